Background: an optimization exercise with open tools, aiming at small area. Do not read the settings as production practice.
Only simulation tests tie the RTL to the original design; equivalence was not proved.
The runs stand in the order in which they began. Some may have run side by side, so a run need not build on the results above it, and the first need not be the original design.
The series may have gaps, and a smaller design here may also do less where the tests do not look.

[flow/design.v]
module frame_sync (
    input  wire         clk,
    input  wire         rst,
    input  wire         in_valid,
    input  wire [7:0]   in_data,
    output wire         in_ready,
    output wire         out_valid,
    input  wire         out_ready,
    output wire [287:0] out_frame,
    output wire         desync_evt,
    output wire [15:0]  desync_count
);
    localparam [7:0] SOF      = 8'h24;
    localparam [7:0] EOF      = 8'h23;
    localparam [5:0] LAST_IDX = 6'd35;
    reg [287:0] buf_q;         
    reg [5:0]   idx_q;         
    reg [287:0] out_frame_q;
    reg         out_valid_q;
    reg [15:0]  desync_count_q;
    reg         desync_evt_q;
    wire accept = in_valid && !out_valid_q;
    wire hunting = (idx_q == 6'd0);
    wire at_last = (idx_q == LAST_IDX);
    wire do_start = accept && hunting && (in_data == SOF);
    wire do_fill  = accept && !hunting && !at_last;
    wire do_emit  = accept && at_last && (in_data == EOF);
    wire do_drop  = accept && at_last && (in_data != EOF);
    wire do_take  = out_valid_q && out_ready;
    integer k;
    always @(posedge clk) begin
        if (do_start || do_fill || do_emit || do_drop) begin
            for (k = 0; k < 36; k = k + 1) begin
                if (idx_q == k[5:0])
                    buf_q[8*k +: 8] <= in_data;
            end
        end
    end
    always @(posedge clk) begin
        if (do_emit)
            out_frame_q <= {in_data, buf_q[279:0]};
    end
    always @(posedge clk) begin
        if (rst) begin
            idx_q          <= 6'd0;
            out_valid_q    <= 1'b0;
            desync_count_q <= 16'd0;
            desync_evt_q   <= 1'b0;
        end else begin
            desync_evt_q <= do_drop;
            if (do_start)
                idx_q <= 6'd1;
            else if (do_fill)
                idx_q <= idx_q + 6'd1;
            else if (do_emit || do_drop)
                idx_q <= 6'd0;
            if (do_emit)
                out_valid_q <= 1'b1;
            else if (do_take)
                out_valid_q <= 1'b0;
            if (do_drop && desync_count_q != 16'hFFFF)
                desync_count_q <= desync_count_q + 16'd1;
        end
    end
    assign in_ready     = !out_valid_q;
    assign out_valid    = out_valid_q;
    assign out_frame    = out_frame_q;
    assign desync_evt   = desync_evt_q;
    assign desync_count = desync_count_q;
endmodule
module field_decode (
    input  wire [287:0] frame,
    output wire [15:0]  status_raw,
    output wire [23:0]  gyro_x_raw,
    output wire [23:0]  gyro_y_raw,
    output wire [23:0]  gyro_z_raw,
    output wire [23:0]  acc_x_raw,
    output wire [23:0]  acc_y_raw,
    output wire [23:0]  acc_z_raw,
    output wire [23:0]  acc_hg_x_raw,
    output wire [15:0]  temp_raw,
    output wire [7:0]   sw_version,
    output wire [7:0]   frame_counter,
    output wire [15:0]  checksum_raw
);
    assign status_raw    = frame[55:40];     
    assign gyro_x_raw    = frame[87:64];     
    assign gyro_y_raw    = frame[111:88];    
    assign gyro_z_raw    = frame[135:112];   
    assign acc_x_raw     = frame[159:136];   
    assign acc_y_raw     = frame[183:160];   
    assign acc_z_raw     = frame[207:184];   
    assign acc_hg_x_raw  = frame[231:208];   
    assign temp_raw      = frame[247:232];   
    assign sw_version    = frame[255:248];   
    assign frame_counter = frame[263:256];   
    assign checksum_raw  = frame[279:264];   
endmodule
module status_decode (
    input  wire [15:0] status,
    output wire        high_g_sensor_in_all_axes,
    output wire        acc_x_ok,
    output wire        acc_y_ok,
    output wire        acc_z_ok,
    output wire        gyro_x_ok,
    output wire        gyro_y_ok,
    output wire        gyro_z_ok,
    output wire        sync_signal_exists,
    output wire        normal_mode,
    output wire        bit_mode,
    output wire        fault_mode,
    output wire        gyro_ranges_ok
);
    assign high_g_sensor_in_all_axes = status[4];
    assign acc_x_ok           = ~status[5];
    assign acc_y_ok           = ~status[6];
    assign acc_z_ok           = ~status[7];
    assign gyro_x_ok          = ~status[9];
    assign gyro_y_ok          = ~status[10];
    assign gyro_z_ok          = ~status[11];
    assign sync_signal_exists = ~status[12];
    assign normal_mode        = (status[14:13] == 2'b00);
    assign bit_mode           = status[13];
    assign fault_mode         = (status[14:13] == 2'b11);
    assign gyro_ranges_ok     = ~status[15];
endmodule
module scale_convert (
    input  wire [23:0] gyro_x_raw,
    input  wire [23:0] gyro_y_raw,
    input  wire [23:0] gyro_z_raw,
    input  wire [23:0] acc_x_raw,
    input  wire [23:0] acc_y_raw,
    input  wire [23:0] acc_z_raw,
    input  wire [23:0] acc_hg_x_raw,
    input  wire [15:0] temp_raw,
    output wire [23:0] gyro_x_s,
    output wire [23:0] gyro_y_s,
    output wire [23:0] gyro_z_s,
    output wire [23:0] acc_x_s,
    output wire [23:0] acc_y_s,
    output wire [24:0] acc_z_s,
    output wire [23:0] acc_hg_x_s,
    output wire [15:0] temp_tenths
);
    localparam signed [24:0] ONE_G = 25'sd32768;
    wire [23:0] acc_z_rec;
    srec24 u_gx (.raw(gyro_x_raw),   .value(gyro_x_s));
    srec24 u_gy (.raw(gyro_y_raw),   .value(gyro_y_s));
    srec24 u_gz (.raw(gyro_z_raw),   .value(gyro_z_s));
    srec24 u_ax (.raw(acc_x_raw),    .value(acc_x_s));
    srec24 u_ay (.raw(acc_y_raw),    .value(acc_y_s));
    srec24 u_az (.raw(acc_z_raw),    .value(acc_z_rec));
    srec24 u_hg (.raw(acc_hg_x_raw), .value(acc_hg_x_s));
    assign acc_z_s     = $signed({acc_z_rec[23], acc_z_rec}) - ONE_G;
    assign temp_tenths = temp_raw;
endmodule
module srec24 (
    input  wire [23:0] raw,
    output wire [23:0] value
);
    wire [23:0] magnitude = 24'hFFFFFF - raw + 24'd1;
    assign value = raw[23] ? (24'd0 - magnitude) : raw;
endmodule
module imu_frame_sync (
    input  wire         clk,
    input  wire         rst,
    input  wire         in_valid,
    input  wire [7:0]   in_data,
    output wire         in_ready,
    output wire         out_valid,
    input  wire         out_ready,
    output wire [287:0] out_frame,
    output wire [15:0]  status_raw,
    output wire [23:0]  gyro_x_raw,
    output wire [23:0]  gyro_y_raw,
    output wire [23:0]  gyro_z_raw,
    output wire [23:0]  acc_x_raw,
    output wire [23:0]  acc_y_raw,
    output wire [23:0]  acc_z_raw,
    output wire [23:0]  acc_hg_x_raw,
    output wire [15:0]  temp_raw,
    output wire [7:0]   sw_version,
    output wire [7:0]   frame_counter,
    output wire [15:0]  checksum_raw,
    output wire         high_g_sensor_in_all_axes,
    output wire         acc_x_ok,
    output wire         acc_y_ok,
    output wire         acc_z_ok,
    output wire         gyro_x_ok,
    output wire         gyro_y_ok,
    output wire         gyro_z_ok,
    output wire         sync_signal_exists,
    output wire         normal_mode,
    output wire         bit_mode,
    output wire         fault_mode,
    output wire         gyro_ranges_ok,
    output wire [23:0]  gyro_x_s,
    output wire [23:0]  gyro_y_s,
    output wire [23:0]  gyro_z_s,
    output wire [23:0]  acc_x_s,
    output wire [23:0]  acc_y_s,
    output wire [24:0]  acc_z_s,
    output wire [23:0]  acc_hg_x_s,
    output wire [15:0]  temp_tenths,
    output wire         desync_evt,
    output wire [15:0]  desync_count
);
    frame_sync u_sync (
        .clk          (clk),
        .rst          (rst),
        .in_valid     (in_valid),
        .in_data      (in_data),
        .in_ready     (in_ready),
        .out_valid    (out_valid),
        .out_ready    (out_ready),
        .out_frame    (out_frame),
        .desync_evt   (desync_evt),
        .desync_count (desync_count)
    );
    field_decode u_fields (
        .frame         (out_frame),
        .status_raw    (status_raw),
        .gyro_x_raw    (gyro_x_raw),
        .gyro_y_raw    (gyro_y_raw),
        .gyro_z_raw    (gyro_z_raw),
        .acc_x_raw     (acc_x_raw),
        .acc_y_raw     (acc_y_raw),
        .acc_z_raw     (acc_z_raw),
        .acc_hg_x_raw  (acc_hg_x_raw),
        .temp_raw      (temp_raw),
        .sw_version    (sw_version),
        .frame_counter (frame_counter),
        .checksum_raw  (checksum_raw)
    );
    status_decode u_status (
        .status                    (status_raw),
        .high_g_sensor_in_all_axes (high_g_sensor_in_all_axes),
        .acc_x_ok                  (acc_x_ok),
        .acc_y_ok                  (acc_y_ok),
        .acc_z_ok                  (acc_z_ok),
        .gyro_x_ok                 (gyro_x_ok),
        .gyro_y_ok                 (gyro_y_ok),
        .gyro_z_ok                 (gyro_z_ok),
        .sync_signal_exists        (sync_signal_exists),
        .normal_mode               (normal_mode),
        .bit_mode                  (bit_mode),
        .fault_mode                (fault_mode),
        .gyro_ranges_ok            (gyro_ranges_ok)
    );
    scale_convert u_scale (
        .gyro_x_raw   (gyro_x_raw),
        .gyro_y_raw   (gyro_y_raw),
        .gyro_z_raw   (gyro_z_raw),
        .acc_x_raw    (acc_x_raw),
        .acc_y_raw    (acc_y_raw),
        .acc_z_raw    (acc_z_raw),
        .acc_hg_x_raw (acc_hg_x_raw),
        .temp_raw     (temp_raw),
        .gyro_x_s     (gyro_x_s),
        .gyro_y_s     (gyro_y_s),
        .gyro_z_s     (gyro_z_s),
        .acc_x_s      (acc_x_s),
        .acc_y_s      (acc_y_s),
        .acc_z_s      (acc_z_s),
        .acc_hg_x_s   (acc_hg_x_s),
        .temp_tenths  (temp_tenths)
    );
endmodule
[flow/run.sh]
#!/bin/bash
# synth_recipe.tcl (not shown) runs the flow's synth.tcl, then flattens the netlist and writes it again
# the make line also repeats each setting of config.mk as NAME=value (left out here)
make -C /OpenROAD-flow-scripts/flow DESIGN_CONFIG=/design/flow/config.mk WORK_HOME=/design/flow/orfs CLKGATE_MAP_FILE= SYNTH_SCRIPT=/design/flow/synth_recipe.tcl finish
[flow/config.mk]
export PLATFORM = sky130hd
export DESIGN_NAME = imu_frame_sync
export DESIGN_NICKNAME = imu_frame_sync
export VERILOG_FILES = /design/flow/design.v
export SDC_FILE = /design/flow/constraint.sdc
export NUM_CORES = 4
export LEC_CHECK = 0
export CAP_MARGIN = 20
export CORE_AREA = 5 5 315 315
export DIE_AREA = 0 0 320 320
export SLEW_MARGIN = 20
[flow/constraint.sdc]
create_clock -name core_clock -period 5.0 [get_ports {clk}]
set_input_delay 1.0000 -clock core_clock [delete_from_list [all_inputs] [get_ports {clk}]]
set_output_delay 1.0000 -clock core_clock [all_outputs]
set_load 0.01 [all_outputs]
==> results of run 1 <==
-- metal layers --
metal | routed length (µm) | share of wire, % | vias up | global-route usage (%)
met5 | 0 | 0 | - | 0
met4 | 1320 | 2.0 | 0 | 2.79
met3 | 5440 | 8.3 | 85 | 3.06
met2 | 33800 | 52 | 597 | 21.4
met1 | 24700 | 38 | 5710 | 14.4
li1 | - | - | 4860 | -
-- cell type report --
cell class	count	share of cell area (%)
antenna	3	0.0249
clock buffer	66	5.13
clock inverter	46	1.60
inverter	22	0.274
multi-input combinational	190	4.14
sequential	592	58.3
tap	1265	5.26
timing repair buffer	765	25.3
-- per-stage QoR --
stage | hold WS (ns) | setup TNS (ns) | instance area (µm²) | util, %
floorplan | 0.400 | -1208.41 | 22000 | -
detailed placement | 0.405 | 0 | 28100 | 29.5
CTS | 0.411 | 0 | 30100 | 31.6
finish | 0.411 | 0 | 30100 | 31.6
global route | 0.421 | 0 | 30100 | 31.6
global placement | 0.402 | 0 | 28100 | 29.5
-- cells by family after synthesis --
logic type	synth area share, %
flip-flops	79.9
AO/OA/AOI/OAI	1.03
XOR/XNOR	0.439
buffers and inverters	14.6
adder cells (fa/ha/maj)	0.342
multiplexers	0.148
AND/OR/NAND/NOR	3.56
-- flip-flops by register name (all words and copies together) (netlist names) --
register / count
u_sync.out_frame_q: 288
u_sync.buf_q: 280
u_sync.desync_count_q: 16
u_sync.idx_q: 6
u_sync.out_valid_q: 1
u_sync.desync_evt_q: 1
-- cell usage after synthesis, drive strengths merged --
cell type    n  share of area, %
nand3       10              0.28
nand2       15              0.26
or3          3             0.085
dfxtp       24               2.2
a211oi       1             0.034
edfxtp     568                78
nor2b        5              0.14
xor2         6              0.24
nor3        10              0.27
buf        411                14
and4bb       1             0.074
a21oi       15              0.34
nand2b       3             0.085
ha           6              0.34
clkbuf       8              0.14
nand4b       2             0.080
mux2i        1             0.046
a31oi        2             0.057
mux2         2              0.10
inv         22              0.38
o31ai        6              0.21
or2          3             0.085
nor4         7              0.23
or3b         1             0.040
nand4        4              0.11
or4b         2             0.091
o211ai       1             0.034
nand3b       2             0.068
and3        24              0.68
or4          7              0.24
xnor2        5              0.20
nor2        26              0.46
o21ai        7              0.16
o211a        2             0.091
nor4b        1             0.040
nor3b        1             0.034
and2         4              0.11
a311oi       1             0.040
and4         2             0.080
a21o         2             0.068
-- worst min-delay path by stage --
stage / depth (start not counted) / startpoint / slack [ns] / end
final: 0 / u_sync.buf_q[192]$_DFFE_PP_ / 0.41 / u_sync.out_frame_q[192]$_DFFE_PP_
after global routing: 0 / u_sync.buf_q[266]$_DFFE_PP_ / 0.42 / u_sync.out_frame_q[266]$_DFFE_PP_
after CTS: 0 / u_sync.buf_q[192]$_DFFE_PP_ / 0.41 / u_sync.out_frame_q[192]$_DFFE_PP_
after detailed placement: 0 / u_sync.buf_q[117]$_DFFE_PP_ / 0.40 / u_sync.out_frame_q[117]$_DFFE_PP_
after global placement: 0 / u_sync.buf_q[43]$_DFFE_PP_ / 0.40 / u_sync.out_frame_q[43]$_DFFE_PP_
after floorplan: 0 / u_sync.buf_q[0]$_DFFE_PP_ / 0.40 / u_sync.out_frame_q[0]$_DFFE_PP_
==> results.cfg, run 1 <==
[run_status]
status = no timing/DRC/antenna violations

[timing]
grt_setup_unrepaired = false
worst_slack_ns = 1.15
slew_headroom_pct = 38.9
post-route-min-period_ns = 3.85
tightest_slew_ns = 0.916
final_max_slew_viol_count = 0
period_share_pct = 77.0
finalSetupViolCount = 0
max_freq_mhz = 260
finalHoldViolations = 0
finClkSkew_ns = 0.0126

[clock_tree]
numCtsBuffers = 60
clockBufferDepth = 3
clkTransAtPathRegs_ns = 0.06
cts_root_buf = clkbuf_16
cts_tree = done
postCtsSetupBuffers = 0
post_cts_resized = 0
clk_latency_ns = 0.61
cts.htree.levels = 2
numClockSinks = 592
postCtsHoldBufs = 0

[floorplanning]
dieArea_um2 = 102000
die_x_um = 320
fp.coreArea_um2 = 95200
die_h_um = 320
initial_core_util_pct = 23.1
pin_count = 748
fp-row-count = 113

[cells_and_area]
nets = 1649
drive_gt1_share_pct = 7.97
multi_input_area_um2 = 1250
layout_common_cells = clkdlybuf4s50_1, edfxtp_1, clkbuf_16
fill_cells = 9096
regArea_um2 = 17500
layout_commonest_cell = clkdlybuf4s50_1
instances_no_fill = 2949
area_growth_pct = 37.1

[setup_path]
critPathArrivalTime_ns = 2.85
crit_start = u_sync.out_frame_q[204]$_DFFE_PP_
end_kind = output pin
critPathLaunchType = flop
crit_chain = or4_1, nor4_1, a21o_1, clkdlybuf4s50_1
r2r_slack_ns = 2.22
cp.required_ns = 4.00
r2r-end = u_sync.buf_q[27]$_DFFE_PP_
cp-endpoint = acc_z_s[24]
worstSetupPathType = flop to output pin
r2r_start = u_sync.idx_q[0]$_SDFFE_PP0P_
worstPathMaxFanout = 4
crit_cells = 4
cp_top_family = simple AND/OR/NAND/NOR gates
reg2reg_depth = 5
crit_buf_inv = 1
cpPeakStageDelay_ns = 0.62
cp_slowest_cell = clkdlybuf4s50_1

[synth]
synthCells = 1223
syn_area_um2 = 22000
syn_area_per_cell_um2 = 18.0
synth_warnings = 1
synth_seq_area_share_pct = 79.9
synth_cell_types = 46
ys_ff_latch = 592

[grt]
overflow = 0
grt_max_degree = 126
grt_pass1_wl_um = 88900
antenna_found_initial = 14
grtUsageTotal_pct = 11.9
grt_pass1_vias = 11600

[drt]
firstDrtPassIters = 5
drtIter0Drc = 986
drc_errors = 0
ant_nets = 0
wirelength_um = 65300
avgViaCountPerCell = 3.82
vias = 11300
wire_per_inst_um = 22.1

[place]
dp_cells = 2834
io_buffers = 747
hpwl_um = 46100
place.gp.congestion = 0.779
pre_cts_ws_ns = 1.45

[run]
cap_viol_max_count = 0

[worst_hold_path]
hp-class = flop to flop
Power of run 1 is not shown: the default activity estimate is doubtful for this run.
==> run 2: changes to the inputs <==
--- a/flow/design.v
+++ b/flow/design.v
@@ -13,13 +13,12 @@
     localparam [7:0] SOF      = 8'h24;
     localparam [7:0] EOF      = 8'h23;
     localparam [5:0] LAST_IDX = 6'd35;
-    reg [287:0] buf_q;         
+    reg [271:0] body_q;        
     reg [5:0]   idx_q;         
-    reg [287:0] out_frame_q;
     reg         out_valid_q;
     reg [15:0]  desync_count_q;
     reg         desync_evt_q;
-    wire accept = in_valid && !out_valid_q;
+    wire accept  = in_valid && !out_valid_q;
     wire hunting = (idx_q == 6'd0);
     wire at_last = (idx_q == LAST_IDX);
     wire do_start = accept && hunting && (in_data == SOF);
@@ -27,18 +26,9 @@
     wire do_emit  = accept && at_last && (in_data == EOF);
     wire do_drop  = accept && at_last && (in_data != EOF);
     wire do_take  = out_valid_q && out_ready;
-    integer k;
     always @(posedge clk) begin
-        if (do_start || do_fill || do_emit || do_drop) begin
-            for (k = 0; k < 36; k = k + 1) begin
-                if (idx_q == k[5:0])
-                    buf_q[8*k +: 8] <= in_data;
-            end
-        end
-    end
-    always @(posedge clk) begin
-        if (do_emit)
-            out_frame_q <= {in_data, buf_q[279:0]};
+        if (do_fill)
+            body_q <= {in_data, body_q[271:8]};
     end
     always @(posedge clk) begin
         if (rst) begin
@@ -64,7 +54,7 @@
     end
     assign in_ready     = !out_valid_q;
     assign out_valid    = out_valid_q;
-    assign out_frame    = out_frame_q;
+    assign out_frame    = {EOF, body_q, SOF};
     assign desync_evt   = desync_evt_q;
     assign desync_count = desync_count_q;
 endmodule
@@ -158,8 +148,7 @@
     input  wire [23:0] raw,
     output wire [23:0] value
 );
-    wire [23:0] magnitude = 24'hFFFFFF - raw + 24'd1;
-    assign value = raw[23] ? (24'd0 - magnitude) : raw;
+    assign value = raw;
 endmodule
 module imu_frame_sync (
     input  wire         clk,
==> run 2 against run 1 <==
Against the previous run: still clean on timing, DRC and antenna; cell count is 14% lower; core utilization is 11 points lower; critical path depth up 1; worst hold slack improved by 0.037 ns; first-iteration DRC count is 56% lower; area after synthesis down 42%.
==> results.cfg, run 2 <==
[clock_tree]
post_cts_resized = 0
numCtsBuffers = 38
numClockSinks = 296
clockBufferDepth = 3
clkTransAtPathRegs_ns = 0.06
cts.htree.levels = 2
postCtsSetupBuffers = 0
cts_root_buf = clkbuf_16
clk_latency_ns = 0.57
postCtsHoldBufs = 0
cts_tree = done

[setup_path]
worstPathMaxFanout = 6
worstSetupPathType = flop to output pin
critPathArrivalTime_ns = 2.76
r2r_start = u_sync.idx_q[0]$_SDFFE_PP0P_
end_kind = output pin
critPathLaunchType = flop
crit_start = u_sync.body_q[194]$_DFFE_PP_
cp.required_ns = 4.00

[synth]
synth_warnings = 1
synth_top_cells_by_count = buf_4, edfxtp_1, dfxtp_1
synth_area_leaders = edfxtp_1, buf_4, dfxtp_1, a21oi_1, inv_1
synthFlopType = edfxtp_1
synth_most_common_cell = buf_4
ys_ff_latch = 296
syn_area_per_cell_um2 = 14.6
synthCells = 881
synth_top_area_cell = edfxtp_1
syn_area_um2 = 12800
synthArstFlopShare_pct = 0
synth-edff-count = 272
yosysTopAreaCellShare_pct = 63.7
synth_seq_area_share_pct = 67.4
synth_cell_types = 42

[worst_hold_path]
hp-class = flop to flop
worstHoldStart = u_sync.body_q[23]$_DFFE_PP_

[cells_and_area]
largest_reg_flops = 272
layout_commonest_cell = clkdlybuf4s50_1
nets = 1258
regMostFlops = u_sync.body_q
layout_common_cells = clkdlybuf4s50_1, edfxtp_1, clkbuf_16
area_growth_pct = 55.5
fill_cells = 10200
final_area_um2 = 19900
reg.largest.list = u_sync.body_q: 272 flops, u_sync.desync_count_q: 16 flops, u_sync.idx_q: 6 flops
drive_gt1_share_pct = 6.22

[timing]
post-route-min-period_ns = 3.76
finalSetupViolCount = 0
finalHoldViolations = 0
max_freq_mhz = 266
final_max_slew_viol_count = 0
period_share_pct = 75.1
worst_slack_ns = 1.24
grt_setup_unrepaired = false
finClkSkew_ns = 0.0272
slew_headroom_pct = 36.3
tightest_slew_ns = 0.942

[floorplanning]
initial_core_util_pct = 13.5
die_x_um = 320
dieArea_um2 = 102000
pin_count = 748
fp.coreArea_um2 = 95200
die_h_um = 320
fp-row-count = 113

[drt]
ant_nets = 0
avgViaCountPerCell = 3.16
vias = 8024
drtIter0Drc = 432
firstDrtPassIters = 4
drc_errors = 0
wire_per_inst_um = 24.6
wirelength_um = 62400

[place]
pre_cts_ws_ns = 1.62
io_buffers = 731
placed_cell_area_um2 = 18600
place.gp.congestion = 0.763
hpwl_um = 51200

[grt]
overflow = 0
grt_max_degree = 123
grtUsageTotal_pct = 11.4
antenna_found_initial = 1
grt_pass1_wl_um = 79900
grt_pass1_vias = 8425

[run_status]
status = no timing/DRC/antenna violations

[run]
cap_viol_max_count = 0
[run 2: cell type report]
type | count | area (µm²) | area share, %
Antenna cell | 1 | 2.50 | 0.0125
Clock buffer | 47 | 1060 | 5.31
Clock inverter | 22 | 253 | 1.27
Inverter | 17 | 63.8 | 0.320
Multi-Input combinational cell | 155 | 976 | 4.89
Sequential cell | 296 | 8650 | 43.4
Tap cell | 1265 | 1580 | 7.93
Timing Repair Buffer | 734 | 7360 | 36.9
[run 2: worst max-delay path: stages (launching register included)]
cell and delay, ns:
edfxtp_1 0.50, nor4_1 0.46, nand2b_1 0.14, nor3_1 0.30
xnor2_1 0.21, clkdlybuf4s50_1 0.60
[run 2: cell families after synthesis]
| group | share of synthesized area (%) |
|---|---|
| DFF | 67.4 |
| buffers and inverters | 25.5 |
| xor gates and xnor gates | 0.751 |
| and+or+nand+nor | 4.00 |
| adders and majority gates | 0.390 |
| AOI/OAI and AO/OA | 1.68 |
| muxes | 0.176 |
| other | 0.0585 |
[run 2: routing by layer]
layer | part of all wire (%) | global-route usage (%)
met1 | 38 | 12.9
met5 | 0 | 0
met2 | 52 | 21.0
met3 | 8.5 | 3.83
met4 | 1.5 | 2.24
[run 2: final timing paths]
path,to,depth (start not counted),slack [ns]
max,acc_z_s[22],5,1.24
min,u_sync.body_q[15]$_DFFE_PP_,0,0.45
max reg2reg,u_sync.body_q[21]$_DFFE_PP_,6,2.62
min reg2reg,u_sync.body_q[15]$_DFFE_PP_,0,0.45
[run 2: per-stage QoR]
stage | instances | TNS, ns | util (%) | hold WS, ns
CTS | 2536 | 0 | 21.0 | 0.450
floorplan | 895 | -260.78 | - | 0.499
detailed placement | 2467 | 0 | 19.6 | 0.436
finish | 2537 | 0 | 21.0 | 0.448
global route | 2536 | 0 | 21.0 | 0.458
global placement | 2467 | 0 | 19.6 | 0.429
Power of run 2 is not shown: the default activity estimate is doubtful for this run.
==> run 3: changes to the inputs <==
==> flow/flow/run.sh (new file) <==
#!/bin/bash
# Standard layout, with two changes: ports are buffered with the smallest
# buffer (buf_1) instead of clkdlybuf4s50_1, and CTS uses small clock
# buffers without dummy loads. Each ORFS step keeps its own log under
# orfs/logs; make's full output goes to make.log.
set -euo pipefail
cat >> config.mk <<'EOF'
export BUFFER_PORTS_ARGS = -buffer_cell sky130_fd_sc_hd__buf_1
export CTS_ARGS = -sink_clustering_enable -repair_clock_nets -dont_use_dummy_load -buf_list {sky130_fd_sc_hd__clkbuf_4 sky130_fd_sc_hd__clkbuf_8}
EOF
bash standard.sh > make.log 2>&1
==> flow/standard.sh (new file) <==
#!/bin/bash
# synth_recipe.tcl (not shown) runs the flow's synth.tcl, then flattens the netlist and writes it again
# the make line also repeats each setting of config.mk as NAME=value (left out here)
make -C /OpenROAD-flow-scripts/flow DESIGN_CONFIG=/design/flow/config.mk WORK_HOME=/design/flow/orfs CLKGATE_MAP_FILE= SYNTH_SCRIPT=/design/flow/synth_recipe.tcl "${@:-finish}"
--- a/flow/config.mk
+++ b/flow/config.mk
@@ -9,3 +9,5 @@
 export CORE_AREA = 5 5 315 315
 export DIE_AREA = 0 0 320 320
 export SLEW_MARGIN = 20
+export BUFFER_PORTS_ARGS = -buffer_cell sky130_fd_sc_hd__buf_1
+export CTS_ARGS = -sink_clustering_enable -repair_clock_nets -dont_use_dummy_load -buf_list {sky130_fd_sc_hd__clkbuf_4 sky130_fd_sc_hd__clkbuf_8}
removed: flow/run.sh
==> run 3 against run 2 <==
Against the previous run: routed wire length fell by 3.5%; core utilization down 5.3 points; worst setup slack improved by 0.19 ns; register-to-register slack worse by 0.30 ns; worst hold slack got worse by 0.0025 ns; still clean on timing, DRC and antenna; flip-flop and latch count stayed put; largest cell class unchanged.
==> results.cfg, run 3 <==
[run_status]
status = no timing/DRC/antenna violations

[drt]
vias = 8102
drc_errors = 0
drtIter0Drc = 467
ant_nets = 0
firstDrtPassIters = 4
wire_per_inst_um = 23.8
avgViaCountPerCell = 3.20
wirelength_um = 60200

[floorplanning]
initial_core_util_pct = 13.5
fp.coreArea_um2 = 95200
dieArea_um2 = 102000
fp-row-count = 113
die_h_um = 320
pin_count = 748
die_x_um = 320

[clock_tree]
numCtsBuffers = 55
postCtsSetupBuffers = 0
cts_tree = done
clkTransAtPathRegs_ns = 0.06
cts_root_buf = clkbuf_8
clk_latency_ns = 0.67
clockBufferDepth = 3
postCtsHoldBufs = 0
post_cts_resized = 0
numClockSinks = 296
cts.htree.levels = 2

[synth]
ys_ff_latch = 296
synth_comb_area_leader = buffers and inverters
synth_xor_area_share_pct = 0.751
yosysTopAreaCellShare_pct = 63.7
synth_warnings = 1
synthCells = 881
synth_compound_area_share_pct = 1.68
syn_area_um2 = 12800
synth_seq_area_share_pct = 67.4
synth_cell_types = 42
synth_top_cells_by_count = buf_4, edfxtp_1, dfxtp_1
synth_most_common_cell = buf_4
synth-adder-area-share_pct = 0.390
synthMuxAreaShare_pct = 0.176
synthArstFlopShare_pct = 0
synth-edff-count = 272
synth_top_area_cell = edfxtp_1
synthFlopType = edfxtp_1
syn_area_per_cell_um2 = 14.6
synth_area_leaders = edfxtp_1, buf_4, dfxtp_1, a21oi_1, inv_1
synth-simple-area-share_pct = 4.00

[place]
hpwl_um = 50000
io_buffers = 731
dp_cells = 2471
place.gp.congestion = 0.817

[cells_and_area]
reg.largest.list = u_sync.body_q: 272 flops, u_sync.desync_count_q: 16 flops, u_sync.idx_q: 6 flops
drive_gt1_share_pct = 6.19
area_growth_pct = 16.1
postLayoutCoreUtil_pct = 15.7
largest_reg_flops = 272
instances_no_fill = 2528
nets = 1279
regMostFlops = u_sync.body_q
layout_commonest_cell = buf_1
layout_common_cells = buf_1, edfxtp_1, clkbuf_8

[worst_hold_path]
worstHoldStart = u_sync.body_q[26]$_DFFE_PP_
hold_path_end = u_sync.body_q[18]$_DFFE_PP_
holdPathStages = 0
hp-class = flop to flop

[setup_path]
reg2reg_depth = 7
r2r_slack_ns = 2.32
critPathLaunchType = flop
critPathArrivalTime_ns = 2.57
worstPathMaxFanout = 5
r2r-end = u_sync.body_q[57]$_DFFE_PP_
r2r_start = u_sync.idx_q[0]$_SDFFE_PP0P_
cp.required_ns = 4.00
end_kind = output pin
worstSetupPathType = flop to output pin

[timing]
final_max_slew_viol_count = 0
slew_headroom_pct = 31.3
finClkSkew_ns = 0.0779
period_share_pct = 71.4
tightest_slew_ns = 1.03
post-route-min-period_ns = 3.57
finalSetupViolCount = 0
max_freq_mhz = 280
setup_tns_ns = 0
finalHoldViolations = 0
grt_setup_unrepaired = false

[grt]
antenna_found_initial = 6
grt_pass1_vias = 7877
overflow = 0
grt_max_degree = 92
grt_pass1_wl_um = 75200
grtUsageTotal_pct = 10.9

[run]
cap_viol_max_count = 0
run 3: changes by cell type in the layout (fill, tap and decap cells not counted), moves of 3 or more:
cell	change
clkdlybuf4s50_1	-731
bufinv_16	-5
clkinv_2	-6
clkbuf_8	+54
clkbuf_16	-41
clkbuf_1	-5
inv_6	-4
buf_12	+3
buf_1	+731
clkinv_1	-4
run 3: through the flow:
step                area [µm²]  worst slack, ns  hold WS (ns)
detailed placement       14100             1.94         0.433
floorplan                12900            -1.04         0.499
global route             14900             1.27         0.453
finish                   14900             1.43         0.445
CTS                      14900             1.28         0.447
global placement         14100             1.94         0.430
run 3: routing by layer:
layer	wire length [µm]	part of all wire (%)	up-vias	track usage (%)
met1	22100	37	4038	12.3
met3	5770	9.6	63	3.52
met5	0	0	-	0
li1	-	-	3357	-
met2	30600	51	644	19.8
met4	1670	2.8	0	3.27
run 3: area by class of cell:
cell class	instances	area, µm²
clock buffer	55	757
antenna	2	5.00
multi-input combinational	155	976
fill	10600	80300
timing repair buffer	738	2860
tap	1265	1580
sequential	296	8650
inverter	17	63.8
run 3: cell families after synthesis:
group / count (synthesis)
buffers and inverters: 444
XOR/XNOR: 11
other: 2
AO/OA/AOI/OAI: 37
multiplexers: 2
AND/OR/NAND/NOR: 85
flip-flops: 296
adder cells (fa/ha/maj): 4
run 3: worst max path at each step:
stage	start	end	slack [ns]	cells after the start
2_1_floorplan	in_valid	u_sync.idx_q[2]$_SDFFE_PP0P_	-1.04	4
3_3_place_gp	in_data[4]	u_sync.desync_count_q[3]$_SDFFE_PP0P_	1.94	6
3_5_place_dp	in_data[4]	u_sync.desync_count_q[3]$_SDFFE_PP0P_	1.94	6
4_1_cts	u_sync.body_q[196]$_DFFE_PP_	acc_z_s[22]	1.28	5
5_1_grt	u_sync.body_q[196]$_DFFE_PP_	acc_z_s[22]	1.27	5
6_report	u_sync.body_q[196]$_DFFE_PP_	acc_z_s[22]	1.43	5
run 3: critical path, stage by stage (launching register included):
cell and delay (ns):
edfxtp_1 0.49, nor4_1 0.52, nand2b_1 0.14, nor3_1 0.34, xnor2_1 0.21, buf_1 0.19
Power of run 3 is not shown: the default activity estimate is doubtful for this run.
==> run 4: changes to the inputs <==
--- a/flow/design.v
+++ b/flow/design.v
@@ -12,7 +12,8 @@
 );
     localparam [7:0] SOF      = 8'h24;
     localparam [7:0] EOF      = 8'h23;
-    localparam [5:0] LAST_IDX = 6'd35;
+    localparam [5:0] IDX_1    = 6'b000001;
+    localparam [5:0] LAST_IDX = 6'b100101;
     reg [271:0] body_q;        
     reg [5:0]   idx_q;         
     reg         out_valid_q;
@@ -21,6 +22,7 @@
     wire accept  = in_valid && !out_valid_q;
     wire hunting = (idx_q == 6'd0);
     wire at_last = (idx_q == LAST_IDX);
+    wire [5:0] idx_step = {idx_q[4:0], idx_q[5] ^ idx_q[4]};
     wire do_start = accept && hunting && (in_data == SOF);
     wire do_fill  = accept && !hunting && !at_last;
     wire do_emit  = accept && at_last && (in_data == EOF);
@@ -39,9 +41,9 @@
         end else begin
             desync_evt_q <= do_drop;
             if (do_start)
-                idx_q <= 6'd1;
+                idx_q <= IDX_1;
             else if (do_fill)
-                idx_q <= idx_q + 6'd1;
+                idx_q <= idx_step;
             else if (do_emit || do_drop)
                 idx_q <= 6'd0;
             if (do_emit)
==> flow/flow/run.sh (replaced) <==
#!/bin/bash
# Standard layout, with these changes: ports are buffered with the smallest
# buffer (buf_1) instead of clkdlybuf4s50_1; pins may sit one track apart so
# the die can be small and the placement compact; CTS uses clkbuf_8 with
# larger sink clusters and no dummy loads. Each ORFS step keeps its own log
# under orfs/logs; make's full output goes to make.log.
set -euo pipefail
cat >> config.mk <<'EOF'
export BUFFER_PORTS_ARGS = -buffer_cell sky130_fd_sc_hd__buf_1
export PLACE_PINS_ARGS = -min_distance 1 -min_distance_in_tracks
export CTS_ARGS = -sink_clustering_enable -repair_clock_nets -dont_use_dummy_load -buf_list {sky130_fd_sc_hd__clkbuf_8} -sink_clustering_size 15 -sink_clustering_max_diameter 60
EOF
bash standard.sh > make.log 2>&1
==> flow/config.mk (replaced) <==
export PLATFORM = sky130hd
export DESIGN_NAME = imu_frame_sync
export DESIGN_NICKNAME = imu_frame_sync
export VERILOG_FILES = /design/flow/design.v
export SDC_FILE = /design/flow/constraint.sdc
export NUM_CORES = 4
export LEC_CHECK = 0
export CAP_MARGIN = 20
export CORE_AREA = 5 5 155 155
export DIE_AREA = 0 0 160 160
export SLEW_MARGIN = 20
export BUFFER_PORTS_ARGS = -buffer_cell sky130_fd_sc_hd__buf_1
export PLACE_PINS_ARGS = -min_distance 1 -min_distance_in_tracks
export CTS_ARGS = -sink_clustering_enable -repair_clock_nets -dont_use_dummy_load -buf_list {sky130_fd_sc_hd__clkbuf_8} -sink_clustering_size 15 -sink_clustering_max_diameter 60
==> run 4 against run 3 <==
Against the previous run: core utilization up 44 points; sequential share of layout area up 7.9 points; largest cell class unchanged; via count is 8.6% lower; critical path type unchanged; flip-flop and latch count unchanged; critical endpoint is now acc_z_s[23]; clock skew down 0.040 ns.
==> results.cfg, run 4 <==
[synth]
syn_area_um2 = 12800
yosysTopAreaCellShare_pct = 64.0
synthArstFlopShare_pct = 0
synth-edff-count = 272
ys_ff_latch = 296
syn_area_per_cell_um2 = 14.6
synth_xor_area_share_pct = 1.17
synth_compound_area_share_pct = 0.765
synth_warnings = 1
synth_area_leaders = edfxtp_1, buf_4, dfxtp_1, xnor2_1, nor2_1
synth_cell_types = 38
synthMuxAreaShare_pct = 0.167
synth_comb_area_leader = buffers and inverters
synth-adder-area-share_pct = 0.392
synth-simple-area-share_pct = 4.06
synthFlopType = edfxtp_1
synth_most_common_cell = buf_4
synth_seq_area_share_pct = 67.8
synth_top_cells_by_count = buf_4, edfxtp_1, dfxtp_1
synthCells = 873
synth_top_area_cell = edfxtp_1

[clock_tree]
clkTransAtPathRegs_ns = 0.09
numCtsBuffers = 24
numClockSinks = 296
postCtsSetupBuffers = 0
cts_root_buf = clkbuf_8
cts.htree.levels = 1
postCtsHoldBufs = 0
clk_latency_ns = 0.53
post_cts_resized = 0
clockBufferDepth = 3
cts_tree = done

[setup_path]
cpPeakStageDelay_ns = 0.54
crit_start = u_sync.body_q[193]$_DFFE_PN_
crit_buf_inv = 1
critPathLaunchType = flop
end_kind = output pin
critPathArrivalTime_ns = 2.15
crit_chain = nor4_1, nand2b_1, nor2_1, nand2_1, xnor2_1, buf_1
cp_top_family = simple AND/OR/NAND/NOR gates
cp_slowest_cell = edfxtp_1
r2r_start = u_sync.idx_q[4]$_SDFFE_PP0P_
worstPathMaxFanout = 7
cp.required_ns = 4.00
worstSetupPathType = flop to output pin

[timing]
setup_tns_ns = 0
grt_setup_unrepaired = false
post-route-min-period_ns = 3.15
slew_headroom_pct = 35.3
hold_slack_ns = 0.454
finalSetupViolCount = 0
finClkSkew_ns = 0.0379
tightest_slew_ns = 0.971
finalHoldViolations = 0
final_max_slew_viol_count = 0
max_freq_mhz = 318
period_share_pct = 62.9

[run_status]
status = no timing/DRC/antenna violations

[floorplanning]
pin_count = 748
fp.coreArea_um2 = 22000
dieArea_um2 = 25600
initial_core_util_pct = 58.1
die_h_um = 160
die_x_um = 160
fp-row-count = 54

[place]
hpwl_um = 22300
place.gp.congestion = 0.837
io_buffers = 731
dp_cells = 1475

[drt]
avgViaCountPerCell = 4.94
drtIter0Drc = 521
ant_nets = 0
wirelength_um = 29100
firstDrtPassIters = 6
wire_per_inst_um = 19.4
vias = 7403
drc_errors = 0

[cells_and_area]
instances_no_fill = 1500
regMostFlops = u_sync.body_q
area_growth_pct = 2.74
largest_reg_flops = 272
fill_cells = 1779
drive_gt1_share_pct = 3.45
regArea_um2 = 8650
nets = 1237
reg.largest.list = u_sync.body_q: 272 flops, u_sync.desync_count_q: 16 flops, u_sync.idx_q: 6 flops
layout_common_cells = buf_1, edfxtp_1, clkbuf_8, dfxtp_1, nor2_1
layout_commonest_cell = buf_1
multi_input_area_um2 = 898

[grt]
antenna_found_initial = 0
grtUsageTotal_pct = 20.8
grt_pass1_wl_um = 42800
grt_max_degree = 66
overflow = 0
grt_pass1_vias = 7333

[run]
cap_viol_max_count = 0

[worst_hold_path]
worstHoldStart = u_sync.body_q[22]$_DFFE_PN_
hp-class = flop to flop
run 4: changes by cell type in the layout (fill, tap and decap cells not counted), sizes merged, moves of 3 or more:
cell,before,now
or3,8,2
o21ai,11,1
nor2,15,21
nand3,4,10
and4,7,1
xnor2,6,12
clkbuf,55,24
nor4,2,12
nor2b,5,2
a21oi,17,9
run 4: layout make-up:
type,instances,area share (%)
multi-input combinational,146,6.85
inverter,15,0.430
clock buffer,24,2.52
timing repair buffer,738,21.5
antenna,1,0.0191
sequential,296,66.0
tap,280,2.67
run 4: through the flow:
step	utilization, %	cell area (µm²)	worst slack (ns)
floorplan	-	12800	1.33
global placement	58.2	12800	1.89
detailed placement	58.2	12800	1.87
CTS	59.7	13100	1.83
global route	59.7	13100	1.68
finish	59.7	13100	1.85
run 4: path summary, 6_finish.rpt:
path	to	slack [ns]	depth (start not counted)
worst min register to register	u_sync.body_q[14]$_DFFE_PN_	0.45	0
worst max register to register	u_sync.body_q[8]$_DFFE_PN_	2.42	6
worst max-delay path	acc_z_s[23]	1.85	6
worst min-delay path	u_sync.body_q[14]$_DFFE_PN_	0.45	0
run 4: metal layers:
layer	wire [µm]	GRT usage [%]	vias up	part of all wire, %
met5	0	0	-	0
met4	1020	8.88	0	3.5
met3	2600	6.37	96	8.9
met2	15000	36.4	528	51
met1	10500	23.7	3541	36
li1	-	-	3238	-
run 4: worst reg2reg max path: stages (launching register included):
cell     delay [ns]
dfxtp_1        0.36
inv_1          0.07
ha_1           0.19
nand3_1        0.09
or3_1          0.21
and2_4         0.73
buf_4          0.54
run 4: kinds of logic after synthesis:
group / Yosys count
simple gates: 91
compound gates: 16
buf+inv: 445
flops: 296
other cells: 2
xor+xnor: 17
mux: 2
fa+ha+maj: 4
Power of run 4 is not shown: the default activity estimate is doubtful for this run.
==> run 5: changes to the inputs <==
--- a/flow/flow/run.sh
+++ b/flow/flow/run.sh
@@ -9,5 +9,6 @@
 export BUFFER_PORTS_ARGS = -buffer_cell sky130_fd_sc_hd__buf_1
 export PLACE_PINS_ARGS = -min_distance 1 -min_distance_in_tracks
 export CTS_ARGS = -sink_clustering_enable -repair_clock_nets -dont_use_dummy_load -buf_list {sky130_fd_sc_hd__clkbuf_8} -sink_clustering_size 15 -sink_clustering_max_diameter 60
+export RECOVER_POWER = 100
 EOF
 bash standard.sh > make.log 2>&1
--- a/flow/config.mk
+++ b/flow/config.mk
@@ -12,3 +12,4 @@
 export BUFFER_PORTS_ARGS = -buffer_cell sky130_fd_sc_hd__buf_1
 export PLACE_PINS_ARGS = -min_distance 1 -min_distance_in_tracks
 export CTS_ARGS = -sink_clustering_enable -repair_clock_nets -dont_use_dummy_load -buf_list {sky130_fd_sc_hd__clkbuf_8} -sink_clustering_size 15 -sink_clustering_max_diameter 60
+export RECOVER_POWER = 100
==> run 5 against run 4 <==
Against the previous run: now fails the layout checks on max-capacitance violations, max-slew violations; critical endpoint is now u_sync.body_q[8]$_DFFE_PN_; synthesized cell count stayed put; critical path type is now flop to flop; first-iteration DRC count is 1.2% higher; flip-flop and latch count stayed put; via count hardly changed; largest cell class unchanged; cell count stayed put; critical path depth stayed put; worst setup slack worse by 0.28 ns; non-clock buffer count stayed put.
==> results.cfg, run 5 <==
[floorplanning]
dieArea_um2 = 25600
fp-row-count = 54
pin_count = 748
initial_core_util_pct = 58.1
fp.coreArea_um2 = 22000
die_h_um = 160
die_x_um = 160

[timing]
post-route-min-period_ns = 3.43
period_share_pct = 68.5
setup_tns_ns = 0
tightest_slew_ns = 1.72
slew_headroom_pct = -14.4
final_max_slew_viol_count = 133
grt_setup_unrepaired = false
max_freq_mhz = 292
finalSetupViolCount = 0
finClkSkew_ns = 0.0371
finalHoldViolations = 0

[clock_tree]
clkTransAtPathRegs_ns = 0.09
cts.htree.levels = 1
cts_root_buf = clkbuf_8
postCtsHoldBufs = 0
cts_tree = done
clk_latency_ns = 0.53
numClockSinks = 296
clockBufferDepth = 3
postCtsSetupBuffers = 0
post_cts_resized = 0
numCtsBuffers = 24

[run_status]
violations = max-capacitance violations, max-slew violations
status = complete, but fails checks

[cells_and_area]
layout_commonest_cell = buf_1
nets = 1237
drive_gt1_share_pct = 2.71
largest_reg_flops = 272
area_growth_pct = 2.30
fill_cells = 1789
reg.largest.list = u_sync.body_q: 272 flops, u_sync.desync_count_q: 16 flops, u_sync.idx_q: 6 flops
layout_common_cells = buf_1, edfxtp_1, clkbuf_8, dfxtp_1, nor2_1
regMostFlops = u_sync.body_q

[setup_path]
worstPathMaxFanout = 64
r2r_start = u_sync.idx_q[4]$_SDFFE_PP0P_
worstSetupPathType = flop to flop
critPathArrivalTime_ns = 3.53
critPathLaunchType = flop
end_kind = flop
crit_start = u_sync.idx_q[4]$_SDFFE_PP0P_
cp.required_ns = 5.10

[place]
hpwl_um = 22300
place.gp.congestion = 0.837
io_buffers = 731

[worst_hold_path]
hp-class = flop to flop
worstHoldStart = u_sync.body_q[22]$_DFFE_PN_

[grt]
grt_max_degree = 66
overflow = 0
grt_pass1_vias = 7333
antenna_found_initial = 0
grt_pass1_wl_um = 42800
grtUsageTotal_pct = 20.8

[synth]
yosysTopAreaCellShare_pct = 64.0
synthCells = 873
synthFlopType = edfxtp_1
synth_area_leaders = edfxtp_1, buf_4, dfxtp_1, xnor2_1, nor2_1
ys_ff_latch = 296
synth-edff-count = 272
synth_top_area_cell = edfxtp_1
synth_cell_types = 38
syn_area_per_cell_um2 = 14.6
synth_seq_area_share_pct = 67.8
synth_top_cells_by_count = buf_4, edfxtp_1, dfxtp_1
syn_area_um2 = 12800
synthArstFlopShare_pct = 0
synth_warnings = 1
synth_most_common_cell = buf_4

[drt]
vias = 7410
drc_errors = 0
firstDrtPassIters = 5
drtIter0Drc = 527
wirelength_um = 29200
avgViaCountPerCell = 4.94
ant_nets = 0
wire_per_inst_um = 19.5

[run]
cap_viol_max_count = 3
## run 5: cell type report
| class | count | area (µm²) | share of cell area, % |
|---|---|---|---|
| clock buffers | 24 | 330 | 2.53 |
| inverters | 15 | 56.3 | 0.431 |
| flip-flops and latches | 296 | 8650 | 66.3 |
| diodes | 1 | 2.50 | 0.0192 |
| well taps | 280 | 350 | 2.68 |
| repair buffers | 738 | 2790 | 21.4 |
| multi-input cells | 146 | 876 | 6.71 |
## run 5: routing by layer
layer | GRT usage, % | wire length (µm) | vias up
li1 | - | - | 3242
met1 | 23.7 | 10700 | 3544
met2 | 36.4 | 15000 | 528
met3 | 6.37 | 2500 | 96
met4 | 8.88 | 1020 | 0
met5 | 0 | 0 | -
## run 5: cells by family (layout without fill, tap and decap cells)
family / after synthesis / after routing / synth area share [%]
other: 2 / 17 / 0.0589
AOI/OAI and AO/OA: 16 / 16 / 0.765
and+or+nand+nor: 91 / 91 / 4.06
muxes: 2 / 2 / 0.167
buffers and inverters: 445 / 777 / 25.6
xor gates and xnor gates: 17 / 17 / 1.17
DFF: 296 / 296 / 67.8
adders and majority gates: 4 / 4 / 0.392
## run 5: final timing paths
kind | end | slack, ns | cells after the start
worst max-delay path | u_sync.body_q[8]$_DFFE_PN_ | 1.57 | 6
worst min-delay path | u_sync.body_q[14]$_DFFE_PN_ | 0.45 | 0
worst max register to register | u_sync.body_q[8]$_DFFE_PN_ | 1.57 | 6
worst min register to register | u_sync.body_q[14]$_DFFE_PN_ | 0.45 | 0
## run 5: per-stage QoR
step / hold slack (ns) / worst slack (ns) / cell area [µm²] / util (%) / cells
6_report: 0.455 / 1.57 / 13100 / 59.4 / 1500
4_1_cts: 0.452 / 1.83 / 13100 / 59.7 / 1499
3_3_place_gp: 0.429 / 1.89 / 12800 / 58.2 / 1475
5_1_grt: 0.459 / 1.32 / 13000 / 59.4 / 1499
3_5_place_dp: 0.432 / 1.87 / 12800 / 58.2 / 1475
2_1_floorplan: 0.447 / 1.33 / 12800 / - / 887
## run 5: worst max-delay path: stages, from the launching register on
cell and delay [ns]:
dfxtp_1 0.36, inv_1 0.07, ha_1 0.19, nand3_1 0.09
or3_1 0.21, and2_4 0.72, clkbuf_1 1.30
Power of run 5 is not shown: the default activity estimate is doubtful for this run.
==> run 6: changes to the inputs <==
--- a/flow/config.mk
+++ b/flow/config.mk
@@ -5,6 +5,7 @@
 export SDC_FILE = /design/flow/constraint.sdc
 export NUM_CORES = 4
 export LEC_CHECK = 0
+export ABC_AREA = 1
 export CAP_MARGIN = 20
 export CORE_AREA = 5 5 155 155
 export DIE_AREA = 0 0 160 160
==> run 6 against run 5 <==
Against the previous run: non-clock buffer count decreased by 3; global-route usage increased by 0.65 points; maximum frequency decreased by 3.6%; still fails the layout checks on max-capacitance violations, max-slew violations; critical endpoint is now u_sync.body_q[62]$_DFFE_PN_; core utilization increased by 1.4 points; synthesized cell count increased by 11%.
==> results.cfg, run 6 <==
[cells_and_area]
regMostFlops = u_sync.body_q
fill_cells = 1755
layout_commonest_cell = buf_1
n_antenna_cell = 0
layout_common_cells = buf_1, edfxtp_1, nand2_1
reg.largest.list = u_sync.body_q: 272 flops, u_sync.desync_count_q: 16 flops, u_sync.idx_q: 6 flops
instances_no_fill = 1593
drive_gt1_share_pct = 3.96
nets = 1331
postLayoutCoreUtil_pct = 60.9
area_growth_pct = 2.34
largest_reg_flops = 272

[timing]
finClkSkew_ns = 0.0258
final_max_slew_viol_count = 23
setup_tns_ns = 0
period_share_pct = 71.1
finalHoldViolations = 0
grt_setup_unrepaired = false
tightest_slew_ns = 2.07
max_freq_mhz = 281
slew_headroom_pct = -38.5
post-route-min-period_ns = 3.55
hold_slack_ns = 0.450
finalSetupViolCount = 0

[setup_path]
worstPathMaxFanout = 37
cp.required_ns = 5.16
end_kind = flop
critPathLaunchType = input port
critPathArrivalTime_ns = 3.71
worstSetupPathType = input port to flop

[drt]
top_layer_used = met4
met1_length_um = 11000
firstDrtPassIters = 4
avgViaCountPerCell = 4.96
met2_length_um = 15600
wire_per_inst_um = 18.9
drtIter0Drc = 594
vias = 7901
wl_met3_um = 2720
wirelength_um = 30100
drc_errors = 0
ant_nets = 0

[grt]
grtUsageTotal_pct = 21.4
grt_pass1_vias = 7420
antenna_found_initial = 0
grt_max_degree = 93
grt_pass1_wl_um = 44000
overflow = 0

[clock_tree]
post_cts_resized = 0
cts_tree = done
numCtsBuffers = 24
postCtsHoldBufs = 0
clockBufferDepth = 3
postCtsSetupBuffers = 0
cts_root_buf = clkbuf_8
numClockSinks = 296
clk_latency_ns = 0.53
clkTransAtPathRegs_ns = 0.10
cts.htree.levels = 1

[place]
dp_cells = 1569
place.gp.congestion = 0.844
io_buffers = 731
hpwl_um = 23300

[synth]
synth_area_leaders = edfxtp_1, buf_4, dfxtp_1, nand2_1, nor2_1
synthFlopType = edfxtp_1
synth-edff-count = 272
yosysTopAreaCellShare_pct = 62.6
syn_area_um2 = 13100
ys_ff_latch = 296
syn_area_per_cell_um2 = 13.5
synth_most_common_cell = buf_4
synth_top_cells_by_count = buf_4, edfxtp_1, nand2_1
synth_cell_types = 28
synth_seq_area_share_pct = 66.2
synthArstFlopShare_pct = 0
synthCells = 968
synth_warnings = 1
synth_top_area_cell = edfxtp_1

[worst_hold_path]
hp-class = flop to flop

[floorplanning]
fp-row-count = 54
initial_core_util_pct = 59.5
die_x_um = 160
dieArea_um2 = 25600
fp.coreArea_um2 = 22000
pin_count = 748
die_h_um = 160

[run_status]
status = complete, but fails checks
violations = max-capacitance violations, max-slew violations

[run]
cap_viol_max_count = 1
## run 6: cell count changes after synthesis, sizes merged, moves of 8 or more
cell / change
nand2: +76
nor4: -12
nand3: +9
inv: +20
xnor2: -8
nor2: +23
a21oi: +9
## run 6: final timing paths
kind,depth (start not counted),startpoint,slack [ns],end
worst min register to register,0,u_sync.body_q[21]$_DFFE_PN_,0.45,u_sync.body_q[13]$_DFFE_PN_
worst max-delay path,6,in_valid,1.45,u_sync.body_q[62]$_DFFE_PN_
worst min-delay path,0,u_sync.body_q[21]$_DFFE_PN_,0.45,u_sync.body_q[13]$_DFFE_PN_
worst max register to register,6,u_sync.idx_q[4]$_SDFFE_PP0P_,1.48,u_sync.body_q[62]$_DFFE_PN_
## run 6: critical path: stages
cell and delay, ns:
buf_1 0.19, nand2_8 0.08, inv_6 0.06, nand2_1 0.14, nor2_1 1.58, buf_4 0.63
## run 6: layer usage
metal	global-route usage [%]	vias up
li1	-	3473
met1	25.1	3769
met2	37.2	567
met3	6.57	92
met4	8.41	0
met5	0	-
## run 6: logic make-up after synthesis
kind of cell	count (synthesis)	synth area share [%]
buffers and inverters	464	25.7
DFF	296	66.2
and+or+nand+nor	169	5.92
AOI/OAI and AO/OA	25	1.15
xor gates and xnor gates	8	0.537
adders and majority gates	4	0.383
other	2	0.0575
## run 6: cell type report
cell class              count  area (µm²)  area share [%]
flip-flops and latches    296        8650            64.7
repair buffers            735        2800            20.9
multi-input cells         222        1090            8.16
well taps                 280         350            2.62
clock buffers              24         330            2.47
inverters                  36         145            1.09
## run 6: through the flow
stage	area (µm²)	worst slack, ns
6_report	13400	1.45
5_1_grt	13400	1.06
4_1_cts	13400	1.73
3_5_place_dp	13100	2.00
3_3_place_gp	13100	2.07
2_1_floorplan	13100	-0.678
Power of run 6 is not shown: the default activity estimate is doubtful for this run.
==> run 7: changes to the inputs <==
--- a/flow/flow/run.sh
+++ b/flow/flow/run.sh
@@ -9,6 +9,5 @@
 export BUFFER_PORTS_ARGS = -buffer_cell sky130_fd_sc_hd__buf_1
 export PLACE_PINS_ARGS = -min_distance 1 -min_distance_in_tracks
 export CTS_ARGS = -sink_clustering_enable -repair_clock_nets -dont_use_dummy_load -buf_list {sky130_fd_sc_hd__clkbuf_8} -sink_clustering_size 15 -sink_clustering_max_diameter 60
-export RECOVER_POWER = 100
 EOF
 bash standard.sh > make.log 2>&1
==> flow/config.mk (replaced) <==
export PLATFORM = sky130hd
export DESIGN_NAME = imu_frame_sync
export DESIGN_NICKNAME = imu_frame_sync
export VERILOG_FILES = /design/flow/design.v
export SDC_FILE = /design/flow/constraint.sdc
export NUM_CORES = 4
export LEC_CHECK = 0
export CAP_MARGIN = 20
export CORE_AREA = 5 5 135 135
export DIE_AREA = 0 0 140 140
export SLEW_MARGIN = 20
export BUFFER_PORTS_ARGS = -buffer_cell sky130_fd_sc_hd__buf_1
export PLACE_PINS_ARGS = -min_distance 1 -min_distance_in_tracks
export CTS_ARGS = -sink_clustering_enable -repair_clock_nets -dont_use_dummy_load -buf_list {sky130_fd_sc_hd__clkbuf_8} -sink_clustering_size 15 -sink_clustering_max_diameter 60
==> run 7 against run 6 <==
Against the previous run: now clean on timing, DRC and antenna; first-iteration DRC count decreased by 9.4%; worst setup slack improved by 0.44 ns; routed wire length decreased by 1.6%; cell count decreased by 9.7%; core utilization increased by 18 points; synthesized cell count decreased by 9.8%; global-route usage increased by 7.0 points; critical path depth unchanged; area after synthesis decreased by 2.3%; maximum frequency increased by 14%; die area decreased by 23%; critical path type is now flop to output pin; critical endpoint is now acc_z_s[23]; highest routed layer unchanged.
==> results.cfg, run 7 <==
[floorplanning]
fp.coreArea_um2 = 16600
dieArea_um2 = 19600
pin_count = 748
initial_core_util_pct = 76.9
die_h_um = 140
die_x_um = 140
fp-row-count = 47

[synth]
synth_top_cells_by_count = buf_4, edfxtp_1, dfxtp_1
syn_area_per_cell_um2 = 14.6
synth_cell_types = 38
synthArstFlopShare_pct = 0
synthCells = 873
synth_top_area_cell = edfxtp_1
synth_area_leaders = edfxtp_1, buf_4, dfxtp_1, xnor2_1, nor2_1
synth_warnings = 1
synth_seq_area_share_pct = 67.8
synth_most_common_cell = buf_4
synthFlopType = edfxtp_1
ys_ff_latch = 296
synth-edff-count = 272
yosysTopAreaCellShare_pct = 64.0
syn_area_um2 = 12800

[cells_and_area]
layout_common_cells = buf_1, edfxtp_1, dfxtp_1
area_growth_pct = 2.02
final_area_um2 = 13000
nets = 1236
reg.largest.list = u_sync.body_q: 272 flops, u_sync.desync_count_q: 16 flops, u_sync.idx_q: 6 flops
largest_reg_flops = 272
drive_gt1_share_pct = 3.37
layout_commonest_cell = buf_1
n_antenna_cell = 0
regMostFlops = u_sync.body_q

[clock_tree]
postCtsSetupBuffers = 0
numCtsBuffers = 23
cts_tree = done
postCtsHoldBufs = 0
clkTransAtPathRegs_ns = 0.09
cts.htree.levels = 1
clockBufferDepth = 3
cts_root_buf = clkbuf_8
post_cts_resized = 0
clk_latency_ns = 0.54
numClockSinks = 296

[setup_path]
worstPathMaxFanout = 7
critPathLaunchType = flop
worstSetupPathType = flop to output pin
end_kind = output pin
reg2reg_depth = 6
critPathArrivalTime_ns = 2.11
cp.required_ns = 4.00

[grt]
overflow = 0
use_met2_pct = 44.9
grt_pass1_vias = 7230
grt_pass1_wl_um = 43700
antenna_found_initial = 0
grtUsageMet3_pct = 10.5
grt_max_degree = 76
grtUsageMet1_pct = 35.0
grt.busiest_layer = met2
grtUsageTotal_pct = 28.4

[drt]
wire_per_inst_um = 20.6
firstDrtPassIters = 7
wirelength_um = 29600
ant_nets = 0
drc_errors = 0
avgViaCountPerCell = 5.32
drtIter0Drc = 538
vias = 7646

[timing]
tightest_slew_ns = 0.884
slew_headroom_pct = 40.6
final_max_slew_viol_count = 0
period_share_pct = 62.2
grt_setup_unrepaired = false
finalSetupViolCount = 0
finalHoldViolations = 0
worst_slack_ns = 1.89
post-route-min-period_ns = 3.11
max_freq_mhz = 322
setup_tns_ns = 0
finClkSkew_ns = 0.0387

[worst_hold_path]
hp-class = flop to flop
holdPathStages = 0

[run]
cap_viol_max_count = 0

[place]
hpwl_um = 23000
io_buffers = 731
pre_cts_ws_ns = 2.01
placed_cell_area_um2 = 12700
place.gp.congestion = 0.883

[run_status]
status = no timing/DRC/antenna violations
-- run 7: cell types whose count changed in the layout (fill, tap and decap cells not counted), sizes merged, moves of 4 or more --
cell,previous run,this run
nand2,90,14
o21ai,6,1
xnor2,4,12
buf,734,738
and3,0,4
nor4,0,12
nor2,44,21
a21oi,18,9
inv,35,15
nand3,19,10
-- run 7: layout make-up --
type | instances | area [µm²]
Tap cell | 220 | 275
Multi-Input combinational cell | 146 | 898
Inverter | 15 | 56.3
Fill cell | 1028 | 3570
Sequential cell | 296 | 8650
Clock buffer | 23 | 317
Timing Repair Buffer | 738 | 2820
-- run 7: path summary, 6_finish.rpt --
kind                                   to                          from  slack [ns]
max                           acc_z_s[23]  u_sync.body_q[193]$_DFFE_PN_        1.89
min           u_sync.body_q[15]$_DFFE_PN_   u_sync.body_q[23]$_DFFE_PN_        0.45
max reg2reg  u_sync.body_q[230]$_DFFE_PN_  u_sync.idx_q[4]$_SDFFE_PP0P_        2.55
min reg2reg   u_sync.body_q[15]$_DFFE_PN_   u_sync.body_q[23]$_DFFE_PN_        0.45
-- run 7: cells by family (layout without fill, tap and decap cells) --
logic type,after synthesis,after routing,share of synthesized area (%)
and+or+nand+nor,91,91,4.06
buffers and inverters,445,776,25.6
AOI/OAI and AO/OA,16,16,0.765
muxes,2,2,0.167
adders and majority gates,4,4,0.392
DFF,296,296,67.8
other,2,16,0.0589
xor gates and xnor gates,17,17,1.17
-- run 7: layer usage --
layer | routed length, µm | up-vias | share of wire (%)
met5 | 0 | - | 0
met4 | 1180 | 0 | 4.0
met3 | 3330 | 135 | 11
met2 | 14900 | 630 | 50
met1 | 10200 | 3650 | 34
li1 | - | 3231 | -
-- run 7: through the flow --
stage / std cells / hold slack, ns / utilization (%)
after floorplan: 887 / 0.447 / -
after global placement: 1415 / 0.429 / 76.6
after detailed placement: 1415 / 0.433 / 76.6
after CTS: 1438 / 0.449 / 78.5
after global routing: 1438 / 0.471 / 78.5
final: 1438 / 0.452 / 78.5
-- run 7: critical path, cell delays in order, from the launching register on --
cell      delay, ns
edfxtp_1       0.55
nor4_1         0.37
nand2b_1       0.12
nor2_1         0.14
nand2_1        0.09
xnor2_1        0.14
buf_1          0.17
Power of run 7 is not shown: the default activity estimate is doubtful for this run.
==> run 8: changes to the inputs <==
--- a/flow/flow/run.sh
+++ b/flow/flow/run.sh
@@ -8,6 +8,6 @@
 cat >> config.mk <<'EOF'
 export BUFFER_PORTS_ARGS = -buffer_cell sky130_fd_sc_hd__buf_1
 export PLACE_PINS_ARGS = -min_distance 1 -min_distance_in_tracks
-export CTS_ARGS = -sink_clustering_enable -repair_clock_nets -dont_use_dummy_load -buf_list {sky130_fd_sc_hd__clkbuf_8} -sink_clustering_size 15 -sink_clustering_max_diameter 60
+export CTS_ARGS = -sink_clustering_enable -repair_clock_nets -dont_use_dummy_load -buf_list {sky130_fd_sc_hd__clkbuf_8} -sink_clustering_size 20 -sink_clustering_max_diameter 60
 EOF
 bash standard.sh > make.log 2>&1
==> flow/config.mk (replaced) <==
export PLATFORM = sky130hd
export DESIGN_NAME = imu_frame_sync
export DESIGN_NICKNAME = imu_frame_sync
export VERILOG_FILES = /design/flow/design.v
export SDC_FILE = /design/flow/constraint.sdc
export NUM_CORES = 4
export LEC_CHECK = 0
export CAP_MARGIN = 20
export CORE_AREA = 5 5 155 155
export DIE_AREA = 0 0 160 160
export SLEW_MARGIN = 20
export BUFFER_PORTS_ARGS = -buffer_cell sky130_fd_sc_hd__buf_1
export PLACE_PINS_ARGS = -min_distance 1 -min_distance_in_tracks
export CTS_ARGS = -sink_clustering_enable -repair_clock_nets -dont_use_dummy_load -buf_list {sky130_fd_sc_hd__clkbuf_8} -sink_clustering_size 20 -sink_clustering_max_diameter 60
==> run 8 against run 7 <==
Against the previous run: routed wire length is 1.5% lower; cell count is 4.0% higher; first-iteration DRC count is 7.8% lower; critical endpoint unchanged; still clean.
==> results.cfg, run 8 <==
[run_status]
status = no timing/DRC/antenna violations

[cells_and_area]
area_growth_pct = 2.28
nets = 1233
final_area_um2 = 13100
layout_commonest_cell = buf_1
regMostFlops = u_sync.body_q
largest_reg_flops = 272
n_antenna_cell = 0
drive_gt1_share_pct = 3.13
layout_common_cells = buf_1, edfxtp_1, dfxtp_1
reg.largest.list = u_sync.body_q: 272 flops, u_sync.desync_count_q: 16 flops, u_sync.idx_q: 6 flops

[synth]
syn_area_um2 = 12800
synth_top_area_cell = edfxtp_1
synth_cell_types = 38
synth_top_cells_by_count = buf_4, edfxtp_1, dfxtp_1
synth_compound_area_share_pct = 0.765
synth_most_common_cell = buf_4
synthFlopType = edfxtp_1
synth_xor_area_share_pct = 1.17
synthArstFlopShare_pct = 0
synth-adder-area-share_pct = 0.392
synthCells = 873
synth_seq_area_share_pct = 67.8
ys_ff_latch = 296
synth_area_leaders = edfxtp_1, buf_4, dfxtp_1, xnor2_1, nor2_1
synth-simple-area-share_pct = 4.06
yosysTopAreaCellShare_pct = 64.0
syn_area_per_cell_um2 = 14.6
synth-edff-count = 272
synth_comb_area_leader = buffers and inverters
synth_warnings = 1
synthMuxAreaShare_pct = 0.167

[clock_tree]
cts.htree.levels = 1
cts_tree = done
cts_root_buf = clkbuf_8
numClockSinks = 296
numCtsBuffers = 20
clk_latency_ns = 0.53
postCtsSetupBuffers = 0
post_cts_resized = 0
clockBufferDepth = 3
postCtsHoldBufs = 0
clkTransAtPathRegs_ns = 0.11

[run]
cap_viol_max_count = 0

[grt]
grt_max_degree = 66
overflow = 0
grtUsageTotal_pct = 20.7
grt_pass1_wl_um = 42600
antenna_found_initial = 0
grt_pass1_vias = 7293

[timing]
final_max_slew_viol_count = 0
finalHoldViolations = 0
grt_setup_unrepaired = false
finClkSkew_ns = 0.0335
slew_headroom_pct = 33.2
tightest_slew_ns = 1.00
setup_tns_ns = 0
worst_slack_ns = 1.86
max_freq_mhz = 319
post-route-min-period_ns = 3.14
period_share_pct = 62.8
finalSetupViolCount = 0

[drt]
firstDrtPassIters = 4
drtIter0Drc = 496
avgViaCountPerCell = 4.93
wire_per_inst_um = 19.5
drc_errors = 0
wirelength_um = 29200
vias = 7374
ant_nets = 0

[setup_path]
crit_buf_inv = 1
worstSetupPathType = flop to output pin
cp_slowest_cell = edfxtp_1
cp_top_family = simple AND/OR/NAND/NOR gates
cp.required_ns = 4.00
end_kind = output pin
critPathLaunchType = flop
cpPeakStageDelay_ns = 0.54
crit_chain = nor4_1, nand2b_1, nor2_1, nand2_1, xnor2_1, buf_1
critPathArrivalTime_ns = 2.14
worstPathMaxFanout = 6

[floorplanning]
initial_core_util_pct = 58.1
pin_count = 748
die_h_um = 160
fp-row-count = 54
dieArea_um2 = 25600
fp.coreArea_um2 = 22000
die_x_um = 160

[place]
pre_cts_ws_ns = 1.87
placed_cell_area_um2 = 12800
io_buffers = 731
hpwl_um = 22300
place.gp.congestion = 0.837

[worst_hold_path]
hp-class = flop to flop
[run 8: path summary, 6_finish.rpt]
path | end | cells past startpoint | slack, ns | from
worst min register to register | u_sync.body_q[41]$_DFFE_PN_ | 0 | 0.44 | u_sync.body_q[49]$_DFFE_PN_
worst min-delay path | u_sync.body_q[41]$_DFFE_PN_ | 0 | 0.44 | u_sync.body_q[49]$_DFFE_PN_
worst max register to register | u_sync.body_q[69]$_DFFE_PN_ | 6 | 2.40 | u_sync.idx_q[4]$_SDFFE_PP0P_
worst max-delay path | acc_z_s[23] | 6 | 1.86 | u_sync.body_q[195]$_DFFE_PN_
[run 8: through the flow]
step | util (%) | hold WS (ns) | instances
final | 59.4 | 0.444 | 1495
after global routing | 59.4 | 0.466 | 1495
after CTS | 59.4 | 0.452 | 1495
after detailed placement | 58.2 | 0.432 | 1475
after global placement | 58.2 | 0.429 | 1475
after floorplan | - | 0.447 | 887
[run 8: per-layer routing]
metal	global-route usage, %	up-vias	wire length, µm
met5	0	-	0
met4	8.99	0	939
met3	6.08	86	2450
met2	36.4	524	15100
met1	23.5	3539	10700
li1	-	3225	-
[run 8: cell type report]
cell class	count	area [µm²]
Fill cell	1774	8910
Inverter	15	56.3
Clock buffer	20	275
Timing Repair Buffer	738	2820
Multi-Input combinational cell	146	898
Tap cell	280	350
Sequential cell	296	8650
[run 8: cells by family after synthesis]
group | count (synthesis)
XOR/XNOR | 17
AO/OA/AOI/OAI | 16
multiplexers | 2
buffers and inverters | 445
AND/OR/NAND/NOR | 91
adder cells (fa/ha/maj) | 4
other | 2
flip-flops | 296
Power of run 8 is not shown: the default activity estimate is doubtful for this run.
==> run 9: changes to the inputs <==
--- a/flow/flow/run.sh
+++ b/flow/flow/run.sh
@@ -9,5 +9,6 @@
 export BUFFER_PORTS_ARGS = -buffer_cell sky130_fd_sc_hd__buf_1
 export PLACE_PINS_ARGS = -min_distance 1 -min_distance_in_tracks
 export CTS_ARGS = -sink_clustering_enable -repair_clock_nets -dont_use_dummy_load -buf_list {sky130_fd_sc_hd__clkbuf_8} -sink_clustering_size 20 -sink_clustering_max_diameter 60
+export SKIP_REPAIR_TIE_FANOUT = 1
 EOF
 bash standard.sh > make.log 2>&1
--- a/flow/config.mk
+++ b/flow/config.mk
@@ -12,3 +12,4 @@
 export BUFFER_PORTS_ARGS = -buffer_cell sky130_fd_sc_hd__buf_1
 export PLACE_PINS_ARGS = -min_distance 1 -min_distance_in_tracks
 export CTS_ARGS = -sink_clustering_enable -repair_clock_nets -dont_use_dummy_load -buf_list {sky130_fd_sc_hd__clkbuf_8} -sink_clustering_size 20 -sink_clustering_max_diameter 60
+export SKIP_REPAIR_TIE_FANOUT = 1
==> run 9 against run 8 <==
Against the previous run: routed wire length decreased by 0.74%; sequential share of layout area up 0.17 points; cell count is 0.94% lower; register-to-register slack better by 0.13 ns; area after synthesis stayed put; worst hold slack gained 0.0095 ns.
==> results.cfg, run 9 <==
[place]
placed_cell_area_um2 = 12800
place.gp.congestion = 0.819
hpwl_um = 22100
io_buffers = 731

[cells_and_area]
area_growth_pct = 2.02
postLayoutCoreUtil_pct = 59.3
layout_commonest_cell = buf_1
n_antenna_cell = 0
layout_common_cells = buf_1, edfxtp_1, dfxtp_1
nets = 1219
largest_reg_flops = 272
reg.largest.list = u_sync.body_q: 272 flops, u_sync.desync_count_q: 16 flops, u_sync.idx_q: 6 flops
regMostFlops = u_sync.body_q
final_area_um2 = 13000
drive_gt1_share_pct = 3.16

[grt]
grt_max_degree = 69
grtUsageTotal_pct = 20.7
grt_pass1_vias = 7130
overflow = 0
antenna_found_initial = 0
grt_pass1_wl_um = 42500

[floorplanning]
die_h_um = 160
initial_core_util_pct = 58.1
fp.coreArea_um2 = 22000
pin_count = 748
dieArea_um2 = 25600
die_x_um = 160
fp-row-count = 54

[clock_tree]
cts_root_buf = clkbuf_8
post_cts_resized = 0
postCtsHoldBufs = 0
clk_latency_ns = 0.52
cts_tree = done
clockBufferDepth = 3
numClockSinks = 296
cts.htree.levels = 1
clkTransAtPathRegs_ns = 0.11
numCtsBuffers = 19
postCtsSetupBuffers = 0

[synth]
synth_most_common_cell = buf_4
synth-edff-count = 272
syn_area_per_cell_um2 = 14.6
synth_warnings = 1
synth_comb_area_leader = buffers and inverters
yosysTopAreaCellShare_pct = 64.0
synthArstFlopShare_pct = 0
synthMuxAreaShare_pct = 0.167
synth_top_cells_by_count = buf_4, edfxtp_1, dfxtp_1
synth_cell_types = 38
synth_xor_area_share_pct = 1.17
synthFlopType = edfxtp_1
synth_seq_area_share_pct = 67.8
synthCells = 873
synth-simple-area-share_pct = 4.06
syn_area_um2 = 12800
synth-adder-area-share_pct = 0.392
synth_area_leaders = edfxtp_1, buf_4, dfxtp_1, xnor2_1, nor2_1
synth_compound_area_share_pct = 0.765
synth_top_area_cell = edfxtp_1
ys_ff_latch = 296

[setup_path]
cpPeakStageDelay_ns = 0.52
cp_slowest_cell = edfxtp_1
worstPathMaxFanout = 5
critPathArrivalTime_ns = 2.18
end_kind = output pin
critPathLaunchType = flop
worstSetupPathType = flop to output pin
cp.required_ns = 4.00
crit_chain = nor4_1, nand2b_1, nor3_1, xor2_1, buf_1

[timing]
finalHoldViolations = 0
finClkSkew_ns = 0.0279
period_share_pct = 63.5
slew_headroom_pct = 37.7
setup_tns_ns = 0
tightest_slew_ns = 0.934
finalSetupViolCount = 0
final_max_slew_viol_count = 0
post-route-min-period_ns = 3.18
max_freq_mhz = 315
grt_setup_unrepaired = false

[worst_hold_path]
hp-class = flop to flop

[run_status]
status = no timing/DRC/antenna violations

[drt]
drtIter0Drc = 452
wire_per_inst_um = 19.5
vias = 7282
wirelength_um = 29000
avgViaCountPerCell = 4.92
ant_nets = 0
firstDrtPassIters = 4
drc_errors = 0

[run]
cap_viol_max_count = 0
[run 9: cell count changes in the layout (fill, tap and decap cells not counted)]
cell and change:
buf_12 +2, buf_4 -1, clkbuf_8 -1, conb_1 -14
[run 9: worst max-delay path, delay by kind of cell (launching register included)]
family | cells | cell delay [ns]
AND/OR/NAND/NOR | 3 | 0.78
flip-flops | 1 | 0.52
buffers and inverters | 1 | 0.20
XOR/XNOR | 1 | 0.16
[run 9: metal layers]
layer	vias to the layer above	GRT usage [%]	routed length (µm)
li1	3212	-	-
met1	3440	25.1	10800
met2	550	35.1	14600
met3	80	7.19	2890
met4	0	6.77	614
met5	-	0	0
[run 9: path summary, 6_finish.rpt]
kind              slack [ns]  depth (start not counted)                      endpoint                    startpoint
hold reg to reg         0.45                          0    u_sync.body_q[8]$_DFFE_PN_   u_sync.body_q[16]$_DFFE_PN_
setup reg to reg        2.53                          6  u_sync.body_q[254]$_DFFE_PN_  u_sync.idx_q[4]$_SDFFE_PP0P_
setup / recovery        1.82                          5                   acc_z_s[22]  u_sync.body_q[196]$_DFFE_PN_
hold / removal          0.45                          0    u_sync.body_q[8]$_DFFE_PN_   u_sync.body_q[16]$_DFFE_PN_
[run 9: area by class of cell]
type	count	area (µm²)
Clock buffer	19	262
Fill cell	1737	8940
Inverter	15	56.3
Multi-Input combinational cell	132	846
Sequential cell	296	8650
Tap cell	280	350
Timing Repair Buffer	739	2850
[run 9: stage by stage]
stage          setup slack, ns  instances  hold slack (ns)
6_report                  1.82       1481            0.453
5_1_grt                   1.65       1481            0.459
4_1_cts                   1.81       1481            0.455
3_5_place_dp              1.94       1462            0.434
3_3_place_gp              1.98       1462            0.428
2_1_floorplan             1.33        873            0.447
[run 9: cells by family after synthesis]
kind of cell,count (synthesis)
compound gates,16
xor+xnor,17
fa+ha+maj,4
buf+inv,445
flops,296
mux,2
other cells,2
simple gates,91
Power of run 9 is not shown: the default activity estimate is doubtful for this run.
==> run 10: changes to the inputs <==
==> flow/flow/run.sh (replaced) <==
#!/bin/bash
# Standard layout, with these changes: ports are buffered with the smallest
# buffer (buf_1) instead of clkdlybuf4s50_1; pins may sit one track apart so
# the die can be small and the placement compact; CTS uses clkbuf_8 with
# larger sink clusters and no dummy loads; constant outputs share one tie
# cell per value; gates with spare slack are downsized before placement's
# repair_design. Each ORFS step keeps its own log under orfs/logs; make's
# full output goes to make.log.
set -euo pipefail
cat >> config.mk <<'EOF'
export BUFFER_PORTS_ARGS = -buffer_cell sky130_fd_sc_hd__buf_1
export PLACE_PINS_ARGS = -min_distance 1 -min_distance_in_tracks
export CTS_ARGS = -sink_clustering_enable -repair_clock_nets -dont_use_dummy_load -buf_list {sky130_fd_sc_hd__clkbuf_8} -sink_clustering_size 20 -sink_clustering_max_diameter 60
export SKIP_REPAIR_TIE_FANOUT = 1
EOF
echo "export PRE_RESIZE_TCL = $PWD/flow/recover.tcl" >> config.mk
bash standard.sh > make.log 2>&1
==> flow/flow/recover.tcl (new file) <==
# Before placement's repair_design: downsize gates that have timing slack
# to spare (OpenROAD's power recovery). repair_design, which runs next,
# then fixes any slew or capacitance limit this breaks.
estimate_parasitics -placement
set_dont_use $::env(DONT_USE_CELLS)
repair_timing -recover_power 100 -verbose
--- a/flow/config.mk
+++ b/flow/config.mk
@@ -13,3 +13,4 @@
 export PLACE_PINS_ARGS = -min_distance 1 -min_distance_in_tracks
 export CTS_ARGS = -sink_clustering_enable -repair_clock_nets -dont_use_dummy_load -buf_list {sky130_fd_sc_hd__clkbuf_8} -sink_clustering_size 20 -sink_clustering_max_diameter 60
 export SKIP_REPAIR_TIE_FANOUT = 1
+export PRE_RESIZE_TCL = /design/flow/flow/recover.tcl
==> run 10 against run 9 <==
Against the previous run: still clean; worst setup slack worse by 0.0042 ns; critical path type unchanged; worst hold slack got worse by 0.032 ns; critical endpoint unchanged; clock skew is 0.032 ns higher.
==> results.cfg, run 10 <==
[run_status]
status = no timing/DRC/antenna violations

[clock_tree]
numCtsBuffers = 20
cts_tree = done
post_cts_resized = 0
numClockSinks = 296
cts_root_buf = clkbuf_8
clk_latency_ns = 0.54
postCtsSetupBuffers = 0
clockBufferDepth = 3
clkTransAtPathRegs_ns = 0.12
cts.htree.levels = 1
postCtsHoldBufs = 0

[grt]
grt_pass1_wl_um = 42300
antenna_found_initial = 0
grt_pass1_vias = 7146
grtUsageTotal_pct = 20.7
grt_max_degree = 51
overflow = 0

[synth]
synth_cell_types = 38
synth_seq_area_share_pct = 67.8
syn_area_per_cell_um2 = 14.6
synth_warnings = 1
yosysTopAreaCellShare_pct = 64.0
synth_top_area_cell = edfxtp_1
synth-edff-count = 272
synthCells = 873
synth_area_leaders = edfxtp_1, buf_4, dfxtp_1, xnor2_1, nor2_1
synth_top_cells_by_count = buf_4, edfxtp_1, dfxtp_1
synthArstFlopShare_pct = 0
ys_ff_latch = 296
synthFlopType = edfxtp_1
synth_most_common_cell = buf_4
syn_area_um2 = 12800

[place]
io_buffers = 731
hpwl_um = 22000
place.gp.congestion = 0.819

[setup_path]
critPathArrivalTime_ns = 2.18
reg2reg_depth = 7
worstPathMaxFanout = 6
end_kind = output pin
worstSetupPathType = flop to output pin
cp.required_ns = 4.00
critPathLaunchType = flop

[cells_and_area]
n_antenna_cell = 0
layout_commonest_cell = buf_1
largest_reg_flops = 272
area_growth_pct = 2.04
layout_common_cells = buf_1, edfxtp_1, dfxtp_1
postLayoutCoreUtil_pct = 59.3
reg.largest.list = u_sync.body_q: 272 flops, u_sync.desync_count_q: 16 flops, u_sync.idx_q: 6 flops
regMostFlops = u_sync.body_q
drive_gt1_share_pct = 2.74
nets = 1221

[floorplanning]
die_x_um = 160
fp-row-count = 54
die_h_um = 160
fp.coreArea_um2 = 22000
initial_core_util_pct = 58.1
pin_count = 748
dieArea_um2 = 25600

[drt]
ant_nets = 0
vias = 7286
wirelength_um = 28800
drtIter0Drc = 480
firstDrtPassIters = 5
avgViaCountPerCell = 4.91
drc_errors = 0
wire_per_inst_um = 19.4

[timing]
grt_setup_unrepaired = false
finalSetupViolCount = 0
finalHoldViolations = 0
slew_headroom_pct = 36.1
max_freq_mhz = 314
post-route-min-period_ns = 3.18
finClkSkew_ns = 0.0599
tightest_slew_ns = 0.958
setup_tns_ns = 0
period_share_pct = 63.6
final_max_slew_viol_count = 0

[run]
cap_viol_max_count = 0

[worst_hold_path]
holdPathStages = 0
hp-class = flop to flop
==> run 10: worst max-delay path, stage by stage, from the launching register on <==
cell and delay, ns:
edfxtp_1 0.50, nor4_1 0.45, nand2b_1 0.13, nor3_1 0.18
xor2_1 0.18, buf_1 0.19
==> run 10: kinds of logic (layout without fill, tap and decap cells) <==
logic type	after synthesis	in the layout	synth area share, %
flops	296	296	67.8
fa+ha+maj	4	4	0.392
xor+xnor	17	17	1.17
simple gates	91	91	4.06
buf+inv	445	775	25.6
mux	2	2	0.167
other cells	2	2	0.0589
compound gates	16	16	0.765
==> run 10: final timing paths <==
kind	slack (ns)	end	startpoint
setup / recovery	1.82	acc_z_s[22]	u_sync.body_q[195]$_DFFE_PN_
hold / removal	0.42	u_sync.body_q[258]$_DFFE_PN_	u_sync.body_q[266]$_DFFE_PN_
setup reg to reg	2.12	u_sync.body_q[222]$_DFFE_PN_	u_sync.idx_q[4]$_SDFFE_PP0P_
hold reg to reg	0.42	u_sync.body_q[258]$_DFFE_PN_	u_sync.body_q[266]$_DFFE_PN_
==> run 10: per-stage QoR <==
stage                     instance area (µm²)  cells  hold slack, ns  setup WS [ns]
after CTS                               13000   1483           0.422           1.78
after floorplan                         12800    873           0.447           1.33
after global routing                    13000   1483           0.413           1.62
after detailed placement                12700   1463           0.434           1.53
final                                   13000   1483           0.421           1.82
after global placement                  12800   1462           0.428           1.98
==> run 10: area by class of cell <==
| type | instances | area [µm²] |
|---|---|---|
| clock buffer | 20 | 275 |
| tap | 280 | 350 |
| timing repair buffer | 740 | 2860 |
| inverter | 15 | 56.3 |
| fill | 1720 | 8940 |
| multi-input combinational | 132 | 830 |
| sequential | 296 | 8650 |
==> run 10: per-layer routing <==
metal  vias to the layer above  wire length [µm]  share of wire, %  global-route usage (%)
li1                       3221                 -                 -                       -
met1                      3449             10800                37                    24.9
met2                       535             14400                50                    34.9
met3                        81              2950                10                    7.53
met4                         0               667               2.3                    6.88
met5                         -                 0                 0                       0
Power of run 10 is not shown: the default activity estimate is doubtful for this run.
==> run 11: changes to the inputs <==
==> flow/flow/run.sh (replaced) <==
#!/bin/bash
# Standard layout, with these changes: ports are buffered with the smallest
# buffer (buf_1) instead of clkdlybuf4s50_1; pins may sit one track apart so
# the die can be small and the placement compact; CTS uses clkbuf_8 with
# larger sink clusters and no dummy loads. Each ORFS step keeps its own log
# under orfs/logs; make's full output goes to make.log.
set -euo pipefail
cat >> config.mk <<'EOF'
export BUFFER_PORTS_ARGS = -buffer_cell sky130_fd_sc_hd__buf_1
export PLACE_PINS_ARGS = -min_distance 1 -min_distance_in_tracks
export CTS_ARGS = -sink_clustering_enable -repair_clock_nets -dont_use_dummy_load -buf_list {sky130_fd_sc_hd__clkbuf_8} -sink_clustering_size 20 -sink_clustering_max_diameter 60
export SKIP_REPAIR_TIE_FANOUT = 1
EOF
bash standard.sh > make.log 2>&1
--- a/flow/config.mk
+++ b/flow/config.mk
@@ -6,11 +6,10 @@
 export NUM_CORES = 4
 export LEC_CHECK = 0
 export CAP_MARGIN = 20
-export CORE_AREA = 5 5 155 155
-export DIE_AREA = 0 0 160 160
+export CORE_AREA = 5 5 135 135
+export DIE_AREA = 0 0 140 140
 export SLEW_MARGIN = 20
 export BUFFER_PORTS_ARGS = -buffer_cell sky130_fd_sc_hd__buf_1
 export PLACE_PINS_ARGS = -min_distance 1 -min_distance_in_tracks
 export CTS_ARGS = -sink_clustering_enable -repair_clock_nets -dont_use_dummy_load -buf_list {sky130_fd_sc_hd__clkbuf_8} -sink_clustering_size 20 -sink_clustering_max_diameter 60
 export SKIP_REPAIR_TIE_FANOUT = 1
-export PRE_RESIZE_TCL = /design/flow/flow/recover.tcl
removed: flow/flow/recover.tcl
==> run 11 against run 10 <==
Against the previous run: still clean on timing, DRC and antenna; die area is 23% lower; critical path depth rose by 1; clock skew up 0.038 ns; cell count shrank 4.4%; core utilization is 18 points higher; highest routed layer unchanged.
==> results.cfg, run 11 <==
[timing]
worst_slack_ns = 1.70
finalSetupViolCount = 0
slew_headroom_pct = 37.8
setup_tns_ns = 0
finalHoldViolations = 0
grt_setup_unrepaired = false
tightest_slew_ns = 0.933
max_freq_mhz = 303
finClkSkew_ns = 0.0983
period_share_pct = 65.9
hold_slack_ns = 0.431
post-route-min-period_ns = 3.30
final_max_slew_viol_count = 0

[cells_and_area]
area_growth_pct = 1.06
largest_reg_flops = 272
n_antenna_cell = 0
nets = 1216
regMostFlops = u_sync.body_q
multi_input_area_um2 = 846
drive_gt1_share_pct = 2.92
layout_common_cells = buf_1, edfxtp_1, dfxtp_1
layout_commonest_cell = buf_1
reg.largest.list = u_sync.body_q: 272 flops, u_sync.desync_count_q: 16 flops, u_sync.idx_q: 6 flops
fill_cells = 1013
regArea_um2 = 8650

[setup_path]
cpPeakStageDelay_ns = 0.57
r2r-end = u_sync.body_q[248]$_DFFE_PN_
critPathLaunchType = flop
cp.required_ns = 4.00
cp_slowest_cell = nor4_1
r2r_start = u_sync.idx_q[4]$_SDFFE_PP0P_
end_kind = output pin
r2r_slack_ns = 2.51
crit_chain = nor4_1, nand2b_1, nor2_1, nand2_1, xnor2_1, buf_1
worstPathMaxFanout = 6
worstSetupPathType = flop to output pin
reg2reg_depth = 6
critPathArrivalTime_ns = 2.30

[worst_hold_path]
holdPathStages = 0
hold_path_end = u_sync.body_q[242]$_DFFE_PN_
worstHoldStart = u_sync.body_q[250]$_DFFE_PN_
hp-class = flop to flop

[synth]
syn_area_per_cell_um2 = 14.6
synth-edff-count = 272
synth_top_cells_by_count = buf_4, edfxtp_1, dfxtp_1
synth_warnings = 1
synth_seq_area_share_pct = 67.8
syn_area_um2 = 12800
yosysTopAreaCellShare_pct = 64.0
ys_ff_latch = 296
synthCells = 873
synth_area_leaders = edfxtp_1, buf_4, dfxtp_1, xnor2_1, nor2_1
synth_top_area_cell = edfxtp_1
synth_cell_types = 38
synthFlopType = edfxtp_1
synthArstFlopShare_pct = 0
synth_most_common_cell = buf_4

[place]
hpwl_um = 22800
pre_cts_ws_ns = 2.00
place.gp.congestion = 0.864
io_buffers = 731

[floorplanning]
initial_core_util_pct = 76.9
pin_count = 748
die_x_um = 140
die_h_um = 140
fp.coreArea_um2 = 16600
fp-row-count = 47
dieArea_um2 = 19600

[clock_tree]
cts_root_buf = clkbuf_8
clkTransAtPathRegs_ns = 0.11
postCtsSetupBuffers = 0
numCtsBuffers = 19
clk_latency_ns = 0.53
numClockSinks = 296
postCtsHoldBufs = 0
post_cts_resized = 0
clockBufferDepth = 3
cts.htree.levels = 1
cts_tree = done

[drt]
drc_errors = 0
avgViaCountPerCell = 5.33
wirelength_um = 29400
ant_nets = 0
vias = 7552
firstDrtPassIters = 5
wire_per_inst_um = 20.7
drtIter0Drc = 646

[grt]
grt_pass1_vias = 7272
grt_pass1_wl_um = 43800
overflow = 0
grtUsageTotal_pct = 28.6
antenna_found_initial = 0
grt_max_degree = 90

[run]
cap_viol_max_count = 0

[run_status]
status = no timing/DRC/antenna violations
## run 11: cell counts after synthesis
Identical to the previous run, type by type.
## run 11: final cells by class
type | count | area share [%]
sequential | 296 | 67.1
timing repair buffer | 736 | 21.8
multi-input combinational | 132 | 6.56
tap | 220 | 2.13
clock buffer | 19 | 2.03
inverter | 15 | 0.437
## run 11: worst max path at each step
stage	slack, ns	startpoint	end	cells after the start
after floorplan	1.33	in_valid	u_sync.body_q[0]$_DFFE_PN_	3
after global placement	2.04	in_valid	u_sync.body_q[2]$_DFFE_PN_	5
after detailed placement	2.00	in_valid	u_sync.body_q[2]$_DFFE_PN_	5
after CTS	1.70	u_sync.body_q[195]$_DFFE_PN_	acc_z_s[22]	5
after global routing	1.50	u_sync.body_q[195]$_DFFE_PN_	acc_z_s[23]	6
final	1.70	u_sync.body_q[195]$_DFFE_PN_	acc_z_s[23]	6
## run 11: stage by stage
step	std cells	utilization [%]	instance area (µm²)
finish	1418	77.8	12900
detailed placement	1399	76.2	12600
CTS	1418	77.8	12900
global placement	1399	76.2	12600
floorplan	873	-	12800
global route	1418	77.8	12900
## run 11: per-layer routing
metal,vias to the layer above,global-route usage (%),part of all wire [%]
li1,3204,-,-
met1,3587,36.3,35
met2,640,44.9,49
met3,121,10.8,12
met4,0,12.2,3.7
met5,-,0,0
## run 11: critical path: cells and delay by family, from the launching register on
| family | cells | cell delay [ns] |
|---|---|---|
| AND/OR/NAND/NOR | 4 | 0.94 |
| flip-flops | 1 | 0.49 |
| buffers and inverters | 1 | 0.18 |
| XOR/XNOR | 1 | 0.15 |
## run 11: logic make-up after synthesis
kind of cell	count (synthesis)	synth area share [%]
compound gates	16	0.765
xor+xnor	17	1.17
fa+ha+maj	4	0.392
buf+inv	445	25.6
flops	296	67.8
mux	2	0.167
other cells	2	0.0589
simple gates	91	4.06
Power of run 11 is not shown: the default activity estimate is doubtful for this run.
==> run 12: changes to the inputs <==
==> flow/config.mk (replaced) <==
export PLATFORM = sky130hd
export DESIGN_NAME = imu_frame_sync
export DESIGN_NICKNAME = imu_frame_sync
export VERILOG_FILES = /design/flow/design.v
export SDC_FILE = /design/flow/constraint.sdc
export NUM_CORES = 4
export LEC_CHECK = 0
export CAP_MARGIN = 0
export CORE_AREA = 5 5 155 155
export DIE_AREA = 0 0 160 160
export SLEW_MARGIN = 0
export BUFFER_PORTS_ARGS = -buffer_cell sky130_fd_sc_hd__buf_1
export PLACE_PINS_ARGS = -min_distance 1 -min_distance_in_tracks
export CTS_ARGS = -sink_clustering_enable -repair_clock_nets -dont_use_dummy_load -buf_list {sky130_fd_sc_hd__clkbuf_8} -sink_clustering_size 20 -sink_clustering_max_diameter 60
export SKIP_REPAIR_TIE_FANOUT = 1
==> run 12 against run 11 <==
Against the previous run: still clean on timing, DRC and antenna; non-clock buffer count up 3; register-to-register slack improved by 0.02 ns; cell count rose by 4.4%; design area is 0.95% higher; clock skew down 0.070 ns; clock-buffer cell count unchanged; critical path type unchanged; synthesized cell count unchanged.
==> results.cfg, run 12 <==
[setup_path]
crit_start = u_sync.body_q[196]$_DFFE_PN_
critPathLaunchType = flop
crit_buf_inv = 1
cp-endpoint = acc_z_s[22]
cp_slowest_cell = edfxtp_1
r2r_start = u_sync.idx_q[4]$_SDFFE_PP0P_
cp.required_ns = 4.00
cpPeakStageDelay_ns = 0.52
worstSetupPathType = flop to output pin
crit_cells = 5
crit_chain = nor4_1, nand2b_1, nor3_1, xor2_1, buf_1
cp_top_family = simple AND/OR/NAND/NOR gates
r2r_slack_ns = 2.53
r2r-end = u_sync.body_q[254]$_DFFE_PN_
reg2reg_depth = 6
critPathArrivalTime_ns = 2.18
worstPathMaxFanout = 5
end_kind = output pin

[synth]
synthArstFlopShare_pct = 0
synth_top_cells_by_count = buf_4, edfxtp_1, dfxtp_1
synth_warnings = 1
synth_seq_area_share_pct = 67.8
synthCells = 873
synth-edff-count = 272
synth_top_area_cell = edfxtp_1
syn_area_um2 = 12800
synth_most_common_cell = buf_4
synth_area_leaders = edfxtp_1, buf_4, dfxtp_1, xnor2_1, nor2_1
syn_area_per_cell_um2 = 14.6
synth_cell_types = 38
yosysTopAreaCellShare_pct = 64.0
ys_ff_latch = 296
synthFlopType = edfxtp_1

[cells_and_area]
regMostFlops = u_sync.body_q
layout_commonest_cell = buf_1
n_antenna_cell = 0
largest_reg_flops = 272
area_growth_pct = 2.02
drive_gt1_share_pct = 3.16
nets = 1219
reg.largest.list = u_sync.body_q: 272 flops, u_sync.desync_count_q: 16 flops, u_sync.idx_q: 6 flops
layout_common_cells = buf_1, edfxtp_1, dfxtp_1

[clock_tree]
clk_latency_ns = 0.52
cts_root_buf = clkbuf_8
post_cts_resized = 0
postCtsHoldBufs = 0
numClockSinks = 296
numCtsBuffers = 19
cts_tree = done
cts.htree.levels = 1
clkTransAtPathRegs_ns = 0.11
clockBufferDepth = 3
postCtsSetupBuffers = 0

[place]
io_buffers = 731
hpwl_um = 22100
place.gp.congestion = 0.819

[timing]
final_max_slew_viol_count = 0
grt_setup_unrepaired = false
period_share_pct = 63.5
finClkSkew_ns = 0.0279
post-route-min-period_ns = 3.18
slew_headroom_pct = 37.7
tightest_slew_ns = 0.934
finalHoldViolations = 0
setup_tns_ns = 0
finalSetupViolCount = 0
max_freq_mhz = 315

[worst_hold_path]
holdPathStages = 0
worstHoldStart = u_sync.body_q[16]$_DFFE_PN_
hp-class = flop to flop

[grt]
grtUsageTotal_pct = 20.7
overflow = 0
grt_pass1_wl_um = 42500
grt_max_degree = 69
antenna_found_initial = 0
grt_pass1_vias = 7130

[drt]
drc_errors = 0
drtIter0Drc = 452
wirelength_um = 29000
avgViaCountPerCell = 4.92
firstDrtPassIters = 4
wire_per_inst_um = 19.5
vias = 7282
ant_nets = 0

[floorplanning]
fp-row-count = 54
dieArea_um2 = 25600
fp.coreArea_um2 = 22000
initial_core_util_pct = 58.1
pin_count = 748
die_x_um = 160
die_h_um = 160

[run]
cap_viol_max_count = 0

[run_status]
status = no timing/DRC/antenna violations
-- run 12: cell counts after synthesis --
No cell type changed its count.
-- run 12: area by class of cell --
type	count	area (µm²)
clock buffer	19	262
fill	1737	8940
inverter	15	56.3
multi-input combinational	132	846
sequential	296	8650
tap	280	350
timing repair buffer	739	2850
-- run 12: worst reg2reg max path, delay by kind of cell (launching register included) --
kind                       cells  cell delay (ns)
and+or+nand+nor                3             1.12
buffers and inverters          2             0.48
DFF                            1             0.37
adders and majority gates      1             0.20
-- run 12: per-stage QoR --
stage                     setup WS, ns  cells  utilization (%)  area [µm²]  hold WS (ns)
after floorplan                   1.33    873                -       12800         0.447
after global placement            1.98   1462             58.1       12800         0.428
after detailed placement          1.94   1462             58.1       12800         0.434
after CTS                         1.81   1481             59.3       13000         0.455
after global routing              1.65   1481             59.3       13000         0.459
final                             1.82   1481             59.3       13000         0.453
-- run 12: cell families (layout without fill, tap and decap cells) --
family / count (synthesis) / count (layout) / share of synthesized area, %
compound gates: 16 / 16 / 0.765
xor+xnor: 17 / 17 / 1.17
fa+ha+maj: 4 / 4 / 0.392
buf+inv: 445 / 773 / 25.6
flops: 296 / 296 / 67.8
mux: 2 / 2 / 0.167
other cells: 2 / 2 / 0.0589
simple gates: 91 / 91 / 4.06
-- run 12: metal layers --
layer,wire length [µm],share of wire (%),vias up,global-route usage (%)
met5,0,0,-,0
met1,10800,37,3440,25.1
met4,614,2.1,0,6.77
met2,14600,50,550,35.1
met3,2890,10,80,7.19
li1,-,-,3212,-
-- run 12: worst min-delay path by stage --
stage,to
finish,u_sync.body_q[8]$_DFFE_PN_
CTS,u_sync.body_q[43]$_DFFE_PN_
detailed placement,u_sync.body_q[2]$_DFFE_PN_
floorplan,u_sync.idx_q[5]$_SDFFE_PP0P_
global placement,u_sync.body_q[23]$_DFFE_PN_
global route,u_sync.body_q[43]$_DFFE_PN_
Power of run 12 is not shown: the default activity estimate is doubtful for this run.
==> run 13: changes to the inputs <==
--- a/flow/design.v
+++ b/flow/design.v
@@ -28,6 +28,16 @@
     wire do_emit  = accept && at_last && (in_data == EOF);
     wire do_drop  = accept && at_last && (in_data != EOF);
     wire do_take  = out_valid_q && out_ready;
+    wire [16:0] count_carry;
+    wire [15:0] count_sum;
+    assign count_carry[0] = do_drop;
+    genvar g;
+    generate
+        for (g = 0; g < 16; g = g + 1) begin : g_count
+            assign count_sum[g]     = desync_count_q[g] ^ count_carry[g];
+            assign count_carry[g+1] = desync_count_q[g] & count_carry[g];
+        end
+    endgenerate
     always @(posedge clk) begin
         if (do_fill)
             body_q <= {in_data, body_q[271:8]};
@@ -50,8 +60,7 @@
                 out_valid_q <= 1'b1;
             else if (do_take)
                 out_valid_q <= 1'b0;
-            if (do_drop && desync_count_q != 16'hFFFF)
-                desync_count_q <= desync_count_q + 16'd1;
+            desync_count_q <= count_sum | {16{count_carry[16]}};
         end
     end
     assign in_ready     = !out_valid_q;
--- a/flow/config.mk
+++ b/flow/config.mk
@@ -5,10 +5,10 @@
 export SDC_FILE = /design/flow/constraint.sdc
 export NUM_CORES = 4
 export LEC_CHECK = 0
-export CAP_MARGIN = 0
+export CAP_MARGIN = 20
 export CORE_AREA = 5 5 155 155
 export DIE_AREA = 0 0 160 160
-export SLEW_MARGIN = 0
+export SLEW_MARGIN = 20
 export BUFFER_PORTS_ARGS = -buffer_cell sky130_fd_sc_hd__buf_1
 export PLACE_PINS_ARGS = -min_distance 1 -min_distance_in_tracks
 export CTS_ARGS = -sink_clustering_enable -repair_clock_nets -dont_use_dummy_load -buf_list {sky130_fd_sc_hd__clkbuf_8} -sink_clustering_size 20 -sink_clustering_max_diameter 60
==> run 13 against run 12 <==
Against the previous run: routed wire length is 2.1% lower; area after synthesis is 0.96% lower; first-iteration DRC count is 11% higher; via count is 1.9% lower; design area is 0.30% lower; cell count is 0.95% lower; maximum frequency is 33% lower; die area stayed put; critical endpoint is now u_sync.desync_count_q[2]$_SDFF_PP0_.
==> results.cfg, run 13 <==
[setup_path]
critPathArrivalTime_ns = 5.06
critPathLaunchType = input port
cpPeakStageDelay_ns = 0.57
reg2reg_depth = 23
cp_top_family = adder cells
worstPathMaxFanout = 15
cp_slowest_cell = or4b_4
crit_cells = 22
crit_chain = buf_1, or4b_4, nor4_4, nor3_1, ha_2, ha_1, ha_1, ha_1, ha_1, ha_1, ha_2, ha_2, ha_2, ha_2, ha_2, ha_2, ha_2, ha_2, ha_2, and2_1, nor2_1, nor2_1
cpMostUsedCell = ha_2
crit_buf_inv = 1
worstSetupPathType = input port to flop
cp.required_ns = 5.35
end_kind = flop

[floorplanning]
fp-row-count = 54
dieArea_um2 = 25600
fp.coreArea_um2 = 22000
die_h_um = 160
initial_core_util_pct = 57.5
die_x_um = 160
pin_count = 748

[synth]
synth_xor_area_share_pct = 0.485
synth_cell_types = 30
ys_ff_latch = 296
synthCells = 852
synth_top_area_cell = edfxtp_1
syn_area_per_cell_um2 = 14.8
synth_comb_area_leader = buffers and inverters
synthFlopType = edfxtp_1
synth_top_cells_by_count = buf_4, edfxtp_1, nor2_1
synth_seq_area_share_pct = 68.4
yosysTopAreaCellShare_pct = 64.6
synthArstFlopShare_pct = 0
synth_most_common_cell = buf_4
synth_area_leaders = edfxtp_1, buf_4, dfxtp_1, ha_1, nor2_1
synth-simple-area-share_pct = 2.78
syn_area_um2 = 12600
synth-edff-count = 272
synth_compound_area_share_pct = 0.564
synth_warnings = 1
synth-adder-area-share_pct = 1.78
synthMuxAreaShare_pct = 0

[drt]
drtIter0Drc = 503
avgViaCountPerCell = 4.87
wirelength_um = 28300
vias = 7145
firstDrtPassIters = 5
drc_errors = 0
wire_per_inst_um = 19.3
ant_nets = 0

[clock_tree]
clockBufferDepth = 3
numCtsBuffers = 22
numClockSinks = 296
post_cts_resized = 0
postCtsHoldBufs = 0
postCtsSetupBuffers = 0
clkTransAtPathRegs_ns = 0.10
cts.htree.levels = 1
cts_tree = done
clk_latency_ns = 0.53
cts_root_buf = clkbuf_8

[place]
place.gp.congestion = 0.834
io_buffers = 731
hpwl_um = 21800
pre_cts_ws_ns = -0.236

[timing]
grt_setup_unrepaired = false
tightest_slew_ns = 0.917
finalHoldViolations = 0
finalSetupViolCount = 0
worst_slack_ns = 0.289
finClkSkew_ns = 0.0651
period_share_pct = 94.2
max_freq_mhz = 212
slew_headroom_pct = 38.7
final_max_slew_viol_count = 0
post-route-min-period_ns = 4.71

[run]
cap_viol_max_count = 0

[grt]
grtUsageTotal_pct = 20.2
overflow = 0
grt_pass1_vias = 6945
antenna_found_initial = 0
grt_max_degree = 56
grt_pass1_wl_um = 41200

[cells_and_area]
area_growth_pct = 2.70
nets = 1219
reg.largest.list = u_sync.body_q: 272 flops, u_sync.desync_count_q: 16 flops, u_sync.idx_q: 6 flops
layout_commonest_cell = buf_1
regMostFlops = u_sync.body_q
layout_common_cells = buf_1, edfxtp_1, nor2_1
n_antenna_cell = 0
drive_gt1_share_pct = 4.13
largest_reg_flops = 272
fill_cells = 1707

[run_status]
status = no timing/DRC/antenna violations

[worst_hold_path]
hp-class = flop to flop
holdPathStages = 0
-- run 13: cell count changes after synthesis, sizes merged, moves of 5 or more --
cell	before	now
xnor2	12	3
nand2	14	9
nand3	10	5
nor4	12	4
nor2	21	39
ha	4	18
nand4	7	1
-- run 13: metrics by stage --
step                      util, %  setup TNS (ns)  hold WS (ns)  area, µm²  std cells
final                        59.1               0         0.434      13000       1467
after global routing         59.1               0         0.448      13000       1467
after detailed placement     57.7           -3.40         0.433      12700       1445
after floorplan                 -         -221.45         0.448      12700        852
after global placement       57.7           -2.88         0.429      12700       1445
after CTS                    59.1               0         0.429      13000       1467
-- run 13: cell type report --
cell class	instances	area (µm²)	area share (%)
Sequential cell	296	8650	66.6
Multi-Input combinational cell	110	757	5.83
Clock buffer	22	303	2.33
Inverter	16	60.1	0.463
Timing Repair Buffer	743	2860	22.0
Tap cell	280	350	2.70
-- run 13: routing by layer --
metal / vias up / global-route usage, % / routed length (µm)
met5: - / 1.52 / 54
met4: 2 / 7.39 / 767
met3: 93 / 6.06 / 3030
met2: 597 / 33.6 / 14000
met1: 3337 / 25.1 / 10500
li1: 3116 / - / -
-- run 13: worst reg2reg max path: stages, from the launching register on --
cell and delay [ns]:
dfxtp_1 0.36, inv_1 0.06, ha_1 0.20, nand4_1 0.09, buf_4 0.15, nor3_1 0.06, ha_2 0.19, ha_1 0.17
ha_1 0.18, ha_1 0.18, ha_1 0.18, ha_1 0.18, ha_2 0.17, ha_2 0.16, ha_2 0.16, ha_2 0.16
ha_2 0.16, ha_2 0.17, ha_2 0.16, ha_2 0.17, ha_2 0.17, and2_1 0.30, nor2_1 0.16, nor2_1 0.05
-- run 13: final timing paths --
check	start	to	slack [ns]
worst min register to register	u_sync.body_q[55]$_DFFE_PP_	u_sync.body_q[47]$_DFFE_PP_	0.43
worst max-delay path	in_data[4]	u_sync.desync_count_q[2]$_SDFF_PP0_	0.29
worst max register to register	u_sync.idx_q[4]$_SDFFE_PP0P_	u_sync.desync_count_q[2]$_SDFF_PP0_	0.85
worst min-delay path	u_sync.body_q[55]$_DFFE_PP_	u_sync.body_q[47]$_DFFE_PP_	0.43
-- run 13: logic make-up (layout without fill, tap and decap cells) --
logic type	Yosys count	after routing
buffers and inverters	446	781
DFF	296	296
and+or+nand+nor	72	72
adders and majority gates	18	18
AOI/OAI and AO/OA	11	11
xor gates and xnor gates	7	7
other	2	2
Power of run 13 is not shown: the default activity estimate is doubtful for this run.
==> run 14: changes to the inputs <==
--- a/flow/config.mk
+++ b/flow/config.mk
@@ -6,8 +6,8 @@
 export NUM_CORES = 4
 export LEC_CHECK = 0
 export CAP_MARGIN = 20
-export CORE_AREA = 5 5 155 155
-export DIE_AREA = 0 0 160 160
+export CORE_AREA = 5 5 135 135
+export DIE_AREA = 0 0 140 140
 export SLEW_MARGIN = 20
 export BUFFER_PORTS_ARGS = -buffer_cell sky130_fd_sc_hd__buf_1
 export PLACE_PINS_ARGS = -min_distance 1 -min_distance_in_tracks
==> run 14 against run 13 <==
Against the previous run: clock skew fell by 0.042 ns; clock-buffer cell count down 3; cell count down 4.7%; via count is 3.1% higher; sequential share of layout area is 0.77 points higher; critical path depth is the same; maximum frequency decreased by 0.50%; first-iteration DRC count rose by 38%; area after synthesis stayed put; routed wire length rose by 3.8%; global-route usage increased by 8.2 points; synthesized cell count stayed put.
==> results.cfg, run 14 <==
[drt]
wire_per_inst_um = 21.0
vias = 7366
drtIter0Drc = 693
drc_errors = 0
firstDrtPassIters = 4
wirelength_um = 29400
avgViaCountPerCell = 5.27
ant_nets = 0

[timing]
slew_headroom_pct = 32.6
tightest_slew_ns = 1.01
grt_setup_unrepaired = false
hold_slack_ns = 0.457
period_share_pct = 94.7
final_max_slew_viol_count = 0
max_freq_mhz = 211
finalSetupViolCount = 0
post-route-min-period_ns = 4.73
finClkSkew_ns = 0.0235
finalHoldViolations = 0

[synth]
synth_most_common_cell = buf_4
synthMuxAreaShare_pct = 0
synth_xor_area_share_pct = 0.485
synth_seq_area_share_pct = 68.4
synth_warnings = 1
synth-edff-count = 272
synth-adder-area-share_pct = 1.78
syn_area_um2 = 12600
ys_ff_latch = 296
synth_compound_area_share_pct = 0.564
synth_top_cells_by_count = buf_4, edfxtp_1, nor2_1
syn_area_per_cell_um2 = 14.8
synth-simple-area-share_pct = 2.78
synthFlopType = edfxtp_1
synthCells = 852
synth_top_area_cell = edfxtp_1
synth_comb_area_leader = buffers and inverters
synth_area_leaders = edfxtp_1, buf_4, dfxtp_1, ha_1, nor2_1
synthArstFlopShare_pct = 0
synth_cell_types = 30
yosysTopAreaCellShare_pct = 64.6

[setup_path]
reg2reg_depth = 22
critPathArrivalTime_ns = 5.10
cp-endpoint = u_sync.desync_count_q[1]$_SDFF_PP0_
cp.required_ns = 5.36
critPathLaunchType = input port
r2r_slack_ns = 0.79
crit_start = in_data[4]
r2r-end = u_sync.desync_count_q[1]$_SDFF_PP0_
worstPathMaxFanout = 15
r2r_start = u_sync.idx_q[4]$_SDFFE_PP0P_
end_kind = flop
worstSetupPathType = input port to flop

[clock_tree]
postCtsHoldBufs = 0
clkTransAtPathRegs_ns = 0.10
clockBufferDepth = 3
cts.htree.levels = 1
numCtsBuffers = 19
numClockSinks = 296
postCtsSetupBuffers = 0
post_cts_resized = 0
clk_latency_ns = 0.52
cts_root_buf = clkbuf_8
cts_tree = done

[cells_and_area]
largest_reg_flops = 272
layout_common_cells = buf_1, edfxtp_1, nor2_1
final_area_um2 = 12800
drive_gt1_share_pct = 3.40
fill_cells = 1030
layout_commonest_cell = buf_1
nets = 1210
regMostFlops = u_sync.body_q
instances_no_fill = 1398
reg.largest.list = u_sync.body_q: 272 flops, u_sync.desync_count_q: 16 flops, u_sync.idx_q: 6 flops
area_growth_pct = 1.53
n_antenna_cell = 0

[place]
io_buffers = 731
hpwl_um = 23100
dp_cells = 1379
placed_cell_area_um2 = 12600
place.gp.congestion = 0.838

[grt]
grtUsageTotal_pct = 28.4
overflow = 0
grt_max_degree = 79
antenna_found_initial = 0
grt_pass1_wl_um = 43500
grt_pass1_vias = 7277

[floorplanning]
fp.coreArea_um2 = 16600
fp-row-count = 47
die_h_um = 140
die_x_um = 140
initial_core_util_pct = 76.2
pin_count = 748
dieArea_um2 = 19600

[run_status]
status = no timing/DRC/antenna violations

[run]
cap_viol_max_count = 0

[worst_hold_path]
hp-class = flop to flop
-- run 14: cell counts after synthesis --
Identical to the previous run, type by type.
-- run 14: cell type report --
type / instances / area (µm²) / share of cell area, %
Timing Repair Buffer: 737 / 2830 / 22.0
Inverter: 16 / 60.1 / 0.468
Tap cell: 220 / 275 / 2.15
Clock buffer: 19 / 262 / 2.04
Sequential cell: 296 / 8650 / 67.4
Multi-Input combinational cell: 110 / 757 / 5.90
-- run 14: cell families after synthesis --
kind of cell | Yosys count
xor+xnor | 7
buf+inv | 446
fa+ha+maj | 18
compound gates | 11
simple gates | 72
other cells | 2
flops | 296
-- run 14: worst min-delay path by stage --
| stage | start | end | slack (ns) | cells after the start |
|---|---|---|---|---|
| detailed placement | u_sync.body_q[49]$_DFFE_PP_ | u_sync.body_q[41]$_DFFE_PP_ | 0.43 | 0 |
| global route | u_sync.body_q[53]$_DFFE_PP_ | u_sync.body_q[45]$_DFFE_PP_ | 0.48 | 0 |
| floorplan | u_sync.idx_q[5]$_SDFFE_PP0P_ | u_sync.idx_q[5]$_SDFFE_PP0P_ | 0.45 | 2 |
| global placement | u_sync.body_q[52]$_DFFE_PP_ | u_sync.body_q[44]$_DFFE_PP_ | 0.43 | 0 |
| CTS | u_sync.body_q[29]$_DFFE_PP_ | u_sync.body_q[21]$_DFFE_PP_ | 0.46 | 0 |
| finish | u_sync.body_q[29]$_DFFE_PP_ | u_sync.body_q[21]$_DFFE_PP_ | 0.46 | 0 |
-- run 14: critical path, stage by stage --
cell	delay, ns
buf_1	0.09
or4b_4	0.58
nor4_4	0.24
nor3_1	0.11
ha_2	0.20
ha_1	0.17
ha_1	0.18
ha_1	0.18
ha_1	0.18
ha_1	0.18
ha_2	0.16
ha_2	0.16
ha_2	0.16
ha_2	0.16
ha_2	0.16
ha_2	0.16
ha_2	0.16
ha_2	0.17
ha_2	0.17
and2_1	0.30
nor2_1	0.16
nor2_1	0.05
-- run 14: metrics by stage --
step | worst slack [ns] | util (%) | TNS (ns)
after floorplan | -0.814 | - | -221.45
after global placement | -0.202 | 75.8 | -2.85
after detailed placement | -0.296 | 75.8 | -4.20
after global routing | 0.0415 | 77.4 | 0
final | 0.265 | 77.4 | 0
after CTS | 0.253 | 77.4 | 0
-- run 14: layer usage --
layer / share of wire, % / up-vias / track usage (%)
met2: 50 / 631 / 45.8
met3: 12 / 127 / 10.4
li1: - / 3098 / -
met4: 4.0 / 0 / 13.0
met5: 0 / - / 0
met1: 34 / 3510 / 34.7
Power of run 14 is not shown: the default activity estimate is doubtful for this run.
==> run 15: changes to the inputs <==
--- a/flow/design.v
+++ b/flow/design.v
@@ -17,7 +17,7 @@
     reg [271:0] body_q;        
     reg [5:0]   idx_q;         
     reg         out_valid_q;
-    reg [15:0]  desync_count_q;
+    reg [15:0]  count_lag_q;     
     reg         desync_evt_q;
     wire accept  = in_valid && !out_valid_q;
     wire hunting = (idx_q == 6'd0);
@@ -29,13 +29,13 @@
     wire do_drop  = accept && at_last && (in_data != EOF);
     wire do_take  = out_valid_q && out_ready;
     wire [16:0] count_carry;
-    wire [15:0] count_sum;
-    assign count_carry[0] = do_drop;
+    wire [15:0] count_now;
+    assign count_carry[0] = desync_evt_q & ~(&count_lag_q);
     genvar g;
     generate
         for (g = 0; g < 16; g = g + 1) begin : g_count
-            assign count_sum[g]     = desync_count_q[g] ^ count_carry[g];
-            assign count_carry[g+1] = desync_count_q[g] & count_carry[g];
+            assign count_now[g]     = count_lag_q[g] ^ count_carry[g];
+            assign count_carry[g+1] = count_lag_q[g] & count_carry[g];
         end
     endgenerate
     always @(posedge clk) begin
@@ -46,7 +46,7 @@
         if (rst) begin
             idx_q          <= 6'd0;
             out_valid_q    <= 1'b0;
-            desync_count_q <= 16'd0;
+            count_lag_q    <= 16'd0;
             desync_evt_q   <= 1'b0;
         end else begin
             desync_evt_q <= do_drop;
@@ -60,14 +60,14 @@
                 out_valid_q <= 1'b1;
             else if (do_take)
                 out_valid_q <= 1'b0;
-            desync_count_q <= count_sum | {16{count_carry[16]}};
+            count_lag_q <= count_now;
         end
     end
     assign in_ready     = !out_valid_q;
     assign out_valid    = out_valid_q;
     assign out_frame    = {EOF, body_q, SOF};
     assign desync_evt   = desync_evt_q;
-    assign desync_count = desync_count_q;
+    assign desync_count = count_now;
 endmodule
 module field_decode (
     input  wire [287:0] frame,
==> run 15 against run 14 <==
Against the previous run: the layout now fails its checks (negative setup slack); global-route usage increased by 0.55 points; area after synthesis decreased by 0.12%; maximum frequency decreased by 8.3%; worst setup slack got worse by 0.43 ns; design area increased by 1.4%; critical path depth decreased by 3; clock skew increased by 0.0011 ns; critical endpoint is now desync_count[15]; largest cell class unchanged.
==> results.cfg, run 15 <==
[drt]
wl_met3_um = 3640
vias = 7469
drc_errors = 0
firstDrtPassIters = 6
met1_length_um = 10400
wirelength_um = 29700
drtIter0Drc = 669
wire_per_inst_um = 21.4
ant_nets = 0
met2_length_um = 14700
top_layer_used = met4
avgViaCountPerCell = 5.37

[place]
place.gp.congestion = 0.869
io_buffers = 731
hpwl_um = 23200

[timing]
tightest_slew_ns = 0.869
post-route-min-period_ns = 5.16
final_max_slew_viol_count = 0
period_share_pct = 103
finalSetupViolCount = 2
slew_headroom_pct = 42.1
worst_slack_ns = -0.164
setup_tns_ns = -0.203
grt_setup_unrepaired = true
max_freq_mhz = 194
finClkSkew_ns = 0.0245
finalHoldViolations = 0

[synth]
synthArstFlopShare_pct = 0
synth_top_cells_by_count = buf_4, edfxtp_1, dfxtp_1
syn_area_per_cell_um2 = 15.1
synth-edff-count = 272
synth_cell_types = 32
synth_warnings = 1
syn_area_um2 = 12600
synthCells = 838
synth_area_leaders = edfxtp_1, buf_4, dfxtp_1, ha_1, nor2b_1
yosysTopAreaCellShare_pct = 64.7
synthFlopType = edfxtp_1
synth_most_common_cell = buf_4
synth_top_area_cell = edfxtp_1
ys_ff_latch = 296
synth_seq_area_share_pct = 68.5

[setup_path]
cp_slowest_cell = o41a_1
cp_top_family = adder cells
reg2reg_depth = 19
end_kind = output pin
r2r-end = u_sync.count_lag_q[15]$_SDFF_PP0_
critPathLaunchType = flop
crit_chain = nand4_1, o41a_1, ha_2, ha_4, ha_4, ha_4, ha_4, ha_4, ha_4, ha_4, ha_4, ha_4, ha_4, ha_4, ha_4, ha_4, ha_4, xor2_2, buf_2
cp.required_ns = 4.00
cpMostUsedCell = ha_4
r2r_start = u_sync.count_lag_q[9]$_SDFF_PP0_
cpPeakStageDelay_ns = 0.46
crit_buf_inv = 1
worstSetupPathType = flop to output pin
r2r_slack_ns = 1.22
worstPathMaxFanout = 2
critPathArrivalTime_ns = 4.16

[worst_hold_path]
holdPathStages = 0
hp-class = flop to flop
worstHoldStart = u_sync.body_q[49]$_DFFE_PP_
hold_path_end = u_sync.body_q[41]$_DFFE_PP_

[floorplanning]
initial_core_util_pct = 76.1
die_x_um = 140
fp-row-count = 47
fp.coreArea_um2 = 16600
dieArea_um2 = 19600
pin_count = 748
die_h_um = 140

[clock_tree]
clkTransAtPathRegs_ns = 0.11
numCtsBuffers = 18
cts.htree.levels = 1
clockBufferDepth = 3
numClockSinks = 296
clk_latency_ns = 0.51
cts_root_buf = clkbuf_8
cts_tree = done
postCtsHoldBufs = 0

[cells_and_area]
reg.largest.list = u_sync.body_q: 272 flops, u_sync.count_lag_q: 16 flops, u_sync.idx_q: 6 flops
layout_commonest_cell = buf_1
fill_cells = 1002
layout_common_cells = buf_1, edfxtp_1, clkbuf_8
regMostFlops = u_sync.body_q
regArea_um2 = 8660
area_growth_pct = 3.11
largest_reg_flops = 272
drive_gt1_share_pct = 5.64
nets = 1203
multi_input_area_um2 = 902
n_antenna_cell = 0

[grt]
grt_pass1_vias = 7187
overflow = 0
antenna_found_initial = 0
grt_max_degree = 68
grt_pass1_wl_um = 44300
grtUsageTotal_pct = 29.0

[run]
cap_viol_max_count = 0

[run_status]
status = complete, but fails checks
violations = negative setup slack
-- run 15: cell types whose count changed in the layout (fill, tap and decap cells not counted), moves of 3 or more --
cell	previous run	this run
dfxtp_2	0	12
ha_2	10	1
nand4_1	1	5
buf_1	731	728
nor2b_1	1	17
buf_4	3	10
dfxtp_1	24	12
ha_4	0	14
ha_1	8	3
nor2_1	38	6
-- run 15: cells by family after synthesis --
group / after synthesis / synth area share, %
compound gates: 14 / 0.724
xor+xnor: 6 / 0.416
fa+ha+maj: 18 / 1.78
buf+inv: 443 / 25.8
flops: 296 / 68.5
other cells: 2 / 0.0595
simple gates: 59 / 2.68
-- run 15: stage by stage --
step	instance area, µm²	util, %	setup slack, ns	instances	hold slack (ns)
after floorplan	12600	-	0.363	838	0.448
after global placement	12500	75.4	0.0520	1366	0.429
after detailed placement	12500	75.4	0.0333	1366	0.432
after CTS	13000	78.4	-0.120	1390	0.455
after global routing	13000	78.5	-0.314	1391	0.466
final	13000	78.5	-0.164	1391	0.452
-- run 15: how the worst max path moves through the flow --
stage,from,end,slack [ns],depth (start not counted)
detailed placement,u_sync.count_lag_q[15]$_SDFF_PP0_,desync_count[15],0.03,19
floorplan,u_sync.count_lag_q[14]$_SDFF_PP0_,desync_count[15],0.36,18
global route,u_sync.count_lag_q[9]$_SDFF_PP0_,desync_count[15],-0.31,19
global placement,u_sync.count_lag_q[14]$_SDFF_PP0_,desync_count[15],0.05,19
finish,u_sync.count_lag_q[9]$_SDFF_PP0_,desync_count[15],-0.16,19
CTS,u_sync.count_lag_q[11]$_SDFF_PP0_,desync_count[15],-0.12,19
-- run 15: worst register-to-register path: stages, from the launching register on --
cell	delay, ns
dfxtp_2	0.36
nand4_1	0.12
o41a_1	0.46
ha_2	0.21
ha_4	0.16
ha_4	0.15
ha_4	0.15
ha_4	0.15
ha_4	0.16
ha_4	0.16
ha_4	0.16
ha_4	0.16
ha_4	0.15
ha_4	0.15
ha_4	0.16
ha_4	0.16
ha_4	0.16
ha_4	0.15
xor2_2	0.17
nor2b_1	0.13
-- run 15: area by class of cell --
type | count | share of cell area (%)
Multi-Input combinational cell | 99 | 6.93
Clock buffer | 18 | 1.90
Sequential cell | 296 | 66.6
Tap cell | 220 | 2.12
Inverter | 15 | 0.433
Timing Repair Buffer | 743 | 22.0
-- run 15: routing by layer --
metal	global-route usage [%]	vias up
met5	0	-
met4	11.8	0
met3	9.27	126
met2	45.5	672
met1	38.1	3590
li1	-	3081
-- run 15: repair_timing --
| item | CTS | global route |
|---|---|---|
| cloned | 0 | 0 |
| setup endpoints to repair | 4 | 3 |
| setup buffers | 6 | 1 |
| gates resized for setup | 44 | 3 |
| pin swaps | 5 | 1 |
| endpoints found under the hold margin | 0 | 0 |
Power of run 15 is not shown: the default activity estimate is doubtful for this run.
==> run 16: changes to the inputs <==
--- a/flow/design.v
+++ b/flow/design.v
@@ -17,7 +17,7 @@
     reg [271:0] body_q;        
     reg [5:0]   idx_q;         
     reg         out_valid_q;
-    reg [15:0]  count_lag_q;     
+    reg [15:0]  desync_count_q;
     reg         desync_evt_q;
     wire accept  = in_valid && !out_valid_q;
     wire hunting = (idx_q == 6'd0);
@@ -29,13 +29,13 @@
     wire do_drop  = accept && at_last && (in_data != EOF);
     wire do_take  = out_valid_q && out_ready;
     wire [16:0] count_carry;
-    wire [15:0] count_now;
-    assign count_carry[0] = desync_evt_q & ~(&count_lag_q);
+    wire [15:0] count_sum;
+    assign count_carry[0] = do_drop;
     genvar g;
     generate
         for (g = 0; g < 16; g = g + 1) begin : g_count
-            assign count_now[g]     = count_lag_q[g] ^ count_carry[g];
-            assign count_carry[g+1] = count_lag_q[g] & count_carry[g];
+            assign count_sum[g]     = desync_count_q[g] ^ count_carry[g];
+            assign count_carry[g+1] = desync_count_q[g] & count_carry[g];
         end
     endgenerate
     always @(posedge clk) begin
@@ -46,7 +46,7 @@
         if (rst) begin
             idx_q          <= 6'd0;
             out_valid_q    <= 1'b0;
-            count_lag_q    <= 16'd0;
+            desync_count_q <= 16'd0;
             desync_evt_q   <= 1'b0;
         end else begin
             desync_evt_q <= do_drop;
@@ -60,14 +60,14 @@
                 out_valid_q <= 1'b1;
             else if (do_take)
                 out_valid_q <= 1'b0;
-            count_lag_q <= count_now;
+            desync_count_q <= count_sum | {16{count_carry[16]}};
         end
     end
     assign in_ready     = !out_valid_q;
     assign out_valid    = out_valid_q;
     assign out_frame    = {EOF, body_q, SOF};
     assign desync_evt   = desync_evt_q;
-    assign desync_count = count_now;
+    assign desync_count = desync_count_q;
 endmodule
 module field_decode (
     input  wire [287:0] frame,
--- a/flow/flow/run.sh
+++ b/flow/flow/run.sh
@@ -8,7 +8,7 @@
 cat >> config.mk <<'EOF'
 export BUFFER_PORTS_ARGS = -buffer_cell sky130_fd_sc_hd__buf_1
 export PLACE_PINS_ARGS = -min_distance 1 -min_distance_in_tracks
-export CTS_ARGS = -sink_clustering_enable -repair_clock_nets -dont_use_dummy_load -buf_list {sky130_fd_sc_hd__clkbuf_8} -sink_clustering_size 20 -sink_clustering_max_diameter 60
+export CTS_ARGS = -sink_clustering_enable -repair_clock_nets -dont_use_dummy_load -buf_list {sky130_fd_sc_hd__clkbuf_8} -sink_clustering_size 22 -sink_clustering_max_diameter 55
 export SKIP_REPAIR_TIE_FANOUT = 1
 EOF
 bash standard.sh > make.log 2>&1
--- a/flow/config.mk
+++ b/flow/config.mk
@@ -11,5 +11,5 @@
 export SLEW_MARGIN = 20
 export BUFFER_PORTS_ARGS = -buffer_cell sky130_fd_sc_hd__buf_1
 export PLACE_PINS_ARGS = -min_distance 1 -min_distance_in_tracks
-export CTS_ARGS = -sink_clustering_enable -repair_clock_nets -dont_use_dummy_load -buf_list {sky130_fd_sc_hd__clkbuf_8} -sink_clustering_size 20 -sink_clustering_max_diameter 60
+export CTS_ARGS = -sink_clustering_enable -repair_clock_nets -dont_use_dummy_load -buf_list {sky130_fd_sc_hd__clkbuf_8} -sink_clustering_size 22 -sink_clustering_max_diameter 55
 export SKIP_REPAIR_TIE_FANOUT = 1
==> run 16 against run 15 <==
Against the previous run: the run now finishes clean; critical path depth is 3 higher; clock-buffer cell count stayed put; area after synthesis is 0.12% higher; clock skew is 0.0061 ns higher; sequential share of layout area is 0.92 points higher; worst setup slack better by 0.43 ns; critical endpoint is now u_sync.desync_count_q[7]$_SDFF_PP0_; global-route usage is 0.61 points lower; core utilization is 1.2 points lower.
==> results.cfg, run 16 <==
[setup_path]
cpMostUsedCell = ha_2
crit_buf_inv = 1
critPathLaunchType = input port
worstSetupPathType = input port to flop
cp.required_ns = 5.36
critPathArrivalTime_ns = 5.09
cpPeakStageDelay_ns = 0.58
cp_slowest_cell = or4b_4
end_kind = flop
worstPathMaxFanout = 15
crit_chain = buf_1, or4b_4, nor4_4, nor3_1, ha_2, ha_1, ha_1, ha_1, ha_1, ha_1, ha_2, ha_2, ha_2, ha_2, ha_2, ha_2, ha_2, ha_2, ha_2, and2_1, nor2_1, nor2_1
cp_top_family = adder cells

[synth]
syn_area_um2 = 12600
synth_cell_types = 30
synth_seq_area_share_pct = 68.4
synth_area_leaders = edfxtp_1, buf_4, dfxtp_1, ha_1, nor2_1
synth_most_common_cell = buf_4
synth_warnings = 1
synth_top_area_cell = edfxtp_1
synthFlopType = edfxtp_1
synthCells = 852
synth-edff-count = 272
ys_ff_latch = 296
synth_top_cells_by_count = buf_4, edfxtp_1, nor2_1
synthArstFlopShare_pct = 0
yosysTopAreaCellShare_pct = 64.6
syn_area_per_cell_um2 = 14.8

[cells_and_area]
largest_reg_flops = 272
nets = 1209
reg.largest.list = u_sync.body_q: 272 flops, u_sync.desync_count_q: 16 flops, u_sync.idx_q: 6 flops
layout_commonest_cell = buf_1
area_growth_pct = 1.42
fill_cells = 1038
drive_gt1_share_pct = 3.31
n_antenna_cell = 0
regArea_um2 = 8650
regMostFlops = u_sync.body_q
layout_common_cells = buf_1, edfxtp_1, nor2_1
multi_input_area_um2 = 757

[clock_tree]
postCtsHoldBufs = 0
numCtsBuffers = 18
cts.htree.levels = 1
clk_latency_ns = 0.53
numClockSinks = 296
post_cts_resized = 0
cts_tree = done
clkTransAtPathRegs_ns = 0.11
postCtsSetupBuffers = 0
cts_root_buf = clkbuf_8
clockBufferDepth = 3

[timing]
final_max_slew_viol_count = 0
tightest_slew_ns = 1.01
finClkSkew_ns = 0.0307
finalHoldViolations = 0
grt_setup_unrepaired = false
worst_slack_ns = 0.265
period_share_pct = 94.7
slew_headroom_pct = 32.7
finalSetupViolCount = 0
max_freq_mhz = 211
post-route-min-period_ns = 4.73

[grt]
grtUsageTotal_pct = 28.4
grt_pass1_wl_um = 43400
overflow = 0
grt_pass1_vias = 7233
grt_max_degree = 79
antenna_found_initial = 0

[drt]
avgViaCountPerCell = 5.32
wire_per_inst_um = 21.0
drtIter0Drc = 649
vias = 7434
ant_nets = 0
wirelength_um = 29400
firstDrtPassIters = 4
drc_errors = 0

[place]
io_buffers = 731
hpwl_um = 23100
pre_cts_ws_ns = -0.296
place.gp.congestion = 0.838

[run_status]
status = no timing/DRC/antenna violations

[floorplanning]
die_h_um = 140
fp.coreArea_um2 = 16600
die_x_um = 140
dieArea_um2 = 19600
fp-row-count = 47
pin_count = 748
initial_core_util_pct = 76.2

[run]
cap_viol_max_count = 0

[worst_hold_path]
hp-class = flop to flop
==> run 16: metrics by stage <==
| step | hold slack, ns | instance area, µm² | util (%) | cells | setup TNS, ns |
|---|---|---|---|---|---|
| detailed placement | 0.432 | 12600 | 75.8 | 1379 | -4.20 |
| finish | 0.452 | 12800 | 77.3 | 1397 | 0 |
| floorplan | 0.448 | 12700 | - | 852 | -221.45 |
| global placement | 0.429 | 12600 | 75.8 | 1379 | -2.85 |
| global route | 0.471 | 12800 | 77.3 | 1397 | 0 |
| CTS | 0.450 | 12800 | 77.3 | 1397 | 0 |
==> run 16: final timing paths <==
check | start | slack (ns) | endpoint | cells past startpoint
worst max-delay path | in_data[4] | 0.27 | u_sync.desync_count_q[7]$_SDFF_PP0_ | 22
worst min-delay path | u_sync.body_q[14]$_DFFE_PP_ | 0.45 | u_sync.body_q[6]$_DFFE_PP_ | 0
worst max register to register | u_sync.idx_q[4]$_SDFFE_PP0P_ | 0.76 | u_sync.desync_count_q[7]$_SDFF_PP0_ | 22
worst min register to register | u_sync.body_q[14]$_DFFE_PP_ | 0.45 | u_sync.body_q[6]$_DFFE_PP_ | 0
==> run 16: cell families (layout without fill, tap and decap cells) <==
group	after synthesis	count (layout)	share of synthesized area (%)
xor gates and xnor gates	7	7	0.485
adders and majority gates	18	18	1.78
DFF	296	296	68.4
buffers and inverters	446	771	25.9
and+or+nand+nor	72	72	2.78
AOI/OAI and AO/OA	11	11	0.564
other	2	2	0.0594
==> run 16: metal layers <==
metal	track usage, %	vias to the layer above	routed length, µm
met1	34.4	3564	10100
met2	45.9	640	14800
met5	0	-	0
met3	10.8	129	3400
met4	12.4	0	1080
li1	-	3101	-
==> run 16: cell type report <==
cell class	instances	share of cell area, %
Clock buffer	18	1.93
Sequential cell	296	67.5
Inverter	16	0.469
Tap cell	220	2.15
Multi-Input combinational cell	110	5.91
Timing Repair Buffer	737	22.1
==> run 16: worst register-to-register path, stage by stage, from the launching register on <==
cell and delay [ns]:
dfxtp_1 0.37, inv_1 0.07, ha_1 0.20, nand4_1 0.25
nor3_1 0.11, ha_2 0.20, ha_1 0.17, ha_1 0.18
ha_1 0.18, ha_1 0.18, ha_1 0.18, ha_2 0.17
ha_2 0.16, ha_2 0.16, ha_2 0.16, ha_2 0.17
ha_2 0.16, ha_2 0.16, ha_2 0.17, ha_2 0.17
and2_1 0.29, nor2_1 0.16, nor2_1 0.05
Power of run 16 is not shown: the default activity estimate is doubtful for this run.

[what the ideal ports hide]
In the flow no input, the clock included, has a driving cell. The finished layouts below were timed again as built, in two steps.
Step 1 assumes that a clkbuf_16 drives the clock port and a buf_2 every other input.
Step 2 times the ports against the registers' clock, not the clock port: input delays grow and output delays shrink by t, the midpoint of the rising clock arrivals with the driver on.
a / b / c = ideal / step 1 / step 2; a / b = the first two.
| run | shift t [ns] | setup WS [ns] | worst setup path at the end | worst register clock-pin slew, ns |
|---|---|---|---|---|
| run 1 | 0.657 | 1.150 / 1.097 / 1.392 | input to register | 0.06 / 0.06 |
| run 2 | 0.607 | 1.245 / 1.195 / 1.624 | input to register | 0.06 / 0.06 |
| run 3 | 0.680 | 1.431 / 1.384 / 1.931 | input to register | 0.06 / 0.06 |
| run 4 | 0.559 | 1.854 / 1.812 / 1.890 | input to register | 0.10 / 0.10 |
| run 5 | 0.561 | 1.574 / 1.574 / 1.043 | input to register | 0.10 / 0.10 |
| run 6 | 0.556 | 1.447 / 1.466 / 0.910 | input to register | 0.10 / 0.10 |
| run 7 | 0.564 | 1.890 / 1.850 / 1.962 | input to register | 0.10 / 0.10 |
| run 8 | 0.552 | 1.862 / 1.820 / 1.896 | input to register | 0.11 / 0.11 |
| run 9 | 0.549 | 1.824 / 1.783 / 1.977 | input to register | 0.12 / 0.12 |
| run 10 | 0.548 | 1.820 / 1.778 / 1.614 | input to register | 0.12 / 0.12 |
| run 11 | 0.523 | 1.704 / 1.666 / 1.988 | input to register | 0.11 / 0.11 |
| run 12 | 0.549 | 1.824 / 1.783 / 1.977 | input to register | 0.12 / 0.12 |
| run 13 | 0.541 | 0.289 / 0.302 / -0.239 | input to register | 0.11 / 0.11 |
| run 14 | 0.550 | 0.265 / 0.284 / -0.265 | input to register | 0.11 / 0.11 |
| run 15 | 0.538 | -0.164 / -0.205 / 0.333 | register to output | 0.12 / 0.12 |
| run 16 | 0.547 | 0.265 / 0.282 / -0.266 | input to register | 0.12 / 0.12 |
With both steps, setup timing fails in run 13, run 14 and run 16, where it was met with ideal ports. The setup slack of run 6, which loses most, moves by +0.019 ns with the drivers and by -0.537 ns with both steps.
